Background: an optimization exercise with open tools, aiming at small area. Do not read the settings as production practice.
RTL that was checked went through simulation tests only; none was proved equivalent to the original.
Order is by start time. A run may have started before the one above it ended, and the first run may already hold edits.
Not every run is shown, and edits may drop behaviour that the tests do not exercise.
No functional check of the RTL was part of run 3.
Power is estimated from default activity; no workload was simulated.

File: flow/design.v
module cs_decoder #(
    parameter MAX_FRAME_TICKS = 110,
    parameter CNT_W           = 7
) (
    input  wire       clk,
    input  wire       rst,
    input  wire       step,       
    input  wire       a,          
    output wire       deliver,    
    output wire [7:0] frame,      
    output wire       timeout     
);
    localparam [1:0] IDLE = 2'b00, LEAD = 2'b01, LOWC = 2'b10, HIGHC = 2'b11;
    reg [1:0]       d_state;
    reg [CNT_W-1:0] d_tif;
    reg [CNT_W-1:0] d_low;
    reg [CNT_W-1:0] d_high;
    reg [3:0]       d_nbits;
    reg [7:0]       d_acc;
    wire [CNT_W-1:0] tif_next = d_tif + 1'b1;
    wire             over     = (d_state != IDLE) && (tif_next > MAX_FRAME_TICKS);
    wire             bit_val  = (d_low > d_high);
    wire [7:0]       acc_next = {d_acc[6:0], bit_val};
    wire             bit_end  = (d_state == HIGHC) && !over && !a;
    assign timeout = step && over;
    assign deliver = step && bit_end && (d_nbits == 4'd7);
    assign frame   = acc_next;
    always @(posedge clk) begin
        if (rst) begin
            d_state <= IDLE;
            d_tif   <= {CNT_W{1'b0}};
            d_low   <= {CNT_W{1'b0}};
            d_high  <= {CNT_W{1'b0}};
            d_nbits <= 4'd0;
            d_acc   <= 8'd0;
        end else if (step) begin
            if (d_state == IDLE) begin
                if (a) begin
                    d_state <= LEAD;
                    d_tif   <= 1;
                    d_nbits <= 4'd0;
                    d_acc   <= 8'd0;
                end
            end else begin
                d_tif <= tif_next;
                if (over) begin
                    d_state <= IDLE;
                end else begin
                    case (d_state)
                        LEAD: if (!a) begin
                            d_state <= LOWC;
                            d_low   <= {CNT_W{1'b0}};
                            d_high  <= {CNT_W{1'b0}};
                        end
                        LOWC: if (!a) d_low <= d_low + 1'b1;
                              else    d_state <= HIGHC;
                        default:  
                            if (a) begin
                                d_high <= d_high + 1'b1;
                            end else begin
                                d_acc   <= acc_next;
                                d_nbits <= d_nbits + 1'b1;
                                if (d_nbits == 4'd7) begin
                                    d_state <= IDLE;
                                end else begin
                                    d_state <= LOWC;
                                    d_low   <= {CNT_W{1'b0}};
                                    d_high  <= {CNT_W{1'b0}};
                                end
                            end
                    endcase
                end
            end
        end
    end
endmodule
module cs_filter #(
    parameter HOLD_WINDOW = 80,
    parameter HOLD_W      = 7
) (
    input  wire       clk,
    input  wire       rst,
    input  wire       apply,      
    input  wire [7:0] in_frame,
    output wire [7:0] out_frame
);
    reg              f_seen;
    reg              f_last_pump;
    reg [1:0]        f_last_fan;
    reg [HOLD_W-1:0] f_hold_pump;
    reg [HOLD_W-1:0] f_hold_fan;
    wire       pump = in_frame[1];
    wire [1:0] fan  = (in_frame[3:2] == 2'b11) ? 2'b10 : in_frame[3:2];
    wire pump_hold   = f_seen && (f_hold_pump != 0);
    wire fan_hold    = f_seen && (f_hold_fan  != 0);
    wire pump_accept = f_seen && !pump_hold && (pump != f_last_pump);
    wire fan_accept  = f_seen && !fan_hold  && (fan  != f_last_fan);
    wire       pump_out = pump_hold ? f_last_pump : pump;
    wire [1:0] fan_out  = fan_hold  ? f_last_fan  : fan;
    assign out_frame = {in_frame[7:4], fan_out, pump_out, in_frame[0]};
    always @(posedge clk) begin
        if (rst) begin
            f_seen      <= 1'b0;
            f_last_pump <= 1'b0;
            f_last_fan  <= 2'b00;
            f_hold_pump <= {HOLD_W{1'b0}};
            f_hold_fan  <= {HOLD_W{1'b0}};
        end else if (apply) begin
            if (!f_seen) begin
                f_seen      <= 1'b1;
                f_last_pump <= pump;
                f_last_fan  <= fan;
                f_hold_pump <= {HOLD_W{1'b0}};
                f_hold_fan  <= {HOLD_W{1'b0}};
            end else begin
                if (pump_hold) begin
                    f_hold_pump <= f_hold_pump - 1'b1;
                end else if (pump_accept) begin
                    f_last_pump <= pump;
                    f_hold_pump <= HOLD_WINDOW;
                end
                if (fan_hold) begin
                    f_hold_fan <= f_hold_fan - 1'b1;
                end else if (fan_accept) begin
                    f_last_fan <= fan;
                    f_hold_fan <= HOLD_WINDOW;
                end
            end
        end
    end
endmodule
module cs_encoder #(
    parameter LEAD_TICKS  = 20,
    parameter SHORT_TICKS = 3,
    parameter LONG_TICKS  = 7,
    parameter PTR_W       = 5
) (
    input  wire       clk,
    input  wire       rst,
    input  wire       step,
    input  wire       s_valid,
    input  wire [7:0] s_frame,
    output wire       pickup,     
    output wire       level       
);
    localparam [1:0] IDLE = 2'b00, START = 2'b01, ACT = 2'b10, INACT = 2'b11;
    reg [1:0]       e_state;
    reg [PTR_W-1:0] e_ptr;
    reg [3:0]       e_bs;
    reg [7:0]       e_tx;
    wire cur_bit = e_tx[3'd7 - e_bs[2:0]];
    assign pickup = step && (e_state == IDLE) && s_valid;
    assign level  = (e_state == START) || (e_state == ACT);
    always @(posedge clk) begin
        if (rst) begin
            e_state <= IDLE;
            e_ptr   <= {PTR_W{1'b0}};
            e_bs    <= 4'd0;
            e_tx    <= 8'd0;
        end else if (step) begin
            case (e_state)
                IDLE: if (s_valid) begin
                    e_tx    <= s_frame;
                    e_state <= START;
                end
                START: begin
                    e_ptr   <= LEAD_TICKS;
                    e_bs    <= 4'd0;
                    e_state <= ACT;
                end
                ACT: begin
                    if (e_ptr > 1) begin
                        e_ptr <= e_ptr - 1'b1;
                    end else if (e_bs == 4'd8) begin
                        e_ptr   <= {PTR_W{1'b0}};
                        e_state <= IDLE;
                    end else begin
                        e_ptr   <= cur_bit ? LONG_TICKS : SHORT_TICKS;
                        e_state <= INACT;
                    end
                end
                default: begin  
                    if (e_ptr > 1) begin
                        e_ptr <= e_ptr - 1'b1;
                    end else begin
                        e_ptr   <= cur_bit ? SHORT_TICKS : LONG_TICKS;
                        e_bs    <= e_bs + 1'b1;
                        e_state <= ACT;
                    end
                end
            endcase
        end
    end
endmodule
module coolstat_bridge #(
    parameter MAX_FRAME_TICKS = 110,
    parameter LEAD_TICKS      = 20,
    parameter SHORT_TICKS     = 3,
    parameter LONG_TICKS      = 7,
    parameter HOLD_WINDOW     = 80,
    parameter POL_IN          = 0,
    parameter POL_OUT         = 0,
    parameter CNT_W           = 7,
    parameter PTR_W           = 5,
    parameter HOLD_W          = 7
) (
    input  wire       clk,
    input  wire       rst,
    input  wire       tick,
    input  wire       in_pin,
    output wire       out_pin,
    output wire       diag_frame_valid,
    output wire [7:0] diag_frame_raw,
    output wire [7:0] diag_frame_out,
    output wire       diag_timeout
);
    wire step = tick && !rst;
    wire a    = in_pin ^ POL_IN[0];
    wire       deliver;
    wire [7:0] raw;
    wire       timeout;
    wire [7:0] filtered;
    wire       pickup;
    wire       level;
    cs_decoder #(.MAX_FRAME_TICKS(MAX_FRAME_TICKS), .CNT_W(CNT_W)) u_dec (
        .clk(clk), .rst(rst), .step(step), .a(a),
        .deliver(deliver), .frame(raw), .timeout(timeout)
    );
    cs_filter #(.HOLD_WINDOW(HOLD_WINDOW), .HOLD_W(HOLD_W)) u_flt (
        .clk(clk), .rst(rst), .apply(deliver),
        .in_frame(raw), .out_frame(filtered)
    );
    reg       s_valid;
    reg [7:0] s_frame;
    always @(posedge clk) begin
        if (rst) begin
            s_valid <= 1'b0;
            s_frame <= 8'd0;
        end else if (deliver) begin
            s_valid <= 1'b1;
            s_frame <= filtered;
        end else if (pickup) begin
            s_valid <= 1'b0;
        end
    end
    cs_encoder #(.LEAD_TICKS(LEAD_TICKS), .SHORT_TICKS(SHORT_TICKS),
                 .LONG_TICKS(LONG_TICKS), .PTR_W(PTR_W)) u_enc (
        .clk(clk), .rst(rst), .step(step),
        .s_valid(s_valid), .s_frame(s_frame),
        .pickup(pickup), .level(level)
    );
    assign out_pin          = level ^ POL_OUT[0];
    assign diag_frame_valid = deliver;
    assign diag_frame_raw   = deliver ? raw      : 8'd0;
    assign diag_frame_out   = deliver ? filtered : 8'd0;
    assign diag_timeout     = timeout;
endmodule
File: flow/run.sh
#!/bin/bash
# synth_recipe.tcl (not shown) runs the flow's synth.tcl, then flattens the netlist and writes it again
# the make line also repeats each setting of config.mk as NAME=value (left out here)
make -C /OpenROAD-flow-scripts/flow DESIGN_CONFIG=/design/flow/config.mk WORK_HOME=/design/flow/orfs CLKGATE_MAP_FILE= SYNTH_SCRIPT=/design/flow/synth_recipe.tcl finish
File: flow/config.mk
export PLATFORM = sky130hd
export DESIGN_NAME = coolstat_bridge
export DESIGN_NICKNAME = coolstat_bridge
export VERILOG_FILES = /design/flow/design.v
export SDC_FILE = /design/flow/constraint.sdc
export NUM_CORES = 4
export LEC_CHECK = 0
export CAP_MARGIN = 20
export CORE_MARGIN = 2
export CORE_UTILIZATION = 40
export PLACE_DENSITY = 0.6
export SLEW_MARGIN = 20
File: flow/constraint.sdc
create_clock -name core_clock -period 10.0 [get_ports {clk}]
set_input_delay 2.0000 -clock core_clock [delete_from_list [all_inputs] [get_ports {clk}]]
set_output_delay 2.0000 -clock core_clock [all_outputs]
set_load 0.01 [all_outputs]
==> results.py, run 1 <==
metrics = {
    "sta": {
        "finalCriticalPeriod_ns": 7.068,
        "period_share": 0.7068,
        "worstMarginPinSlew_ns": 0.9365,
        "grt_setup_unrepaired": "false",
        "fmax_ghz": 0.1415,
        "finClkSkew_ns": 0.006401,
        "slew_headroom": 0.3757,
        "final-max-slew-violation-count": 0,
        "finalHoldViolCount": 0,
        "tns_ns": 0,
        "setup_slack_ns": 2.932,
        "setup_viol": 0,
    },
    "drt": {
        "wl_met2_microns": 4531,
        "wirelength_microns": 10020,
        "vias": 3911,
        "met1_length_microns": 5025,
        "drtAntennaViolNets": 0,
        "topRoutingLayerUsed": "met4",
        "detail_route.wl_per_cell_microns": 14.25,
        "wl_met3_microns": 318,
        "remaining_drc_errors": 0,
        "via_per_inst": 5.563,
        "dr.pass1.iters": 5,
        "drtIter0Drc": 275,
    },
    "worst_setup_path": {
        "cpLargestDelayFamily": "buffers and inverters",
        "start_kind": "primary input",
        "regToRegEndpoint": "u_flt.f_hold_fan[1]",
        "arrival_ns": 5.07,
        "end_kind": "output pin",
        "slowest_delay_ns": 0.78,
        "path_cells": "clkdlybuf4s50_1, nand2b_1, nor3_1, nand2_1, a31o_1, inv_1, buf_4, nand2_1, inv_1, clkdlybuf4s50_1",
        "timing.rr.start": "u_dec.d_tif[0]",
        "path_class": "in -> out",
        "required_ns": 8.00,
        "cp_slowest_cell": "clkdlybuf4s50_1",
        "r2r_cells": 8,
        "crit_buf_inv": 5,
        "worst-path-max-fanout": 31,
        "r2r_slack_ns": 7.13,
    },
    "power_and_ir_drop": {
        "combPwrFrac": 0.037,
        "internal_power_mw": 0.5273,
        "peakVddDrop_uv": 63.55,
        "switching_share": 0.2282,
        "p_leak_nw": 1.844,
        "seq_power_share": 0.469,
        "power_density_nw_per_um2": 134.4,
        "switchingPower_mw": 0.1559,
        "p_clk_frac": 0.494,
    },
    "die": {
        "die_area_sq_um": 12160,
        "io_pins": 23,
        "start_util": 0.4132,
        "chipWidth_microns": 110.3,
        "row_count": 38,
        "core_sq_um": 10940,
        "die_y_microns": 110.3,
    },
    "worst_hold_path": {
        "min_delay_path_depth": 2,
        "hp-class": "reg -> reg",
        "hold_path_end": "s_frame[7]",
        "min-delay-start": "s_frame[7]",
    },
    "clock_network": {
        "cts_resized": 0,
        "cts_tree": "built",
        "clock-sinks": 80,
        "clk_latency_ns": 0.34,
        "cts-root-buf": "clkbuf_16",
        "htreeDepth": 3,
        "cts_hold_buf": 0,
        "clkTransAtPathRegs_ns": 0.06,
        "cts_buffers": 9,
        "cts_setup_buffers": 0,
        "cts_buffer_depth": 2,
    },
    "logic_synthesis": {
        "synth.top_cells.by_area": "dfxtp_1, ha_1, a21oi_1",
        "synth_ff_type": "dfxtp_1",
        "synth_seq_cells": 80,
        "synth.distinct_cells": 67,
        "synth_edf_count": 0,
        "synth_nets": 585,
        "synth_top_area_frac": 0.3545,
        "syn_avg_cell_area_sq_um": 8.155,
        "syn_area_sq_um": 4518,
        "syn_inst": 554,
        "synth-seq-area-share": 0.3545,
        "ys_async_sr_fraction": 0,
        "ys_warn_count": 4,
        "synth_area_leader_cell": "dfxtp_1",
    },
    "flow_run": {
        "maxCapViolCount": 0,
    },
    "run_status": {
        "status": "complete, no violations",
    },
    "placed_design": {
        "place_hpwl_microns": 6871,
        "portBuffers": 22,
        "placed_cells": 687,
        "place_ws_ns": 2.908,
        "gp_congestion": 0.8020,
    },
    "finish": {
        "multiInputGateArea_sq_um": 2618,
        "seqCellArea_sq_um": 1602,
        "drive_gt1_frac": 0.06572,
        "num_antenna_cells": 0,
        "final_cells": 703,
        "areaGrowthSynthToFinish_pct": 12.46,
        "fin_util": 0.4646,
        "layout.nets": 589,
        "fillers": 1101,
    },
    "global_routing": {
        "grt_pass1_wl_microns": 17050,
        "grt_usage": 0.1770,
        "grt_pass1_vias": 3673,
        "antenna_found_initial": 0,
        "grt_start_max_net_pins": 76,
        "overflow": 0,
    },
}
-- flip-flops by register name (all words and copies together) (netlist names), 5 cells and up --
register,cells
s_frame,8
u_dec.d_acc,7
u_dec.d_high,7
u_dec.d_low,7
u_dec.d_tif,7
u_enc.e_ptr,5
u_enc.e_tx,8
u_flt.f_hold_fan,7
u_flt.f_hold_pump,7
-- power groups by stage --
| stage | clock network (mW) | registers, mW | logic, mW |
|---|---|---|---|
| after detailed placement | 0 | 0.328 | 0.0253 |
| after CTS | 0.346 | 0.321 | 0.0254 |
| final | 0.337 | 0.321 | 0.0253 |
| after global routing | 0.359 | 0.320 | 0.0284 |
| after floorplan | 0 | 0.327 | 0.0182 |
| after global placement | 0 | 0.328 | 0.0248 |
-- placed cells by master (no fill, tap or decap), types with 8 or more instances in the layout --
master	synthesis	layout
ha_1	27	27
a21oi_1	55	55
nand3_1	20	20
nor3_1	11	11
or3_1	9	9
nand2_1	73	73
clkbuf_16	0	9
nor2_1	38	38
dfxtp_1	80	80
o31ai_1	8	8
or4_1	8	8
o21ai_0	24	24
nand3b_1	8	8
clkdlybuf4s50_1	0	21
inv_1	39	39
-- worst max path at each step --
| stage | startpoint | end | slack (ns) | cells past startpoint |
|---|---|---|---|---|
| floorplan | in_pin | diag_frame_raw[0] | 4.69 | 9 |
| global placement | tick | diag_frame_out[6] | 2.95 | 10 |
| detailed placement | tick | diag_frame_raw[5] | 2.91 | 10 |
| CTS | tick | diag_frame_raw[5] | 2.90 | 10 |
| global route | tick | diag_frame_raw[6] | 2.57 | 10 |
| finish | tick | diag_frame_raw[5] | 2.93 | 10 |
-- tightest hold or removal path: stages, from the launching register on --
cell and delay [ns]:
dfxtp_1 0.31, nand2_1 0.05, a21oi_1 0.05
-- cells by family (layout without fill, tap and decap cells) --
family | Yosys count | count (layout) | share of synthesized area
buf+inv | 71 | 80 | 0.06619
mux | 10 | 10 | 0.02825
compound gates | 151 | 151 | 0.2348
flops | 80 | 80 | 0.3545
fa+ha+maj | 27 | 27 | 0.07477
simple gates | 207 | 207 | 0.2260
xor+xnor | 8 | 8 | 0.01551
-- layer usage --
layer / up-vias / GRT usage
li1: 2006 / -
met1: 1839 / 0.2342
met2: 53 / 0.2826
met3: 13 / 0.03645
met4: 0 / 0.06964
met5: - / 0
-- per-stage QoR --
step                      total power, mW  cell area, sq um  hold slack (ns)
final                              0.6831              5081           0.4564
after global routing               0.7078              5081           0.4728
after CTS                          0.6916              5081           0.4561
after detailed placement           0.3530              4775           0.4465
after global placement             0.3524              4775           0.4428
after floorplan                    0.3456              4518           0.4321
-- layout make-up --
class                   instances  area share
clock buffers                  10     0.04703
clock inverters                 6     0.01330
inverters                      40     0.02955
multi-input cells             403      0.5151
flip-flops and latches         80      0.3152
well taps                     140     0.03447
repair buffers                 24     0.04531
-- Yosys cell counts (6+ instances only) --
cell	instances
and2_1	6
nand3b_1	8
nand2_1	73
o21ai_0	24
nand4_1	7
a211o_1	7
a21oi_1	55
nand3_1	20
ha_1	27
a22o_1	7
o31ai_1	8
nor3_1	11
clkbuf_1	18
mux2i_1	6
nand2b_1	6
or4_1	8
or3_1	9
inv_1	39
dfxtp_1	80
nor2_1	38
==> run 2: changes to the inputs <==
==> flow/design.v (replaced) <==
module cs_decoder (
    input  wire       clk,
    input  wire       rst,
    input  wire       step,
    input  wire       a,
    output wire       deliver,
    output wire [7:0] frame,
    output wire       timeout
);
    localparam [1:0] IDLE = 2'b00, LEAD = 2'b01, LOWC = 2'b10, HIGHC = 2'b11;
    reg [1:0] d_state;
    reg [6:0] d_tif;
    reg [5:0] d_cnt;
    reg [7:0] d_sr;
    wire idle    = (d_state == IDLE);
    wire over    = !idle && d_tif[6] && d_tif[5] && d_tif[3] && d_tif[2] && d_tif[1];
    wire bit_val = ~&d_cnt;
    wire bit_end = (d_state == HIGHC) && !over && !a;
    wire [5:0] cnt_inc = (&d_cnt) ? d_cnt : d_cnt + 1'b1;
    assign timeout = step && over;
    assign deliver = step && bit_end && d_sr[7];
    assign frame   = {d_sr[6:0], bit_val};
    always @(posedge clk) begin
        if (rst) begin
            d_state <= IDLE;
        end else if (step) begin
            case (d_state)
                IDLE:  if (a) d_state <= LEAD;
                LEAD:  if (over) d_state <= IDLE; else if (!a) d_state <= LOWC;
                LOWC:  if (over) d_state <= IDLE; else if (a) d_state <= HIGHC;
                default:
                       if (over) d_state <= IDLE;
                       else if (!a) d_state <= d_sr[7] ? IDLE : LOWC;
            endcase
        end
    end
    always @(posedge clk) begin
        if (idle)      d_tif <= 7'd1;
        else if (step) d_tif <= d_tif + 1'b1;
    end
    always @(posedge clk) begin
        if (!d_state[1]) d_cnt <= 6'd0;
        else if (step) begin
            if (d_state == LOWC) d_cnt <= a ? ~d_cnt : cnt_inc;
            else                 d_cnt <= a ? cnt_inc : 6'd0;
        end
    end
    always @(posedge clk) begin
        if (idle)         d_sr <= 8'd1;
        else if (step && bit_end) d_sr <= {d_sr[6:0], bit_val};
    end
endmodule
module cs_filter (
    input  wire       clk,
    input  wire       rst,
    input  wire       apply,
    input  wire [7:0] in_frame,
    output wire [7:0] out_frame
);
    reg       f_seen;
    reg       f_last_pump;
    reg [1:0] f_last_fan;
    reg [6:0] f_hold_pump;
    reg [6:0] f_hold_fan;
    wire       pump = in_frame[1];
    wire [1:0] fan  = {in_frame[3], in_frame[2] & ~in_frame[3]};
    wire pump_hold = f_seen && (f_hold_pump != 7'd0);
    wire fan_hold  = f_seen && (f_hold_fan  != 7'd0);
    wire       pump_out = pump_hold ? f_last_pump : pump;
    wire [1:0] fan_out  = fan_hold  ? f_last_fan  : fan;
    assign out_frame = {in_frame[7:4], fan_out, pump_out, in_frame[0]};
    always @(posedge clk) begin
        if (rst)        f_seen <= 1'b0;
        else if (apply) f_seen <= 1'b1;
    end
    always @(posedge clk) begin
        if (apply) begin
            f_last_pump <= pump_out;
            f_last_fan  <= fan_out;
            f_hold_pump <= pump_hold ? f_hold_pump - 1'b1 :
                           (f_seen && pump != f_last_pump) ? 7'd80 : 7'd0;
            f_hold_fan  <= fan_hold ? f_hold_fan - 1'b1 :
                           (f_seen && fan != f_last_fan) ? 7'd80 : 7'd0;
        end
    end
endmodule
module cs_encoder (
    input  wire       clk,
    input  wire       rst,
    input  wire       step,
    input  wire       s_valid,
    input  wire [7:0] s_frame,
    output wire       pickup,
    output wire       level
);
    reg       e_idle;
    reg       e_act;
    reg [4:0] e_ptr;
    reg [8:0] e_tx;
    wire last = (e_ptr[4:1] == 4'd0);
    wire done = (e_tx[7:0] == 8'd0);
    assign pickup = step && e_idle && s_valid;
    assign level  = e_act;
    always @(posedge clk) begin
        if (rst) begin
            e_idle <= 1'b1;
            e_act  <= 1'b0;
        end else if (step) begin
            if (e_idle) begin
                if (s_valid) begin
                    e_idle <= 1'b0;
                    e_act  <= 1'b1;
                end
            end else if (last) begin
                if (e_act) begin
                    e_act <= 1'b0;
                    if (done) e_idle <= 1'b1;
                end else begin
                    e_act <= 1'b1;
                end
            end
        end
    end
    always @(posedge clk) begin
        if (step) begin
            if (e_idle) begin
                e_ptr <= 5'd21;
                e_tx  <= {s_frame, 1'b1};
            end else if (!last) begin
                e_ptr <= e_ptr - 1'b1;
            end else if (e_act) begin
                e_ptr <= e_tx[8] ? 5'd7 : 5'd3;
            end else begin
                e_ptr <= e_tx[8] ? 5'd3 : 5'd7;
                e_tx  <= {e_tx[7:0], 1'b0};
            end
        end
    end
endmodule
module coolstat_bridge (
    input  wire       clk,
    input  wire       rst,
    input  wire       tick,
    input  wire       in_pin,
    output wire       out_pin,
    output wire       diag_frame_valid,
    output wire [7:0] diag_frame_raw,
    output wire [7:0] diag_frame_out,
    output wire       diag_timeout
);
    wire step = tick & ~rst;
    wire       deliver;
    wire [7:0] raw;
    wire       timeout;
    wire [7:0] filtered;
    wire       pickup;
    cs_decoder u_dec (
        .clk(clk), .rst(rst), .step(step), .a(in_pin),
        .deliver(deliver), .frame(raw), .timeout(timeout)
    );
    cs_filter u_flt (
        .clk(clk), .rst(rst), .apply(deliver),
        .in_frame(raw), .out_frame(filtered)
    );
    reg       s_valid;
    reg [7:0] s_frame;
    always @(posedge clk) begin
        if (rst)          s_valid <= 1'b0;
        else if (deliver) s_valid <= 1'b1;
        else if (pickup)  s_valid <= 1'b0;
        if (deliver) s_frame <= filtered;
    end
    cs_encoder u_enc (
        .clk(clk), .rst(rst), .step(step),
        .s_valid(s_valid), .s_frame(s_frame),
        .pickup(pickup), .level(out_pin)
    );
    assign diag_frame_valid = deliver;
    assign diag_frame_raw   = deliver ? raw      : 8'd0;
    assign diag_frame_out   = deliver ? filtered : 8'd0;
    assign diag_timeout     = timeout;
endmodule
==> run 2 against run 1 <==
Final area is 29% lower. Global-route usage down 2.3 points. Cell count down 39%. Worst hold slack better by 0.016 ns. Core utilization increased by 0.44 points. First-iteration DRC count fell by 60%. Clock power shrank 37%. Synthesized cell count is 45% lower. Register-to-register slack improved by 0.68 ns. Clock-buffer cell count fell by 1. Largest cell class is now registers. Largest power group is now registers. Highest routed layer unchanged.
==> results.py, run 2 <==
metrics = {
    "die": {
        "core_sq_um": 7647,
        "die_y_microns": 92.40,
        "row_count": 32,
        "io_pins": 23,
        "die_area_sq_um": 8537,
        "start_util": 0.4087,
        "chipWidth_microns": 92.40,
    },
    "logic_synthesis": {
        "syn_avg_cell_area_sq_um": 10.21,
        "synth-seq-area-share": 0.5188,
        "yosys-top-cells-count": "edfxtp_1, nand2_1, nor2_1, dfxtp_1, a21oi_1",
        "synth_top_area_frac": 0.3459,
        "synth.distinct_cells": 47,
        "synth_nets": 317,
        "synth_seq_cells": 63,
        "syn_inst": 306,
        "yosysMostFrequentCell": "edfxtp_1",
        "synth.top_cells.by_area": "edfxtp_1, dfxtp_1, nand2_1",
        "synth_area_leader_cell": "edfxtp_1",
        "synth_edf_count": 36,
        "synth_ff_type": "edfxtp_1",
        "ys_async_sr_fraction": 0,
        "syn_area_sq_um": 3125,
        "ys_warn_count": 4,
    },
    "drt": {
        "detail_route.wl_per_cell_microns": 13.94,
        "dr.pass1.iters": 4,
        "drtIter0Drc": 109,
        "remaining_drc_errors": 0,
        "drtAntennaViolNets": 0,
        "vias": 2232,
        "wirelength_microns": 6022,
        "via_per_inst": 5.167,
    },
    "finish": {
        "drive_gt1_frac": 0.1061,
        "largestRegisters": "u_enc.e_tx x9, s_frame x8, u_dec.d_sr x8",
        "layout_common_cells": "edfxtp_1, nand2_1, nor2_1",
        "stdcell_area_sq_um": 3587,
        "top_register": "u_enc.e_tx",
        "layout.nets": 336,
        "final_common_cell": "edfxtp_1",
        "num_antenna_cells": 0,
        "areaGrowthSynthToFinish_pct": 14.77,
        "largest_register_ffs": 9,
    },
    "sta": {
        "slew_headroom": 0.4277,
        "worstMarginPinSlew_ns": 0.8569,
        "grt_setup_unrepaired": "false",
        "finClkSkew_ns": 0.009396,
        "period_share": 0.6501,
        "fmax_ghz": 0.1538,
        "finalCriticalPeriod_ns": 6.501,
        "final-max-slew-violation-count": 0,
        "finalHoldViolCount": 0,
        "tns_ns": 0,
        "setup_viol": 0,
    },
    "worst_setup_path": {
        "path_class": "in -> out",
        "start_kind": "primary input",
        "end_kind": "output pin",
        "cpLargestDelayFamily": "buffers and inverters",
        "cp.depth": 7,
        "worst-path-max-fanout": 32,
        "path_cells": "clkdlybuf4s50_1, nand3b_1, a211o_1, inv_1, buf_4, and2_1, clkdlybuf4s50_1",
        "cp_slowest_cell": "clkdlybuf4s50_1",
        "r2r_cells": 4,
        "required_ns": 8.00,
        "path_common_cell": "clkdlybuf4s50_1",
        "arrival_ns": 4.50,
        "crit_buf_inv": 4,
        "slowest_delay_ns": 0.58,
    },
    "clock_network": {
        "htreeDepth": 3,
        "clock-sinks": 63,
        "cts_buffer_depth": 2,
        "cts-root-buf": "clkbuf_8",
        "cts_buffers": 9,
        "cts_resized": 0,
        "cts_setup_buffers": 0,
        "clkTransAtPathRegs_ns": 0.07,
        "cts_tree": "built",
        "clk_latency_ns": 0.34,
        "cts_hold_buf": 0,
    },
    "placed_design": {
        "dpl_cell_area_sq_um": 3400,
        "gp_congestion": 0.8099,
        "place_hpwl_microns": 4145,
        "portBuffers": 22,
    },
    "global_routing": {
        "grt_usage": 0.1542,
        "grt_pass1_wl_microns": 10320,
        "antenna_found_initial": 0,
        "overflow": 0,
        "grt_start_max_net_pins": 33,
        "grt_pass1_vias": 2098,
    },
    "power_and_ir_drop": {
        "peakVddDrop_uv": 68.32,
        "power_density_nw_per_um2": 139.1,
        "p_leak_nw": 1.263,
    },
    "flow_run": {
        "maxCapViolCount": 0,
    },
    "worst_hold_path": {
        "min_delay_path_depth": 2,
        "hp-class": "reg -> reg",
    },
    "run_status": {
        "status": "complete, no violations",
    },
}
-- run 2: changes by cell type after synthesis, sizes merged, moves of 20 or more --
cell,change
dfxtp,-53
nand2,-43
a21oi,-38
edfxtp,+36
inv,-28
ha,-20
-- run 2: final cells by class --
type,instances,area [sq um]
clock inverters,7,63.81
fillers,729,4060
well taps,102,127.6
multi-input cells,217,1381
clock buffers,9,123.9
repair buffers,23,227.7
inverters,11,41.29
flip-flops and latches,63,1622
-- run 2: metal layers --
metal / vias to the layer above / part of all wire / track usage
met1: 1048 / 0.51 / 0.2200
met5: - / 0 / 0
met3: 11 / 0.027 / 0.02848
met4: 0 / 0.015 / 0.06716
li1: 1132 / - / -
met2: 41 / 0.45 / 0.2287
-- run 2: power by group --
group | switching, mW | total, mW | internal, mW | leakage [nW]
Sequential | 0.00186 | 0.275 | 0.273 | 0.545
Combinational | 0.00815 | 0.0122 | 0.00406 | 0.625
Clock | 0.0994 | 0.212 | 0.113 | 0.0924
Total | 0.109 | 0.499 | 0.390 | 1.26
-- run 2: kinds of logic (layout without fill, tap and decap cells) --
| logic type | count (synthesis) | in the layout | synth area share |
|---|---|---|---|
| simple gates | 126 | 126 | 0.2062 |
| flops | 63 | 63 | 0.5188 |
| compound gates | 53 | 53 | 0.1089 |
| buf+inv | 26 | 50 | 0.03923 |
| xor+xnor | 18 | 18 | 0.05044 |
| mux | 13 | 13 | 0.04844 |
| fa+ha+maj | 7 | 7 | 0.02802 |
-- run 2: worst reg2reg max path, stage by stage, from the launching register on --
cell and delay [ns]:
edfxtp_1 0.43, or4_1 0.61, nor2_1 0.12, nor2_1 0.05, nor2_1 0.61
-- run 2: final timing paths --
kind / to / start / slack, ns
setup reg to reg: u_enc.e_tx[0] / u_enc.e_ptr[1] / 7.81
hold reg to reg: u_dec.d_sr[7] / u_dec.d_sr[7] / 0.47
setup / recovery: diag_frame_out[6] / rst / 3.50
hold / removal: u_dec.d_sr[7] / u_dec.d_sr[7] / 0.47
-- run 2: metrics by stage --
step	total power [mW]	utilization	hold slack, ns	worst slack [ns]	std cells
after floorplan	0.2888	-	0.4293	4.622	306
after global placement	0.2926	0.4445	0.4600	3.510	416
after detailed placement	0.2926	0.4445	0.4661	3.491	416
after CTS	0.5053	0.4691	0.4772	3.470	432
after global routing	0.5202	0.4691	0.5168	3.332	432
final	0.4991	0.4691	0.4723	3.499	432
==> run 3: changes to the inputs <==
--- a/flow/design.v
+++ b/flow/design.v
@@ -8,12 +8,13 @@
     output wire       timeout
 );
     localparam [1:0] IDLE = 2'b00, LEAD = 2'b01, LOWC = 2'b10, HIGHC = 2'b11;
+    localparam [6:0] TIF_START = 7'b0001010;
     reg [1:0] d_state;
     reg [6:0] d_tif;
     reg [5:0] d_cnt;
     reg [7:0] d_sr;
     wire idle    = (d_state == IDLE);
-    wire over    = !idle && d_tif[6] && d_tif[5] && d_tif[3] && d_tif[2] && d_tif[1];
+    wire over    = !idle && d_tif[5] && (d_tif[3:0] == 4'd0);
     wire bit_val = ~&d_cnt;
     wire bit_end = (d_state == HIGHC) && !over && !a;
     wire [5:0] cnt_inc = (&d_cnt) ? d_cnt : d_cnt + 1'b1;
@@ -35,8 +36,8 @@
         end
     end
     always @(posedge clk) begin
-        if (idle)      d_tif <= 7'd1;
-        else if (step) d_tif <= d_tif + 1'b1;
+        if (idle)      d_tif <= TIF_START;
+        else if (step) d_tif <= {d_tif[5:0], d_tif[6] ^ d_tif[5]};
     end
     always @(posedge clk) begin
         if (!d_state[1]) d_cnt <= 6'd0;
@@ -57,6 +58,8 @@
     input  wire [7:0] in_frame,
     output wire [7:0] out_frame
 );
+    localparam [6:0] HOLD_START = 7'b0101100;
+    localparam [6:0] HOLD_ZERO  = 7'b0101010;
     reg       f_seen;
     reg       f_last_pump;
     reg [1:0] f_last_fan;
@@ -64,8 +67,10 @@
     reg [6:0] f_hold_fan;
     wire       pump = in_frame[1];
     wire [1:0] fan  = {in_frame[3], in_frame[2] & ~in_frame[3]};
-    wire pump_hold = f_seen && (f_hold_pump != 7'd0);
-    wire fan_hold  = f_seen && (f_hold_fan  != 7'd0);
+    wire pump_hold = f_seen && (f_hold_pump[6] | f_hold_pump[4] | f_hold_pump[2] | f_hold_pump[0]);
+    wire fan_hold  = f_seen && (f_hold_fan[6]  | f_hold_fan[4]  | f_hold_fan[2]  | f_hold_fan[0]);
+    wire [6:0] pump_step = {f_hold_pump[5:0], f_hold_pump[6] ^ f_hold_pump[5]};
+    wire [6:0] fan_step  = {f_hold_fan[5:0],  f_hold_fan[6]  ^ f_hold_fan[5]};
     wire       pump_out = pump_hold ? f_last_pump : pump;
     wire [1:0] fan_out  = fan_hold  ? f_last_fan  : fan;
     assign out_frame = {in_frame[7:4], fan_out, pump_out, in_frame[0]};
@@ -77,10 +82,10 @@
         if (apply) begin
             f_last_pump <= pump_out;
             f_last_fan  <= fan_out;
-            f_hold_pump <= pump_hold ? f_hold_pump - 1'b1 :
-                           (f_seen && pump != f_last_pump) ? 7'd80 : 7'd0;
-            f_hold_fan  <= fan_hold ? f_hold_fan - 1'b1 :
-                           (f_seen && fan != f_last_fan) ? 7'd80 : 7'd0;
+            f_hold_pump <= pump_hold ? pump_step :
+                           (f_seen && pump != f_last_pump) ? HOLD_START : HOLD_ZERO;
+            f_hold_fan  <= fan_hold ? fan_step :
+                           (f_seen && fan != f_last_fan) ? HOLD_START : HOLD_ZERO;
         end
     end
 endmodule
@@ -94,45 +99,33 @@
     output wire       level
 );
     reg       e_idle;
-    reg       e_act;
-    reg [4:0] e_ptr;
+    reg [4:0] e_p;
     reg [8:0] e_tx;
-    wire last = (e_ptr[4:1] == 4'd0);
-    wire done = (e_tx[7:0] == 8'd0);
+    wire p_one = (e_p == 5'd1);
+    wire done  = (e_tx[6:0] == 7'd0);
     assign pickup = step && e_idle && s_valid;
-    assign level  = e_act;
+    assign level  = !e_idle && ((e_p > 5'd10) || (e_p <= 5'd3) ||
+                                (!e_tx[8] && e_p <= 5'd7));
     always @(posedge clk) begin
-        if (rst) begin
-            e_idle <= 1'b1;
-            e_act  <= 1'b0;
-        end else if (step) begin
+        if (rst) e_idle <= 1'b1;
+        else if (step) begin
             if (e_idle) begin
-                if (s_valid) begin
-                    e_idle <= 1'b0;
-                    e_act  <= 1'b1;
-                end
-            end else if (last) begin
-                if (e_act) begin
-                    e_act <= 1'b0;
-                    if (done) e_idle <= 1'b1;
-                end else begin
-                    e_act <= 1'b1;
-                end
+                if (s_valid) e_idle <= 1'b0;
+            end else if (p_one && done) begin
+                e_idle <= 1'b1;
             end
         end
     end
     always @(posedge clk) begin
-        if (step) begin
-            if (e_idle) begin
-                e_ptr <= 5'd21;
-                e_tx  <= {s_frame, 1'b1};
-            end else if (!last) begin
-                e_ptr <= e_ptr - 1'b1;
-            end else if (e_act) begin
-                e_ptr <= e_tx[8] ? 5'd7 : 5'd3;
+        if (e_idle) begin
+            e_p  <= 5'd31;
+            e_tx <= {s_frame, 1'b1};
+        end else if (step) begin
+            if (p_one) begin
+                e_p  <= 5'd10;
+                e_tx <= {e_tx[7:0], 1'b0};
             end else begin
-                e_ptr <= e_tx[8] ? 5'd3 : 5'd7;
-                e_tx  <= {e_tx[7:0], 1'b0};
+                e_p  <= e_p - 1'b1;
             end
         end
     end
--- a/flow/config.mk
+++ b/flow/config.mk
@@ -8,5 +8,8 @@
 export CAP_MARGIN = 20
 export CORE_MARGIN = 2
 export CORE_UTILIZATION = 40
+export CTS_BUF_LIST = sky130_fd_sc_hd__clkbuf_4
+export CTS_CLUSTER_DIAMETER = 100
+export CTS_CLUSTER_SIZE = 40
 export PLACE_DENSITY = 0.6
 export SLEW_MARGIN = 20
==> run 3 against run 2 <==
Still clean on timing, DRC and antenna. Global-route usage fell by 0.080 points. Register-to-register slack better by 0.06 ns. Cell count decreased by 1.9%. Synthesized cell count is 0.33% lower. Sequential share of layout area is 0.43 points higher. Via count fell by 4.2%. Clock power down 6%. Critical endpoint is now diag_frame_out[7]. Largest cell class unchanged. Highest routed layer unchanged.
==> results.py, run 3 <==
metrics = {
    "run_status": {
        "status": "complete, no violations",
    },
    "logic_synthesis": {
        "synth_nets": 314,
        "yosys-top-cells-count": "nand2_1, dfxtp_1, edfxtp_1, o21ai_0, a21oi_1",
        "synth.top_cells.by_area": "edfxtp_1, dfxtp_1, nand2_1",
        "syn_inst": 305,
        "synth_ff_type": "dfxtp_1",
        "ys_async_sr_fraction": 0,
        "syn_avg_cell_area_sq_um": 9.776,
        "ys_warn_count": 4,
        "synth_area_leader_cell": "edfxtp_1",
        "syn_area_sq_um": 2982,
        "synth_top_area_frac": 0.3021,
        "yosysMostFrequentCell": "nand2_1",
        "synth_seq_cells": 62,
        "synth-seq-area-share": 0.5170,
        "synth_edf_count": 30,
        "synth.distinct_cells": 53,
    },
    "drt": {
        "via_per_inst": 5.045,
        "vias": 2139,
        "drtAntennaViolNets": 0,
        "drtIter0Drc": 98,
        "detail_route.wl_per_cell_microns": 13.75,
        "dr.pass1.iters": 4,
        "wirelength_microns": 5829,
        "remaining_drc_errors": 0,
    },
    "worst_hold_path": {
        "hp-class": "reg -> reg",
        "min_delay_path_depth": 2,
    },
    "sta": {
        "final-max-slew-violation-count": 0,
        "fmax_ghz": 0.1468,
        "setup_viol": 0,
        "grt_setup_unrepaired": "false",
        "finalCriticalPeriod_ns": 6.810,
        "worstMarginPinSlew_ns": 0.7932,
        "slew_headroom": 0.4712,
        "finClkSkew_ns": 0.01474,
        "period_share": 0.6810,
        "finalHoldViolCount": 0,
        "tns_ns": 0,
    },
    "worst_setup_path": {
        "end_kind": "output pin",
        "start_kind": "primary input",
        "path_class": "in -> out",
        "slowest_delay_ns": 0.62,
        "arrival_ns": 4.81,
        "path_cells": "clkdlybuf4s50_1, nand2b_1, a211o_1, inv_1, buf_4, and2_1, clkdlybuf4s50_1",
        "worst-path-max-fanout": 34,
        "r2r_cells": 6,
        "required_ns": 8.00,
        "cp_slowest_cell": "clkdlybuf4s50_1",
        "cpLargestDelayFamily": "buffers and inverters",
        "crit_buf_inv": 4,
        "path_common_cell": "clkdlybuf4s50_1",
        "cp.depth": 7,
    },
    "power_and_ir_drop": {
        "combPwrFrac": 0.025,
        "power_density_nw_per_um2": 141.5,
        "switching_share": 0.2201,
        "internal_power_mw": 0.3728,
        "power_mw": 0.4780,
        "peakVddDrop_uv": 78.25,
        "p_clk_frac": 0.417,
        "switchingPower_mw": 0.1052,
        "seq_power_share": 0.558,
        "p_leak_nw": 1.207,
    },
    "die": {
        "die_y_microns": 90.34,
        "start_util": 0.4111,
        "chipWidth_microns": 90.34,
        "core_sq_um": 7253,
        "io_pins": 23,
        "row_count": 31,
        "die_area_sq_um": 8160,
    },
    "clock_network": {
        "cts_tree": "built",
        "cts_buffer_depth": 2,
        "clock-sinks": 62,
        "clk_latency_ns": 0.41,
        "htreeDepth": 3,
        "cts_resized": 0,
        "clkTransAtPathRegs_ns": 0.10,
        "cts_hold_buf": 0,
        "cts-root-buf": "clkbuf_4",
        "cts_buffers": 9,
        "cts_setup_buffers": 0,
    },
    "placed_design": {
        "place_hpwl_microns": 3883,
        "gp_congestion": 0.8136,
        "portBuffers": 22,
        "dpl_cell_area_sq_um": 3217,
    },
    "global_routing": {
        "antenna_found_initial": 0,
        "grt_pass1_vias": 2034,
        "grt_pass1_wl_microns": 10030,
        "overflow": 0,
        "grt_usage": 0.1534,
        "grt_start_max_net_pins": 35,
    },
    "finish": {
        "final_common_cell": "nand2_1",
        "layout_common_cells": "nand2_1, dfxtp_1, edfxtp_1",
        "layout.nets": 329,
        "fin_util": 0.4658,
        "stdcell_area_sq_um": 3378,
        "fillers": 698,
        "areaGrowthSynthToFinish_pct": 13.30,
        "largest_register_ffs": 9,
        "multiInputGateArea_sq_um": 1282,
        "largestRegisters": "u_enc.e_tx x9, s_frame x8, u_dec.d_sr x8",
        "top_register": "u_enc.e_tx",
        "seqCellArea_sq_um": 1541,
        "num_antenna_cells": 0,
        "drive_gt1_frac": 0.1077,
    },
    "flow_run": {
        "maxCapViolCount": 0,
    },
}
==> run 3: changes by cell type in the layout (fill, tap and decap cells not counted), moves of 5 or more <==
cell / delta
nand2_1: +25
nor3_1: -6
mux2_2: -9
and3_1: +6
clkbuf_8: -9
nor2_1: -15
xor2_1: -9
dfxtp_1: +5
o21ai_0: +7
clkbuf_4: +10
or2_2: +6
edfxtp_1: -6
==> run 3: power by group through the flow <==
stage	Clock [mW]	Sequential, mW	Combinational, mW
final	0.199	0.267	0.0121
after global routing	0.216	0.267	0.0138
after CTS	0.203	0.267	0.0123
after detailed placement	0	0.272	0.0123
after global placement	0	0.272	0.0120
after floorplan	0	0.271	0.0101
==> run 3: layout make-up <==
type	count	share of cell area
repair buffers	24	0.06963
multi-input cells	214	0.3796
flip-flops and latches	62	0.4563
well taps	99	0.03667
inverters	9	0.01000
clock inverters	6	0.02556
clock buffers	10	0.02222
==> run 3: final timing paths <==
kind,slack [ns],from,endpoint
worst max-delay path,3.19,tick,diag_frame_out[7]
worst min-delay path,0.46,s_valid,s_valid
worst max register to register,7.87,u_enc.e_p[1],u_enc.e_tx[2]
worst min register to register,0.46,s_valid,s_valid
==> run 3: kinds of logic (layout without fill, tap and decap cells) <==
kind of cell,count (synthesis),in the layout,synth area share
adders and majority gates,6,6,0.02434
DFF,62,62,0.5170
buffers and inverters,29,49,0.05287
xor gates and xnor gates,6,6,0.01762
muxes,4,4,0.01679
AOI/OAI and AO/OA,67,67,0.1439
and+or+nand+nor,131,131,0.2274
==> run 3: worst min-delay path: cells and delay by family, from the launching register on <==
family,cells,cell delay [ns]
AOI/OAI and AO/OA,1,0.05
and+or+nand+nor,1,0.05
DFF,1,0.32
==> run 3: routing by layer <==
| metal | up-vias | global-route usage | wire length (microns) |
|---|---|---|---|
| met1 | 985 | 0.2180 | 2936 |
| met5 | - | 0 | 0 |
| li1 | 1108 | - | - |
| met3 | 4 | 0.03840 | 234 |
| met4 | 0 | 0.05769 | 53 |
| met2 | 42 | 0.2262 | 2605 |
==> run 3: through the flow <==
step	hold slack [ns]	setup slack, ns	std cells
after floorplan	0.4260	4.597	305
after global placement	0.4497	3.190	408
after detailed placement	0.4457	3.130	408
after CTS	0.4691	3.136	424
after global routing	0.4944	2.938	424
final	0.4605	3.190	424
==> run 4: changes to the inputs <==
--- a/flow/design.v
+++ b/flow/design.v
@@ -98,34 +98,35 @@
     output wire       pickup,
     output wire       level
 );
+    localparam [4:0] P_START = 5'd1, P_BIT = 5'd22;
     reg       e_idle;
     reg [4:0] e_p;
     reg [8:0] e_tx;
-    wire p_one = (e_p == 5'd1);
+    wire p_end = (e_p == 5'd31);
     wire done  = (e_tx[6:0] == 7'd0);
     assign pickup = step && e_idle && s_valid;
-    assign level  = !e_idle && ((e_p > 5'd10) || (e_p <= 5'd3) ||
-                                (!e_tx[8] && e_p <= 5'd7));
+    assign level  = !e_idle && ((e_p < 5'd22) || (e_p >= 5'd29) ||
+                                (!e_tx[8] && e_p >= 5'd25));
     always @(posedge clk) begin
         if (rst) e_idle <= 1'b1;
         else if (step) begin
             if (e_idle) begin
                 if (s_valid) e_idle <= 1'b0;
-            end else if (p_one && done) begin
+            end else if (p_end && done) begin
                 e_idle <= 1'b1;
             end
         end
     end
     always @(posedge clk) begin
         if (e_idle) begin
-            e_p  <= 5'd31;
+            e_p  <= P_START;
             e_tx <= {s_frame, 1'b1};
         end else if (step) begin
-            if (p_one) begin
-                e_p  <= 5'd10;
+            if (p_end) begin
+                e_p  <= P_BIT;
                 e_tx <= {e_tx[7:0], 1'b0};
             end else begin
-                e_p  <= e_p - 1'b1;
+                e_p  <= e_p + 1'b1;
             end
         end
     end
==> flow/flow/run.sh (new file) <==
#!/bin/bash
# Standard flow with small port buffers and a lean clock tree.
set -e
bash standard.sh \
  BUFFER_PORTS_ARGS="-buffer_cell sky130_fd_sc_hd__buf_1" \
  CTS_ARGS="-sink_clustering_enable -repair_clock_nets -dont_use_dummy_load -buf_list sky130_fd_sc_hd__clkbuf_4" \
  finish > standard.log 2>&1
==> flow/standard.sh (new file) <==
#!/bin/bash
# synth_recipe.tcl (not shown) runs the flow's synth.tcl, then flattens the netlist and writes it again
# the make line also repeats each setting of config.mk as NAME=value (left out here)
make -C /OpenROAD-flow-scripts/flow DESIGN_CONFIG=/design/flow/config.mk WORK_HOME=/design/flow/orfs CLKGATE_MAP_FILE= SYNTH_SCRIPT=/design/flow/synth_recipe.tcl "${@:-finish}"
--- a/flow/config.mk
+++ b/flow/config.mk
@@ -8,8 +8,5 @@
 export CAP_MARGIN = 20
 export CORE_MARGIN = 2
 export CORE_UTILIZATION = 40
-export CTS_BUF_LIST = sky130_fd_sc_hd__clkbuf_4
-export CTS_CLUSTER_DIAMETER = 100
-export CTS_CLUSTER_SIZE = 40
 export PLACE_DENSITY = 0.6
 export SLEW_MARGIN = 20
removed: flow/run.sh
==> run 4 against run 3 <==
Still clean. Final area shrank 10%. Clock skew grew 0.0087 ns. Worst setup slack gained 0.70 ns. Cell count shrank 4.5%. Power shrank 18%. First-iteration DRC count shrank 2.0%. Critical path type unchanged. Critical endpoint is now diag_frame_out[3].
==> results.py, run 4 <==
metrics = {
    "run_status": {
        "status": "complete, no violations",
    },
    "worst_setup_path": {
        "arrival_ns": 4.11,
        "regToRegEndpoint": "u_flt.f_hold_pump[6]",
        "r2r_cells": 5,
        "required_ns": 8.00,
        "r2r_slack_ns": 7.65,
        "end_kind": "output pin",
        "worst-path-max-fanout": 26,
        "crit_start": "tick",
        "timing.rr.start": "u_dec.d_state[1]",
        "path_class": "in -> out",
        "start_kind": "primary input",
        "worstSetupEndpoint": "diag_frame_out[3]",
    },
    "sta": {
        "setup_viol": 0,
        "final-max-slew-violation-count": 0,
        "slew_headroom": 0.4273,
        "finClkSkew_ns": 0.02348,
        "holdWs_ns": 0.4621,
        "tns_ns": 0,
        "setup_slack_ns": 3.888,
        "period_share": 0.6112,
        "worstMarginPinSlew_ns": 0.8581,
        "finalCriticalPeriod_ns": 6.112,
        "grt_setup_unrepaired": "false",
        "fmax_ghz": 0.1636,
        "finalHoldViolCount": 0,
    },
    "global_routing": {
        "grt_start_max_net_pins": 27,
        "grt_pass1_wl_microns": 8818,
        "grt_usage": 0.1486,
        "overflow": 0,
        "antenna_found_initial": 0,
        "grt_pass1_vias": 1884,
    },
    "clock_network": {
        "cts-root-buf": "clkbuf_4",
        "clkTransAtPathRegs_ns": 0.07,
        "cts_setup_buffers": 0,
        "clock-sinks": 62,
        "cts_resized": 0,
        "cts_hold_buf": 0,
        "clk_latency_ns": 0.38,
        "cts_tree": "built",
        "cts_buffers": 9,
        "htreeDepth": 3,
        "cts_buffer_depth": 2,
    },
    "logic_synthesis": {
        "synth_top_area_frac": 0.3176,
        "syn_avg_cell_area_sq_um": 9.615,
        "syn_area_sq_um": 2836,
        "synth_nets": 302,
        "synth.top_cells.by_area": "edfxtp_1, dfxtp_1, nand2_1",
        "yosysMostFrequentCell": "nand2_1",
        "synth.distinct_cells": 47,
        "synth_ff_type": "dfxtp_1",
        "yosys-top-cells-count": "nand2_1, dfxtp_1, edfxtp_1, o21ai_0, a21oi_1",
        "synth_area_leader_cell": "edfxtp_1",
        "synth_edf_count": 30,
        "ys_async_sr_fraction": 0,
        "syn_inst": 295,
        "synth-seq-area-share": 0.5434,
        "ys_warn_count": 4,
        "synth_seq_cells": 62,
    },
    "drt": {
        "remaining_drc_errors": 0,
        "wirelength_microns": 5307,
        "vias": 2047,
        "via_per_inst": 5.054,
        "drtIter0Drc": 96,
        "drtAntennaViolNets": 0,
        "detail_route.wl_per_cell_microns": 13.10,
        "dr.pass1.iters": 4,
    },
    "flow_run": {
        "maxCapViolCount": 0,
    },
    "finish": {
        "final_common_cell": "nand2_1",
        "stdcell_area_sq_um": 3028,
        "areaGrowthSynthToFinish_pct": 6.749,
        "largestRegisters": "u_enc.e_tx x9, s_frame x8, u_dec.d_sr x8",
        "drive_gt1_frac": 0.07767,
        "final_cells": 405,
        "layout_common_cells": "nand2_1, dfxtp_1, edfxtp_1",
        "top_register": "u_enc.e_tx",
        "largest_register_ffs": 9,
        "layout.nets": 318,
        "num_antenna_cells": 0,
        "fin_util": 0.4432,
    },
    "die": {
        "start_util": 0.4152,
        "row_count": 30,
        "core_sq_um": 6832,
        "chipWidth_microns": 88.21,
        "die_area_sq_um": 7781,
        "die_y_microns": 88.21,
        "io_pins": 23,
    },
    "power_and_ir_drop": {
        "power_density_nw_per_um2": 129.6,
        "power_mw": 0.3923,
        "p_leak_nw": 1.045,
        "peakVddDrop_uv": 58.48,
    },
    "placed_design": {
        "dpl_cell_area_sq_um": 2960,
        "placed_cells": 396,
        "gp_congestion": 0.7912,
        "place_ws_ns": 3.869,
        "portBuffers": 22,
        "place_hpwl_microns": 3642,
    },
    "worst_hold_path": {
        "hp-class": "reg -> reg",
    },
}
==> run 4: changes by cell type after synthesis, sizes merged, moves of 4 or more <==
cell    before  now
buf         15    7
and3         6   11
or2          7    3
clkbuf       5   12
and2        11    3
==> run 4: worst min-delay path by stage <==
stage                    from              to  slack [ns]  cells after the start
2_1_floorplan         s_valid         s_valid        0.43                      2
3_3_place_gp   u_dec.d_tif[4]  u_dec.d_tif[4]        0.45                      2
3_5_place_dp   u_dec.d_tif[4]  u_dec.d_tif[4]        0.45                      2
4_1_cts        u_dec.d_tif[4]  u_dec.d_tif[4]        0.46                      2
5_1_grt        u_dec.d_tif[4]  u_dec.d_tif[5]        0.49                      2
6_report       u_dec.d_tif[4]  u_dec.d_tif[4]        0.46                      2
==> run 4: area by class of cell <==
type                       count  area, sq um
timing repair buffer          24        97.59
sequential                    62         1541
fill                         704         3804
multi-input combinational    206         1171
tap                           96        120.1
clock buffer                   9        67.56
inverter                       8        30.03
==> run 4: report_power, final <==
| group | switching (mW) | total (mW) | internal, mW |
|---|---|---|---|
| Clock | 0.0733 | 0.115 | 0.0418 |
| Sequential | 0.00136 | 0.266 | 0.264 |
| Combinational | 0.00787 | 0.0114 | 0.00350 |
| Total | 0.0825 | 0.392 | 0.310 |
==> run 4: kinds of logic (layout without fill, tap and decap cells) <==
family                     after synthesis  after routing  synth area share
muxes                                    4              4           0.01676
AOI/OAI and AO/OA                       63             63            0.1354
adders and majority gates                4              4           0.01676
xor gates and xnor gates                 9              9           0.02779
DFF                                     62             62            0.5434
buffers and inverters                   27             41           0.04367
and+or+nand+nor                        126            126            0.2161
==> run 4: worst max-delay path, cell delays in order <==
cell and delay, ns:
buf_1 0.26, nand3b_1 0.20, a211oi_2 0.17, buf_4 0.26, nand2_1 0.16, inv_1 0.67, and2_1 0.22, buf_1 0.15
==> run 4: metal layers <==
metal,global-route usage,up-vias,part of all wire
met5,0,-,0
met4,0.07851,0,0.017
met3,0.03078,7,0.023
met2,0.2194,22,0.44
met1,0.2062,953,0.52
li1,-,1065,-
==> run 5: changes to the inputs <==
==> flow/flow/run.sh (replaced) <==
#!/bin/bash
# Standard flow with small port buffers and a lean clock tree.
set -e
bash standard.sh \
  BUFFER_PORTS_ARGS="-buffer_cell sky130_fd_sc_hd__buf_1" \
  CTS_ARGS="-sink_clustering_enable -repair_clock_nets -dont_use_dummy_load -buf_list sky130_fd_sc_hd__clkbuf_8 -sink_clustering_size 64 -sink_clustering_max_diameter 500" \
  finish > standard.log 2>&1
==> run 5 against run 4 <==
Sequential cell count stayed put. Synthesized area unchanged. Synthesized cell count unchanged. Worst setup slack got worse by 0.0042 ns. Sequential share of layout area decreased by 0.93 points. Final area is 1.9% higher. Clock power increased by 37%. Non-clock buffer count stayed put. Register-to-register slack got worse by 0.02 ns. Routed wire length is 0.66% higher. Via count about the same. Critical path type unchanged.
==> results.py, run 5 <==
metrics = {
    "worst_setup_path": {
        "slowest_delay_ns": 0.68,
        "crit_buf_inv": 4,
        "worst-path-max-fanout": 26,
        "required_ns": 8.00,
        "path_cells": "buf_1, nand3b_1, a211oi_2, buf_4, nand2_1, inv_1, and2_1, buf_1",
        "path_class": "in -> out",
        "path_common_cell": "buf_1",
        "cpLargestDelayFamily": "buffers and inverters",
        "cp_slowest_cell": "inv_1",
        "start_kind": "primary input",
        "end_kind": "output pin",
        "arrival_ns": 4.12,
    },
    "placed_design": {
        "place_hpwl_microns": 3642,
        "dpl_cell_area_sq_um": 2960,
        "portBuffers": 22,
        "gp_congestion": 0.7912,
    },
    "sta": {
        "tns_ns": 0,
        "finClkSkew_ns": 0.01444,
        "worstMarginPinSlew_ns": 0.8651,
        "setup_viol": 0,
        "slew_headroom": 0.4226,
        "fmax_ghz": 0.1635,
        "period_share": 0.6116,
        "grt_setup_unrepaired": "false",
        "holdWs_ns": 0.4589,
        "finalHoldViolCount": 0,
        "final-max-slew-violation-count": 0,
        "finalCriticalPeriod_ns": 6.116,
    },
    "drt": {
        "drtAntennaViolNets": 0,
        "remaining_drc_errors": 0,
        "wirelength_microns": 5342,
        "dr.pass1.iters": 4,
        "detail_route.wl_per_cell_microns": 13.19,
        "drtIter0Drc": 77,
        "vias": 2048,
        "via_per_inst": 5.057,
    },
    "logic_synthesis": {
        "synth_edf_count": 30,
        "syn_avg_cell_area_sq_um": 9.615,
        "synth_xor_area_frac": 0.02779,
        "synth.distinct_cells": 47,
        "ys_async_sr_fraction": 0,
        "synth_nets": 302,
        "synth_comb_area_leader": "simple AND/OR/NAND/NOR gates",
        "synth-seq-area-share": 0.5434,
        "synthSimpleGateAreaFrac": 0.2161,
        "synth_top_area_frac": 0.3176,
        "synth_ff_type": "dfxtp_1",
        "muxShareOfSynthArea": 0.01676,
        "syn_area_sq_um": 2836,
        "yosysMostFrequentCell": "nand2_1",
        "synth_seq_cells": 62,
        "synth_compound_area_frac": 0.1354,
        "syn_inst": 295,
        "synth_fa_ha_area_frac": 0.01676,
        "synth.top_cells.by_area": "edfxtp_1, dfxtp_1, nand2_1",
        "synth_area_leader_cell": "edfxtp_1",
        "yosys-top-cells-count": "nand2_1, dfxtp_1, edfxtp_1, o21ai_0, a21oi_1",
        "ys_warn_count": 4,
    },
    "finish": {
        "drive_gt1_frac": 0.07767,
        "top_register": "u_enc.e_tx",
        "fillers": 696,
        "multiInputGateArea_sq_um": 1171,
        "final_common_cell": "nand2_1",
        "seqCellArea_sq_um": 1541,
        "largest_register_ffs": 9,
        "layout.nets": 318,
        "layout_common_cells": "nand2_1, dfxtp_1, edfxtp_1",
        "areaGrowthSynthToFinish_pct": 8.734,
        "largestRegisters": "u_enc.e_tx x9, s_frame x8, u_dec.d_sr x8",
        "stdcell_area_sq_um": 3084,
        "num_antenna_cells": 0,
    },
    "clock_network": {
        "cts_buffers": 9,
        "cts-root-buf": "clkbuf_8",
        "cts_setup_buffers": 0,
        "clock-sinks": 62,
        "htreeDepth": 3,
        "cts_resized": 0,
        "cts_tree": "built",
        "cts_buffer_depth": 2,
        "clkTransAtPathRegs_ns": 0.05,
        "cts_hold_buf": 0,
        "clk_latency_ns": 0.33,
    },
    "die": {
        "die_area_sq_um": 7781,
        "start_util": 0.4152,
        "io_pins": 23,
        "chipWidth_microns": 88.21,
        "die_y_microns": 88.21,
        "core_sq_um": 6832,
        "row_count": 30,
    },
    "flow_run": {
        "maxCapViolCount": 0,
    },
    "global_routing": {
        "overflow": 0,
        "antenna_found_initial": 0,
        "grt_start_max_net_pins": 27,
        "grt_usage": 0.1488,
        "grt_pass1_wl_microns": 8797,
        "grt_pass1_vias": 1879,
    },
    "power_and_ir_drop": {
        "p_leak_nw": 1.069,
        "power_density_nw_per_um2": 141.4,
        "peakVddDrop_uv": 72.71,
    },
    "worst_hold_path": {
        "hp-class": "reg -> reg",
    },
    "run_status": {
        "status": "complete, no violations",
    },
}
==> run 5: cell counts after synthesis <==
No cell type changed its count.
==> run 5: layer usage <==
layer	global-route usage	vias up	wire, microns
met1	0.2056	950	2690
met4	0.08264	0	82
met5	0	-	0
li1	-	1061	-
met3	0.03078	6	176
met2	0.2187	31	2392
==> run 5: worst paths after layout <==
kind	startpoint	endpoint	slack, ns	cells past startpoint
worst max-delay path	tick	diag_frame_out[3]	3.88	8
worst min-delay path	u_dec.d_tif[4]	u_dec.d_tif[4]	0.46	2
worst max register to register	u_dec.d_state[1]	u_flt.f_hold_pump[6]	7.63	5
worst min register to register	u_dec.d_tif[4]	u_dec.d_tif[4]	0.46	2
==> run 5: cell families after synthesis <==
group / after synthesis
AOI/OAI and AO/OA: 63
xor gates and xnor gates: 9
adders and majority gates: 4
buffers and inverters: 27
DFF: 62
muxes: 4
and+or+nand+nor: 126
==> run 5: power breakdown <==
| group | internal (mW) | total (mW) | leakage, nW | switching [mW] |
|---|---|---|---|---|
| combinational | 0.00350 | 0.0114 | 0.492 | 0.00791 |
| sequential | 0.265 | 0.266 | 0.512 | 0.00137 |
| clock | 0.0798 | 0.158 | 0.0647 | 0.0786 |
| total | 0.348 | 0.436 | 1.07 | 0.0879 |
==> run 5: cell type report <==
cell class	count	area share
Clock buffer	9	0.04016
Inverter	8	0.009736
Multi-Input combinational cell	206	0.3797
Sequential cell	62	0.4998
Tap cell	96	0.03895
Timing Repair Buffer	24	0.03164
==> run 5: worst min-delay path, cell delays in order (launching register included) <==
cell and delay, ns:
dfxtp_1 0.30, nand2_1 0.05, a21oi_1 0.05
==> run 5: stage by stage <==
step | util | power, mW | std cells | setup WS, ns
finish | 0.4515 | 0.4362 | 405 | 3.884
global route | 0.4515 | 0.4533 | 405 | 3.635
CTS | 0.4515 | 0.4425 | 405 | 3.853
detailed placement | 0.4333 | 0.2830 | 396 | 3.869
global placement | 0.4333 | 0.2829 | 396 | 3.936
floorplan | - | 0.2798 | 295 | 4.459
==> run 6: changes to the inputs <==
==> flow/flow/run.sh (replaced) <==
#!/bin/bash
# Layout flow: the standard flow (standard.sh) with three changes.
#  - Synthesis: the standard synthesis script, except that ABC maps the
#    combinational logic with an area-oriented script (flow/abc_area.script).
#    Flip-flops are mapped by the standard steps before ABC, so the
#    registers, their names and cell types are the standard synthesis's.
#  - Port buffers are sky130_fd_sc_hd__buf_1.
#  - The clock tree uses clkbuf_4 and no dummy loads.
# Each tool's output goes to the ORFS logs under orfs/logs; make's own
# output goes to standard.log.
set -euo pipefail
here=$(pwd)
sed -e "s|^  log_cmd abc {\*}\$abc_args|  set abc_args [lreplace \$abc_args 1 1 $here/flow/abc_area.script]\n&|" \
    "$FLOW_HOME/scripts/synth.tcl" > "$here/synth_core.tcl"
grep -q "flow/abc_area.script" "$here/synth_core.tcl"
sed -e "s|source \$::env(SCRIPTS_DIR)/synth.tcl|source $here/synth_core.tcl|" \
    synth_recipe.tcl > "$here/synth_area.tcl"
grep -q "synth_core.tcl" "$here/synth_area.tcl"
bash standard.sh \
  SYNTH_SCRIPT="$here/synth_area.tcl" \
  BUFFER_PORTS_ARGS="-buffer_cell sky130_fd_sc_hd__buf_1" \
  CTS_ARGS="-sink_clustering_enable -repair_clock_nets -dont_use_dummy_load -buf_list sky130_fd_sc_hd__clkbuf_4" \
  finish > standard.log 2>&1
==> flow/flow/abc_area.script (new file) <==
strash
&get -n
&deepsyn -T 60
&put
dch -f
amap
topo
stime -c
==> run 6 against run 5 <==
Register-to-register slack got worse by 0.27 ns. Synthesized area is 10% lower. Final area is 10% lower. Worst hold slack worse by 0.014 ns. Core utilization fell by 0.78 points. Clock-buffer cell count unchanged. Sequential power about the same. Critical endpoint is now diag_frame_out[5].
==> results.py, run 6 <==
metrics = {
    "sta": {
        "tns_ns": 0,
        "slew_headroom": 0.4594,
        "final-max-slew-violation-count": 0,
        "finalCriticalPeriod_ns": 6.388,
        "period_share": 0.6388,
        "grt_setup_unrepaired": "false",
        "holdWs_ns": 0.4449,
        "worstMarginPinSlew_ns": 0.8024,
        "setup_viol": 0,
        "finClkSkew_ns": 0.03170,
        "fmax_ghz": 0.1566,
        "finalHoldViolCount": 0,
    },
    "die": {
        "start_util": 0.4086,
        "core_sq_um": 6241,
        "chipWidth_microns": 83.84,
        "die_area_sq_um": 7029,
        "row_count": 29,
        "io_pins": 23,
        "die_y_microns": 83.84,
    },
    "clock_network": {
        "clk_latency_ns": 0.39,
        "htreeDepth": 3,
        "clkTransAtPathRegs_ns": 0.09,
        "cts_setup_buffers": 0,
        "cts_buffer_depth": 2,
        "cts_hold_buf": 0,
        "clock-sinks": 62,
        "cts_tree": "built",
        "cts_resized": 0,
        "cts_buffers": 9,
        "cts-root-buf": "clkbuf_4",
    },
    "logic_synthesis": {
        "syn_inst": 258,
        "synth.top_cells.by_area": "edfxtp_1, dfxtp_1, nor2_1",
        "syn_area_sq_um": 2550,
        "synth_area_leader_cell": "edfxtp_1",
        "yosys-top-cells-count": "nor2_1, clkinv_1, dfxtp_1, edfxtp_1, o22ai_1",
        "synth_top_area_frac": 0.3533,
        "synthSimpleGateAreaFrac": 0.1536,
        "synth_comb_area_leader": "simple AND/OR/NAND/NOR gates",
        "ys_warn_count": 4,
        "syn_avg_cell_area_sq_um": 9.884,
        "synth_xor_area_frac": 0,
        "synth_fa_ha_area_frac": 0.01472,
        "synth_compound_area_frac": 0.1492,
        "ys_async_sr_fraction": 0,
        "synth_nets": 265,
        "synth.distinct_cells": 27,
        "synth_seq_cells": 62,
        "synth_edf_count": 30,
        "muxShareOfSynthArea": 0,
        "synth_ff_type": "dfxtp_1",
        "yosysMostFrequentCell": "nor2_1",
        "synth-seq-area-share": 0.6045,
    },
    "power_and_ir_drop": {
        "combPwrFrac": 0.021,
        "p_leak_nw": 0.8550,
        "switching_share": 0.2089,
        "seq_power_share": 0.679,
        "p_clk_frac": 0.299,
        "internal_power_mw": 0.3092,
        "peakVddDrop_uv": 68.97,
        "switchingPower_mw": 0.08168,
        "power_density_nw_per_um2": 141.2,
    },
    "placed_design": {
        "gp_congestion": 0.7744,
        "placed_cells": 353,
        "portBuffers": 22,
        "place_hpwl_microns": 3353,
    },
    "finish": {
        "fillers": 609,
        "layout.nets": 294,
        "seqCellArea_sq_um": 1541,
        "final_common_cell": "nor2_1",
        "largestRegisters": "u_enc.e_tx x9, s_frame x8, u_dec.d_sr x8",
        "top_register": "u_enc.e_tx",
        "multiInputGateArea_sq_um": 812.0,
        "largest_register_ffs": 9,
        "drive_gt1_frac": 0.03860,
        "final_cells": 362,
        "layout_common_cells": "nor2_1, clkinv_1, dfxtp_1",
        "num_antenna_cells": 0,
        "areaGrowthSynthToFinish_pct": 8.587,
    },
    "run_status": {
        "status": "complete, no violations",
    },
    "worst_setup_path": {
        "worst-path-max-fanout": 13,
        "arrival_ns": 4.39,
        "required_ns": 8.00,
        "start_kind": "primary input",
        "path_class": "in -> out",
        "end_kind": "output pin",
    },
    "global_routing": {
        "antenna_found_initial": 0,
        "grt_start_max_net_pins": 25,
        "grtUsageMet3": 0.04352,
        "grt_pass1_wl_microns": 7521,
        "grt_util_met1": 0.1910,
        "grt_usage": 0.1384,
        "busiest_layer": "met2",
        "overflow": 0,
        "grt_pass1_vias": 1559,
        "grt_use_met2": 0.1978,
    },
    "drt": {
        "via_per_inst": 5.030,
        "detail_route.wl_per_cell_microns": 12.81,
        "remaining_drc_errors": 0,
        "drtIter0Drc": 101,
        "dr.pass1.iters": 4,
        "drtAntennaViolNets": 0,
        "wirelength_microns": 4637,
        "vias": 1821,
    },
    "flow_run": {
        "maxCapViolCount": 0,
    },
    "worst_hold_path": {
        "hp-class": "reg -> reg",
    },
}
-- run 6: kinds of logic (layout without fill, tap and decap cells) --
family | after synthesis | count (layout)
AND/OR/NAND/NOR | 86 | 86
buffers and inverters | 48 | 75
AO/OA/AOI/OAI | 59 | 59
flip-flops | 62 | 62
adder cells (fa/ha/maj) | 3 | 3
-- run 6: worst paths after layout --
check / to / slack, ns / cells past startpoint / from
max: diag_frame_out[5] / 3.61 / 10 / rst
max reg2reg: u_flt.f_seen / 7.36 / 7 / u_dec.d_state[1]
min: s_frame[4] / 0.44 / 0 / u_dec.d_sr[3]
min reg2reg: s_frame[4] / 0.44 / 0 / u_dec.d_sr[3]
-- run 6: final cells by class --
cell class / instances / share of cell area
Sequential cell: 62 / 0.5567
Multi-Input combinational cell: 148 / 0.2933
Inverter: 43 / 0.05829
Tap cell: 77 / 0.03479
Timing Repair Buffer: 23 / 0.03253
Clock buffer: 9 / 0.02440
-- run 6: critical path: stages --
cell and delay [ns]:
buf_1 0.17, nor2_1 0.14, o21ai_0 0.33, nor3_1 0.18, nor3_1 0.29, clkinv_1 0.28
nor2_2 0.17, clkinv_1 0.33, nor2_1 0.31, buf_1 0.18
-- run 6: per-stage QoR --
step	total power [mW]	setup WS [ns]	instance area, sq um	util
after floorplan	0.2774	2.579	2550	-
after global placement	0.2796	3.741	2701	0.4328
after detailed placement	0.2797	3.627	2701	0.4328
after CTS	0.3958	3.634	2769	0.4437
after global routing	0.4117	3.332	2769	0.4437
final	0.3909	3.612	2769	0.4437
-- run 6: power groups by stage --
stage / Sequential [mW] / Clock [mW] / Combinational, mW
after global placement: 0.271 / 0 / 0.00816
after global routing: 0.266 / 0.137 / 0.00925
after floorplan: 0.271 / 0 / 0.00622
final: 0.266 / 0.117 / 0.00830
after CTS: 0.266 / 0.122 / 0.00834
after detailed placement: 0.271 / 0 / 0.00831
-- run 6: layer usage --
layer / routed length [microns] / share of wire
met3: 169 / 0.036
met2: 2036 / 0.44
met5: 0 / 0
met1: 2347 / 0.51
met4: 83 / 0.018
==> run 7: changes to the inputs <==
--- a/flow/config.mk
+++ b/flow/config.mk
@@ -7,6 +7,6 @@
 export LEC_CHECK = 0
 export CAP_MARGIN = 20
 export CORE_MARGIN = 2
-export CORE_UTILIZATION = 40
-export PLACE_DENSITY = 0.6
+export CORE_UTILIZATION = 70
+export PLACE_DENSITY = 0.8
 export SLEW_MARGIN = 20
==> run 7 against run 6 <==
Worst hold slack lost 0.023 ns. Clock-buffer cell count stayed put. Die area is 41% lower. Routed wire length rose by 3.8%. Clock power is essentially flat. Highest routed layer unchanged. Power down 0.40%. Cell count is 8.6% lower. Core utilization grew 36 points. Largest cell class unchanged. Critical path depth stayed put. Synthesized cell count did not move. Largest power group unchanged. Register-to-register slack better by 0.05 ns. Synthesized area unchanged.
==> results.py, run 7 <==
metrics = {
    "logic_synthesis": {
        "muxShareOfSynthArea": 0,
        "synth_ff_type": "dfxtp_1",
        "synth_area_leader_cell": "edfxtp_1",
        "synth.distinct_cells": 27,
        "syn_avg_cell_area_sq_um": 9.884,
        "syn_area_sq_um": 2550,
        "yosysMostFrequentCell": "nor2_1",
        "synth_seq_cells": 62,
        "synthSimpleGateAreaFrac": 0.1536,
        "synth.top_cells.by_area": "edfxtp_1, dfxtp_1, nor2_1",
        "yosys-top-cells-count": "nor2_1, clkinv_1, dfxtp_1, edfxtp_1, o22ai_1",
        "ys_warn_count": 4,
        "synth_fa_ha_area_frac": 0.01472,
        "synth_top_area_frac": 0.3533,
        "synth_compound_area_frac": 0.1492,
        "synth_edf_count": 30,
        "synth-seq-area-share": 0.6045,
        "synth_xor_area_frac": 0,
        "syn_inst": 258,
        "synth_nets": 265,
        "synth_comb_area_leader": "simple AND/OR/NAND/NOR gates",
        "ys_async_sr_fraction": 0,
    },
    "sta": {
        "slew_headroom": 0.4268,
        "finalHoldViolCount": 0,
        "period_share": 0.6355,
        "setup_slack_ns": 3.645,
        "finClkSkew_ns": 0.02708,
        "finalCriticalPeriod_ns": 6.355,
        "final-max-slew-violation-count": 0,
        "setup_viol": 0,
        "worstMarginPinSlew_ns": 0.8509,
        "holdWs_ns": 0.4223,
        "grt_setup_unrepaired": "false",
        "tns_ns": 0,
        "fmax_ghz": 0.1574,
    },
    "placed_design": {
        "gp_congestion": 0.7903,
        "place_hpwl_microns": 3355,
        "place_ws_ns": 3.703,
        "portBuffers": 22,
    },
    "drt": {
        "drtIter0Drc": 161,
        "remaining_drc_errors": 0,
        "detail_route.wl_per_cell_microns": 14.54,
        "wirelength_microns": 4813,
        "via_per_inst": 5.810,
        "dr.pass1.iters": 4,
        "drtAntennaViolNets": 0,
        "vias": 1923,
    },
    "worst_setup_path": {
        "required_ns": 8.00,
        "path_class": "in -> out",
        "end_kind": "output pin",
        "worst-path-max-fanout": 13,
        "r2r_slack_ns": 7.41,
        "arrival_ns": 4.35,
        "start_kind": "primary input",
    },
    "clock_network": {
        "clock-sinks": 62,
        "clk_latency_ns": 0.40,
        "cts_hold_buf": 0,
        "cts_buffer_depth": 2,
        "cts-root-buf": "clkbuf_4",
        "cts_tree": "built",
        "cts_buffers": 9,
        "cts_resized": 0,
        "cts_setup_buffers": 0,
        "htreeDepth": 3,
        "clkTransAtPathRegs_ns": 0.09,
    },
    "global_routing": {
        "grt_pass1_vias": 1748,
        "overflow": 0,
        "antenna_found_initial": 0,
        "grt_usage": 0.2704,
        "grt_start_max_net_pins": 25,
        "grt_pass1_wl_microns": 8128,
    },
    "finish": {
        "layout.nets": 294,
        "final_common_cell": "nor2_1",
        "drive_gt1_frac": 0.03860,
        "areaGrowthSynthToFinish_pct": 7.066,
        "top_register": "u_enc.e_tx",
        "fillers": 220,
        "largest_register_ffs": 9,
        "largestRegisters": "u_enc.e_tx x9, s_frame x8, u_dec.d_sr x8",
        "num_antenna_cells": 0,
        "layout_common_cells": "nor2_1, clkinv_1, dfxtp_1",
    },
    "die": {
        "chipWidth_microns": 64.36,
        "die_area_sq_um": 4142,
        "io_pins": 23,
        "start_util": 0.7465,
        "die_y_microns": 64.36,
        "core_sq_um": 3416,
        "row_count": 21,
    },
    "power_and_ir_drop": {
        "peakVddDrop_uv": 78.55,
        "p_leak_nw": 0.8550,
        "power_density_nw_per_um2": 142.6,
    },
    "run_status": {
        "status": "complete, no violations",
    },
    "flow_run": {
        "maxCapViolCount": 0,
    },
    "worst_hold_path": {
        "hp-class": "reg -> reg",
    },
}
run 7: critical path: stages:
cell and delay (ns):
buf_1 0.17, nor2_1 0.14, o21ai_0 0.34, nor3_1 0.17, nor3_1 0.28, clkinv_1 0.28, nor2_2 0.18, clkinv_1 0.33
nor2_1 0.28, buf_1 0.18
run 7: final timing paths:
kind	start	to	cells after the start
max	rst	diag_frame_raw[4]	10
min	u_dec.d_sr[6]	s_frame[7]	0
max reg2reg	u_dec.d_state[0]	u_flt.f_seen	7
min reg2reg	u_dec.d_sr[6]	s_frame[7]	0
run 7: kinds of logic (layout without fill, tap and decap cells):
group | Yosys count | after routing
and+or+nand+nor | 86 | 86
AOI/OAI and AO/OA | 59 | 59
DFF | 62 | 62
buffers and inverters | 48 | 75
adders and majority gates | 3 | 3
run 7: power breakdown:
part           switching [mW]  internal (mW)
registers            0.000942          0.265
logic                 0.00564        0.00277
clock network          0.0737         0.0417
total                  0.0803          0.309
run 7: routing by layer:
layer | global-route usage | routed length [microns]
met3 | 0.07042 | 251
met1 | 0.3718 | 2211
met2 | 0.3958 | 2253
met5 | 0 | 0
met4 | 0.1436 | 96
run 7: area by class of cell:
| class | instances | area, sq um | share of cell area |
|---|---|---|---|
| tap | 46 | 57.56 | 0.02108 |
| sequential | 62 | 1541 | 0.5646 |
| clock buffer | 9 | 67.56 | 0.02475 |
| timing repair buffer | 23 | 90.09 | 0.03300 |
| multi-input combinational | 148 | 812.0 | 0.2974 |
| inverter | 43 | 161.4 | 0.05912 |
run 7: metrics by stage:
| stage | power [mW] | std cells | utilization | cell area, sq um |
|---|---|---|---|---|
| 2_1_floorplan | 0.2774 | 258 | - | 2550 |
| 3_3_place_gp | 0.2793 | 322 | 0.7795 | 2663 |
| 3_5_place_dp | 0.2798 | 322 | 0.7795 | 2663 |
| 4_1_cts | 0.3917 | 331 | 0.7993 | 2730 |
| 5_1_grt | 0.4047 | 331 | 0.7993 | 2730 |
| 6_report | 0.3893 | 331 | 0.7993 | 2730 |
==> run 8: changes to the inputs <==
--- a/flow/design.v
+++ b/flow/design.v
@@ -58,8 +58,8 @@
     input  wire [7:0] in_frame,
     output wire [7:0] out_frame
 );
-    localparam [6:0] HOLD_START = 7'b0101100;
-    localparam [6:0] HOLD_ZERO  = 7'b0101010;
+    localparam [6:0] HOLD_START = 7'b0011001;
+    localparam [6:0] HOLD_ZERO  = 7'b0001001;
     reg       f_seen;
     reg       f_last_pump;
     reg [1:0] f_last_fan;
@@ -67,10 +67,10 @@
     reg [6:0] f_hold_fan;
     wire       pump = in_frame[1];
     wire [1:0] fan  = {in_frame[3], in_frame[2] & ~in_frame[3]};
-    wire pump_hold = f_seen && (f_hold_pump[6] | f_hold_pump[4] | f_hold_pump[2] | f_hold_pump[0]);
-    wire fan_hold  = f_seen && (f_hold_fan[6]  | f_hold_fan[4]  | f_hold_fan[2]  | f_hold_fan[0]);
-    wire [6:0] pump_step = {f_hold_pump[5:0], f_hold_pump[6] ^ f_hold_pump[5]};
-    wire [6:0] fan_step  = {f_hold_fan[5:0],  f_hold_fan[6]  ^ f_hold_fan[5]};
+    wire pump_hold = f_seen && (f_hold_pump[6] | f_hold_pump[4] | f_hold_pump[2] | f_hold_pump[1]);
+    wire fan_hold  = f_seen && (f_hold_fan[6]  | f_hold_fan[4]  | f_hold_fan[2]  | f_hold_fan[1]);
+    wire [6:0] pump_step = {f_hold_pump[5:0], f_hold_pump[6] ^ f_hold_pump[0]};
+    wire [6:0] fan_step  = {f_hold_fan[5:0],  f_hold_fan[6]  ^ f_hold_fan[0]};
     wire       pump_out = pump_hold ? f_last_pump : pump;
     wire [1:0] fan_out  = fan_hold  ? f_last_fan  : fan;
     assign out_frame = {in_frame[7:4], fan_out, pump_out, in_frame[0]};
@@ -98,15 +98,15 @@
     output wire       pickup,
     output wire       level
 );
-    localparam [4:0] P_START = 5'd1, P_BIT = 5'd22;
+    localparam [4:0] P_START = 5'd30, P_BIT = 5'd9;
     reg       e_idle;
     reg [4:0] e_p;
     reg [8:0] e_tx;
-    wire p_end = (e_p == 5'd31);
+    wire p_end = (e_p == 5'd0);
     wire done  = (e_tx[6:0] == 7'd0);
     assign pickup = step && e_idle && s_valid;
-    assign level  = !e_idle && ((e_p < 5'd22) || (e_p >= 5'd29) ||
-                                (!e_tx[8] && e_p >= 5'd25));
+    assign level  = !e_idle && ((e_p > 5'd9) || (e_p <= 5'd2) ||
+                                (!e_tx[8] && e_p <= 5'd6));
     always @(posedge clk) begin
         if (rst) e_idle <= 1'b1;
         else if (step) begin
@@ -126,7 +126,7 @@
                 e_p  <= P_BIT;
                 e_tx <= {e_tx[7:0], 1'b0};
             end else begin
-                e_p  <= e_p + 1'b1;
+                e_p  <= e_p - 1'b1;
             end
         end
     end
--- a/flow/flow/run.sh
+++ b/flow/flow/run.sh
@@ -4,6 +4,8 @@
 #    combinational logic with an area-oriented script (flow/abc_area.script).
 #    Flip-flops are mapped by the standard steps before ABC, so the
 #    registers, their names and cell types are the standard synthesis's.
+#    Adders are left to ABC too (no ADDER_MAP_FILE), which only changes how
+#    the combinational logic is mapped.
 #  - Port buffers are sky130_fd_sc_hd__buf_1.
 #  - The clock tree uses clkbuf_4 and no dummy loads.
 # Each tool's output goes to the ORFS logs under orfs/logs; make's own
@@ -18,6 +20,7 @@
 grep -q "synth_core.tcl" "$here/synth_area.tcl"
 bash standard.sh \
   SYNTH_SCRIPT="$here/synth_area.tcl" \
+  ADDER_MAP_FILE= \
   BUFFER_PORTS_ARGS="-buffer_cell sky130_fd_sc_hd__buf_1" \
   CTS_ARGS="-sink_clustering_enable -repair_clock_nets -dont_use_dummy_load -buf_list sky130_fd_sc_hd__clkbuf_4" \
   finish > standard.log 2>&1
==> flow/flow/abc_area.script (replaced) <==
strash
&get -n
&deepsyn -J 1000 -T 600
&put
dch -f
amap
topo
stime -c
--- a/flow/config.mk
+++ b/flow/config.mk
@@ -7,6 +7,6 @@
 export LEC_CHECK = 0
 export CAP_MARGIN = 20
 export CORE_MARGIN = 2
-export CORE_UTILIZATION = 70
-export PLACE_DENSITY = 0.8
+export CORE_UTILIZATION = 40
+export PLACE_DENSITY = 0.6
 export SLEW_MARGIN = 20
==> run 8 against run 7 <==
Combinational power is 22% higher. Via count is 11% lower. Clock skew is 0.0052 ns lower. Worst hold slack better by 0.025 ns. Final area is 2.2% lower. Synthesized cell count is 8.5% lower. Worst setup slack worse by 0.14 ns. Critical path type unchanged. Critical endpoint is now diag_frame_out[5]. Largest cell class unchanged.
==> results.py, run 8 <==
metrics = {
    "worst_setup_path": {
        "end_kind": "output pin",
        "worst-path-max-fanout": 13,
        "cp_slowest_cell": "clkinv_1",
        "path_cells": "buf_1, nor2_1, o21ai_0, nor3_1, or2_0, nor3_1, clkinv_1, nor2_2, clkinv_1, nor2_1, buf_1",
        "slowest_delay_ns": 0.34,
        "regToRegEndpoint": "u_flt.f_hold_pump[6]",
        "start_kind": "primary input",
        "timing.rr.start": "u_dec.d_state[0]",
        "required_ns": 8.00,
        "arrival_ns": 4.50,
        "cpLargestDelayFamily": "simple AND/OR/NAND/NOR gates",
        "path_class": "in -> out",
        "crit_buf_inv": 4,
        "r2r_cells": 7,
        "r2r_slack_ns": 7.31,
    },
    "sta": {
        "finalCriticalPeriod_ns": 6.499,
        "fmax_ghz": 0.1539,
        "period_share": 0.6499,
        "worstMarginPinSlew_ns": 0.8181,
        "grt_setup_unrepaired": "false",
        "finalHoldViolCount": 0,
        "slew_headroom": 0.4488,
        "tns_ns": 0,
        "final-max-slew-violation-count": 0,
        "setup_viol": 0,
        "finClkSkew_ns": 0.02193,
    },
    "finish": {
        "final_common_cell": "clkinv_1",
        "num_antenna_cells": 0,
        "final_cells": 338,
        "largest_register_ffs": 9,
        "layout.nets": 269,
        "layout_common_cells": "clkinv_1, dfxtp_1, nor2_1, edfxtp_1, buf_1",
        "fin_util": 0.4508,
        "top_register": "u_enc.e_tx",
        "areaGrowthSynthToFinish_pct": 8.827,
        "stdcell_area_sq_um": 2669,
        "largestRegisters": "u_enc.e_tx x9, s_frame x8, u_dec.d_sr x8",
        "drive_gt1_frac": 0.04183,
    },
    "logic_synthesis": {
        "syn_area_sq_um": 2452,
        "synth_seq_cells": 62,
        "yosys-top-cells-count": "clkinv_1, dfxtp_1, nor2_1, edfxtp_1, o22ai_1",
        "synth_area_leader_cell": "edfxtp_1",
        "ys_async_sr_fraction": 0,
        "synth_edf_count": 30,
        "synth_top_area_frac": 0.3673,
        "synth_ff_type": "dfxtp_1",
        "synth.distinct_cells": 30,
        "synth.top_cells.by_area": "edfxtp_1, dfxtp_1, clkinv_1",
        "ys_warn_count": 4,
        "synth_nets": 240,
        "yosysMostFrequentCell": "clkinv_1",
        "synth-seq-area-share": 0.6286,
        "syn_inst": 236,
        "syn_avg_cell_area_sq_um": 10.39,
    },
    "clock_network": {
        "cts-root-buf": "clkbuf_4",
        "cts_tree": "built",
        "cts_setup_buffers": 0,
        "clk_latency_ns": 0.38,
        "htreeDepth": 3,
        "cts_hold_buf": 0,
        "cts_buffers": 9,
        "clock-sinks": 62,
        "clkTransAtPathRegs_ns": 0.10,
        "cts_buffer_depth": 2,
        "cts_resized": 0,
    },
    "die": {
        "die_area_sq_um": 6773,
        "die_y_microns": 82.30,
        "row_count": 28,
        "start_util": 0.4142,
        "core_sq_um": 5921,
        "chipWidth_microns": 82.30,
        "io_pins": 23,
    },
    "placed_design": {
        "placed_cells": 329,
        "dpl_cell_area_sq_um": 2601,
        "portBuffers": 22,
        "place_hpwl_microns": 3254,
        "gp_congestion": 0.7624,
    },
    "global_routing": {
        "grt_pass1_vias": 1610,
        "overflow": 0,
        "grt_usage": 0.1550,
        "grt_pass1_wl_microns": 7617,
        "grt_start_max_net_pins": 25,
        "antenna_found_initial": 0,
    },
    "drt": {
        "vias": 1718,
        "remaining_drc_errors": 0,
        "dr.pass1.iters": 4,
        "drtIter0Drc": 88,
        "via_per_inst": 5.083,
        "drtAntennaViolNets": 0,
        "wirelength_microns": 4600,
        "detail_route.wl_per_cell_microns": 13.61,
    },
    "power_and_ir_drop": {
        "power_density_nw_per_um2": 147.8,
        "p_leak_nw": 0.8111,
        "peakVddDrop_uv": 83.65,
    },
    "worst_hold_path": {
        "hp-class": "reg -> reg",
        "min_delay_path_depth": 0,
        "min-delay-start": "u_dec.d_sr[5]",
        "hold_path_end": "s_frame[6]",
    },
    "flow_run": {
        "maxCapViolCount": 0,
    },
    "run_status": {
        "status": "complete, no violations",
    },
}
run 8: changes by cell type after synthesis, sizes merged, moves of 3 or more:
| cell | delta |
|---|---|
| or2 | -3 |
| nor4 | -4 |
| ha | -3 |
| nor3 | +4 |
| clkinv | -7 |
| nor2 | -14 |
| a211oi | -3 |
run 8: worst max-delay path by stage:
stage	start	end	slack (ns)	cells past startpoint
floorplan	tick	diag_frame_raw[0]	2.38	11
global placement	rst	diag_frame_raw[7]	3.57	11
detailed placement	rst	diag_frame_out[5]	3.49	11
CTS	rst	diag_frame_out[7]	3.48	11
global route	rst	diag_frame_raw[5]	3.07	11
finish	rst	diag_frame_out[5]	3.50	11
run 8: logic make-up (layout without fill, tap and decap cells):
group / after synthesis / count (layout) / share of synthesized area
and+or+nand+nor: 72 / 72 / 0.1362
buffers and inverters: 41 / 68 / 0.07041
AOI/OAI and AO/OA: 61 / 61 / 0.1648
DFF: 62 / 62 / 0.6286
run 8: worst register-to-register path: cells and delay by family (launching register included):
family / cells / cell delay, ns
buffers and inverters: 2 / 0.59
flip-flops: 1 / 0.36
AO/OA/AOI/OAI: 1 / 0.61
AND/OR/NAND/NOR: 4 / 0.80
run 8: metrics by stage:
step           setup WS [ns]  total power, mW  hold slack [ns]
6_report               3.501           0.3944           0.4477
5_1_grt                3.072           0.4107           0.4491
3_3_place_gp           3.566           0.2830           0.4223
4_1_cts                3.484           0.3995           0.4466
3_5_place_dp           3.491           0.2833           0.4255
2_1_floorplan          2.381           0.2803           0.4161
run 8: area by class of cell:
| type | count | area, sq um |
|---|---|---|
| clock buffers | 9 | 67.56 |
| multi-input cells | 133 | 740.7 |
| fillers | 567 | 3252 |
| flip-flops and latches | 62 | 1541 |
| well taps | 75 | 93.84 |
| inverters | 36 | 135.1 |
| repair buffers | 23 | 90.09 |
run 8: where the power goes:
| part | total [mW] | switching (mW) | internal, mW |
|---|---|---|---|
| clock network | 0.117 | 0.0752 | 0.0418 |
| logic | 0.0103 | 0.00690 | 0.00341 |
| registers | 0.267 | 0.00153 | 0.266 |
run 8: metal layers:
layer | up-vias | wire (microns) | part of all wire | GRT usage
li1 | 899 | - | - | -
met1 | 786 | 2343 | 0.51 | 0.2074
met2 | 26 | 1997 | 0.43 | 0.2226
met3 | 7 | 172 | 0.037 | 0.05652
met4 | 0 | 86 | 0.019 | 0.07167
met5 | - | 0 | 0 | 0

==> port drivers added, routing unchanged <==
No port has a modelled driver above. Below, the same layouts with a new extraction and two added sets of constraints.
Step 1: set_driving_cell puts a clkbuf_16 on clk and a buf_2 on each other input, an assumption about the parent block.
Step 2, shift: input delay + t, output delay - t, t = (earliest + latest rising clock arrival at the registers) / 2. This alone moves slack from input paths to output paths.
a / b / c = ideal ports / drivers / drivers and shift; a / b = the first two.
run | t (ns) | setup WS [ns] | latest minus earliest clock arrival (ns) | slew at the worst register clock pin (ns) | pins driven straight from the clock port
run 1 | 0.376 | 2.932 / 2.907 / 2.907 | 0.007 / 0.007 | 0.06 / 0.06 | 1
run 2 | 0.362 | 3.499 / 3.475 / 3.475 | 0.010 / 0.010 | 0.07 / 0.07 | 1
run 3 | 0.430 | 3.190 / 3.167 / 3.167 | 0.015 / 0.015 | 0.12 / 0.12 | 1
run 4 | 0.397 | 3.888 / 3.865 / 3.865 | 0.024 / 0.024 | 0.10 / 0.10 | 1
run 5 | 0.349 | 3.884 / 3.861 / 3.861 | 0.015 / 0.014 | 0.07 / 0.07 | 1
run 6 | 0.395 | 3.612 / 3.591 / 3.591 | 0.031 / 0.031 | 0.11 / 0.11 | 1
run 7 | 0.406 | 3.645 / 3.620 / 3.620 | 0.028 / 0.027 | 0.10 / 0.10 | 1
run 8 | 0.402 | 3.501 / 3.480 / 3.480 | 0.024 / 0.024 | 0.10 / 0.10 | 1
After both steps every run listed still meets setup and hold.
